From an optimization exercise on the open Yosys and OpenROAD flow, aimed at small area; shortcuts taken in it are not production practice. Only simulation tests tie the RTL to the original design; equivalence was not proved. The runs stand in the order in which they began. Some may have run side by side, so a run need not build on the results above it, and the first need not be the original design. The series may have gaps, and a smaller design here may also do less where the tests do not look. Power figures rest on the tool's default switching activity, not on a simulated workload.

### flow/design.v
module dcpu16_core (
    input  wire         clk,
    input  wire         rst,         
    input  wire         start,       
    output wire         busy,        
    output reg          mem_req,
    output reg          mem_we,
    output reg  [15:0]  mem_addr,
    output reg  [15:0]  mem_wdata,
    input  wire         mem_ready,
    input  wire [15:0]  mem_rdata,
    output wire [127:0] regs,        
    output wire [15:0]  pc,
    output wire [15:0]  sp,
    output wire         o
);
    localparam [2:0] S_IDLE  = 3'd0,
                     S_FETCH = 3'd1,
                     S_RES   = 3'd2,
                     S_EXT   = 3'd3,
                     S_MRD   = 3'd4,
                     S_EXEC  = 3'd5,
                     S_WB    = 3'd6;
    localparam [2:0] L_REG = 3'd0,
                     L_MEM = 3'd1,
                     L_SP  = 3'd2,
                     L_PC  = 3'd3,
                     L_O   = 3'd4,
                     L_LIT = 3'd5;
    reg [15:0] gpr [0:7];
    reg [15:0] pc_r;
    reg [15:0] sp_r;
    reg        o_r;
    reg [2:0]  state;
    reg [15:0] ir;           
    reg        which;        
    reg [15:0] cur_addr;     
    reg [2:0]  a_kind;
    reg [15:0] a_loc;        
    reg [15:0] a_val;
    reg [15:0] b_val;
    reg [15:0] wb_val;
    wire [3:0] op = ir[3:0];
    wire [5:0] ca = ir[9:4];
    wire [5:0] cb = ir[15:10];
    wire [5:0] code = which ? cb : ca;
    assign busy = (state != S_IDLE);
    assign regs = {gpr[7], gpr[6], gpr[5], gpr[4], gpr[3], gpr[2], gpr[1], gpr[0]};
    assign pc   = pc_r;
    assign sp   = sp_r;
    assign o    = o_r;
    reg [15:0] ex_result;
    reg        ex_has_result;
    reg        ex_skip;
    reg        ex_writes_o;
    reg        ex_o;
    wire [16:0] add_raw = {1'b0, a_val} + {1'b0, b_val};
    wire [16:0] sub_raw = {1'b0, a_val} - {1'b0, b_val};
    wire [31:0] mul_raw = a_val * b_val;
    wire [15:0] div_q   = (b_val == 16'd0) ? 16'd0 : a_val / b_val;
    wire [15:0] mod_r   = (b_val == 16'd0) ? 16'd0 : a_val % b_val;
    wire        big_sh  = (b_val[15:4] != 12'd0);
    wire [31:0] shl_raw = {16'd0, a_val} << b_val[3:0];
    wire [15:0] shr_raw = a_val >> b_val[3:0];
    always @(*) begin
        ex_result     = 16'd0;
        ex_has_result = 1'b0;
        ex_skip       = 1'b0;
        ex_writes_o   = 1'b0;
        ex_o          = 1'b0;
        case (op)
            4'd0: ;  
            4'd1: begin  
                ex_result = b_val; ex_has_result = 1'b1;
            end
            4'd2: begin  
                ex_result = add_raw[15:0]; ex_has_result = 1'b1;
                ex_writes_o = 1'b1; ex_o = add_raw[16];
            end
            4'd3: begin  
                ex_result = sub_raw[15:0]; ex_has_result = 1'b1;
                ex_writes_o = 1'b1; ex_o = sub_raw[16];
            end
            4'd4: begin  
                ex_result = mul_raw[15:0]; ex_has_result = 1'b1;
                ex_writes_o = 1'b1; ex_o = (mul_raw[31:16] != 16'd0);
            end
            4'd5: begin  
                ex_result = div_q; ex_has_result = 1'b1;
                ex_writes_o = 1'b1; ex_o = (b_val == 16'd0);
            end
            4'd6: begin  
                ex_result = mod_r; ex_has_result = 1'b1;
                ex_writes_o = 1'b1; ex_o = 1'b0;
            end
            4'd7: begin  
                ex_result = big_sh ? 16'd0 : shl_raw[15:0]; ex_has_result = 1'b1;
                ex_writes_o = 1'b1;
                ex_o = big_sh ? (a_val != 16'd0) : (shl_raw[31:16] != 16'd0);
            end
            4'd8: begin  
                ex_result = big_sh ? 16'd0 : shr_raw; ex_has_result = 1'b1;
                ex_writes_o = 1'b1; ex_o = 1'b0;
            end
            4'd9:  begin ex_result = a_val & b_val; ex_has_result = 1'b1; end  
            4'd10: begin ex_result = a_val | b_val; ex_has_result = 1'b1; end  
            4'd11: begin ex_result = a_val ^ b_val; ex_has_result = 1'b1; end  
            4'd12: ex_skip = (a_val != b_val);              
            4'd13: ex_skip = (a_val == b_val);              
            4'd14: ex_skip = !(a_val > b_val);              
            4'd15: ex_skip = ((a_val & b_val) == 16'd0);    
        endcase
    end
    wire code_ext = (code[5:3] == 3'b010) || (code == 6'd30) || (code == 6'd31);
    task finish_operand(input [2:0] kind, input [15:0] loc, input [15:0] val);
        begin
            if (!which) begin
                a_kind <= kind;
                a_loc  <= loc;
                a_val  <= val;
                which  <= 1'b1;
                state  <= S_RES;
            end else begin
                b_val  <= val;
                state  <= S_EXEC;
            end
        end
    endtask
    integer i;
    always @(posedge clk) begin
        if (rst) begin
            state    <= S_IDLE;
            for (i = 0; i < 8; i = i + 1) gpr[i] <= 16'd0;
            pc_r     <= 16'd0;
            sp_r     <= 16'd0;
            o_r      <= 1'b0;
            ir       <= 16'd0;
            which    <= 1'b0;
            cur_addr <= 16'd0;
            a_kind   <= L_LIT;
            a_loc    <= 16'd0;
            a_val    <= 16'd0;
            b_val    <= 16'd0;
            wb_val   <= 16'd0;
        end else begin
            case (state)
                S_IDLE: begin
                    if (start) state <= S_FETCH;
                end
                S_FETCH: begin
                    if (mem_ready) begin
                        ir    <= mem_rdata;
                        which <= 1'b0;
                        state <= S_RES;
                    end
                end
                S_RES: begin
                    if (code_ext) begin
                        state <= S_EXT;
                    end else if (code[5]) begin
                        finish_operand(L_LIT, 16'd0, {11'd0, code[4:0]});
                    end else if (code[5:3] == 3'b000) begin
                        finish_operand(L_REG, {13'd0, code[2:0]}, gpr[code[2:0]]);
                    end else if (code[5:3] == 3'b001) begin
                        cur_addr <= gpr[code[2:0]];
                        state    <= S_MRD;
                    end else begin
                        case (code)
                            6'd24: begin  
                                cur_addr <= sp_r;
                                sp_r     <= sp_r + 16'd1;
                                state    <= S_MRD;
                            end
                            6'd25: begin  
                                cur_addr <= sp_r;
                                state    <= S_MRD;
                            end
                            6'd26: begin  
                                cur_addr <= sp_r - 16'd1;
                                sp_r     <= sp_r - 16'd1;
                                state    <= S_MRD;
                            end
                            6'd27: finish_operand(L_SP, 16'd0, sp_r);
                            6'd28: finish_operand(L_PC, 16'd0, pc_r);
                            default: finish_operand(L_O, 16'd0, {15'd0, o_r});  
                        endcase
                    end
                end
                S_EXT: begin
                    if (mem_ready) begin
                        pc_r <= pc_r + 16'd1;
                        if (code == 6'd31) begin
                            finish_operand(L_LIT, 16'd0, mem_rdata);
                        end else if (code == 6'd30) begin
                            cur_addr <= mem_rdata;
                            state    <= S_MRD;
                        end else begin
                            cur_addr <= gpr[code[2:0]] + mem_rdata;
                            state    <= S_MRD;
                        end
                    end
                end
                S_MRD: begin
                    if (mem_ready) finish_operand(L_MEM, cur_addr, mem_rdata);
                end
                S_EXEC: begin
                    if (ex_writes_o) o_r <= ex_o;
                    if (ex_has_result) begin
                        case (a_kind)
                            L_REG: gpr[a_loc[2:0]] <= ex_result;
                            L_SP:  sp_r <= ex_result;
                            L_O:   o_r  <= (ex_result != 16'd0);
                            default: ;
                        endcase
                    end
                    if (ex_has_result && a_kind == L_PC)
                        pc_r <= ex_result + 16'd1;
                    else
                        pc_r <= pc_r + (ex_skip ? 16'd2 : 16'd1);
                    wb_val <= ex_result;
                    if (ex_has_result && a_kind == L_MEM)
                        state <= S_WB;
                    else
                        state <= S_IDLE;
                end
                S_WB: begin
                    if (mem_ready) state <= S_IDLE;
                end
                default: state <= S_IDLE;
            endcase
        end
    end
    always @(*) begin
        mem_req   = 1'b0;
        mem_we    = 1'b0;
        mem_addr  = 16'd0;
        mem_wdata = 16'd0;
        case (state)
            S_FETCH: begin
                mem_req  = 1'b1;
                mem_addr = pc_r;
            end
            S_EXT: begin
                mem_req  = 1'b1;
                mem_addr = pc_r + 16'd1;
            end
            S_MRD: begin
                mem_req  = 1'b1;
                mem_addr = cur_addr;
            end
            S_WB: begin
                mem_req   = 1'b1;
                mem_we    = 1'b1;
                mem_addr  = a_loc;
                mem_wdata = wb_val;
            end
            default: ;
        endcase
    end
endmodule
### flow/run.sh
#!/bin/bash
# synth_recipe.tcl (not shown) runs the flow's synth.tcl, then flattens the netlist and writes it again
# the make line also repeats each setting of config.mk as NAME=value (left out here)
make -C /OpenROAD-flow-scripts/flow DESIGN_CONFIG=/design/flow/config.mk WORK_HOME=/design/flow/orfs CLKGATE_MAP_FILE= SYNTH_SCRIPT=/design/flow/synth_recipe.tcl finish
### flow/config.mk
export PLATFORM = sky130hd
export DESIGN_NAME = dcpu16_core
export DESIGN_NICKNAME = dcpu16_core
export VERILOG_FILES = /design/flow/design.v
export SDC_FILE = /design/flow/constraint.sdc
export NUM_CORES = 4
export LEC_CHECK = 0
export CAP_MARGIN = 20
export CORE_MARGIN = 2
export CORE_UTILIZATION = 40
export PLACE_DENSITY = 0.6
export SLEW_MARGIN = 20
### flow/constraint.sdc
create_clock -name core_clock -period 33.0 [get_ports {clk}]
set_input_delay 6.6000 -clock core_clock [delete_from_list [all_inputs] [get_ports {clk}]]
set_output_delay 6.6000 -clock core_clock [all_outputs]
set_load 0.01 [all_outputs]
==> flow_summary_export.csv, run 1 <==
group,metric,value,unit
drt,drt_wl_total,153,mm
setup_path,worst_path_most_repeated_cell,"ha_1",
timing,setup_viol,0,
run,maxCapViolCount,0,
floorplanning,die_h,302,um
floorplanning,die_w,302,um
floorplanning,start_util,40.2,%
setup_path,cpMaxStageDelayCell,"a211oi_1",
place,dp_worst_setup_slack,0.240,ns
hold_path,hp-class,"flip-flop to flip-flop",
clock_tree,worstSkewPairLatency,0.60,ns
drt,wire_per_inst,26.7,um
setup_path,cpPeakStageDelay,0.63,ns
drt,drt_first_iter_violations,3742,
clock_tree,clock_path_buffers,3,
timing,worst_pin_slew,1.12,ns
timing,hold_ws,0.460,ns
clock_tree,root_buffer,"clkbuf_16",
clock_tree,clk_transition_reported_paths,0.07,ns
timing,relSlewSlack,24.7,%
setup_path,cp_top_family,"compound AO/OA/AOI/OAI gates",
timing,skew,0.0260,ns
place,placed_area,38700,sq um
floorplanning,core_area,88100,sq um
global_routing,use_met3,6.40,%
synth,syn_area,35500,sq um
global_routing,grt_pass1_vias,34233,
place,dp.cells,5670,
synth,yosys.area.top_type,"fa_1",
floorplanning,rows,109,
synth,synth_area_per_cell,7.89,sq um
setup_path,crit_path_end_kind,"flip-flop",
setup_path,worstSetupPathType,"flip-flop to flip-flop",
timing,finalCriticalPeriod,31.22,ns
final_layout,final_common_cell,"nor2_1",
synth,synth-async-reset-ratio,0,%
place,place.gp.congestion,1.03,
floorplanning,die_area,91000,sq um
clock_tree,ctsHtreeMaxLevel,1,
synth,syn_nets,5025,
drt,dr_total_vias,35490,
drt,drc,0,
place,numPortBuffers,215,
final_layout,final_nets,5070,
clock_tree,postCtsSetupBuffers,0,
global_routing,grt_pass1_wl,225,mm
drt,vias_per_cell,6.20,
setup_path,r2r_setup_slack,1.78,ns
setup_path,worstPathMaxFanout,20,
run_status,status,"no timing/DRC/antenna violations",
floorplanning,io_pins,216,
clock_tree,cts_sinks,264,
synth,synth_cell_types,101,
global_routing,antenna_found_initial,4,
timing,hold_violations,0,
global_routing,grtUsageMet2,52.0,%
setup_path,path_buf_inv,6,
timing,fmax,32.0,MHz
clock_tree,cts_hold_buf,0,
setup_path,worstPathArrival,31.65,ns
timing,final.setup.worst_slack,1.78,ns
synth,synth_top_area_share,11.2,%
final_layout,final_cell_area,39700,sq um
timing,finalMaxSlewViolations,0,
synth,ys_seq_area_share,18.5,%
setup_path,critical_path_required,33.43,ns
clock_tree,cts_tree,"built",
global_routing,grt-busiest-layer,"met2",
setup_path,startpoint_type,"flip-flop",
clock_tree,cts-buffers-inserted,28,
final_layout,most-common-layout-cells,"696 x nor2_1, 378 x nand2_1, 363 x inv_1, 315 x ha_1, 295 x a21oi_1",
final_layout,final_cell_count_no_fill,5724,
clock_tree,cts_resized,0,
drt,ant_nets,0,
global_routing,grt_overflow_total,0,
global_routing,grt_max_degree,69,
synth,synth-warning-count,1,
place,hpwl,115,mm
final_layout,layout-drive-gt1-share,7.15,%
synth,synth-seq-cells,264,
synth,synthFlopType,"dfxtp_1",
global_routing,grt.total_usage,32.8,%
drt,drt_first_pass_iters,8,
synth,syn-instance-count,4491,
synth,synthTopCellsByArea,"fa_1 11%, ha_1 11%, edfxtp_1 11%, dfxtp_1 7.7%, nor2_1 7.4%",
final_layout,area_growth,12.1,%
timing,finalCritPeriodShare,94.6,%
global_routing,grtUsageMet1,42.9,%
synth,synth_edf_count,128,
==> tightest hold or removal path, delay by kind of cell, from the launching register on <==
kind | cells | cell delay (ns)
DFF | 1 | 0.31
and+or+nand+nor | 1 | 0.05
AOI/OAI and AO/OA | 1 | 0.05
==> final timing paths <==
check / endpoint / cells after the start / startpoint
max: o_r / 115 / b_val[6]
min: wb_val[2] / 2 / wb_val[2]
max reg2reg: o_r / 115 / b_val[6]
min reg2reg: wb_val[2] / 2 / wb_val[2]
==> through the flow <==
step	utilization (%)	setup TNS [ns]
after floorplan	-	0
after global placement	43.9	0
after detailed placement	44.0	0
after CTS	45.0	0
after global routing	45.1	-0.0105
final	45.1	0
==> synth_stat cells, types with 12 or more instances <==
cell and number:
nor2_1 699, a211o_1 17, fa_1 199, o31ai_1 30, o21ai_0 211, a221oi_1 35, nor3_1 121, mux2i_1 53
edfxtp_1 128, clkbuf_1 244, nor2b_1 32, a21o_1 59, buf_2 14, a21oi_1 297, nand4_1 33, o2111ai_1 12
o22ai_1 37, xnor2_1 85, o211ai_1 56, inv_1 364, nand2b_1 32, and2_1 25, xor2_1 70, a22oi_1 38
o221ai_1 19, a31oi_1 47, nor4_1 33, or3_1 39, mux2_2 12, and3_1 58, nand2_1 379, o21a_1 64
or2_2 20, a311oi_1 19, a211oi_1 57, nand3_1 77, buf_1 36, ha_1 315, dfxtp_1 136, mux4_2 63
==> cells by family (layout without fill, tap and decap cells) <==
group / Yosys count / count (layout) / share of synthesized area (%)
buffers and inverters: 674 / 741 / 7.28
AO/OA/AOI/OAI: 1144 / 1144 / 21.5
flip-flops: 264 / 264 / 18.5
adder cells (fa/ha/maj): 514 / 514 / 22.4
multiplexers: 130 / 130 / 5.96
XOR/XNOR: 155 / 155 / 3.83
AND/OR/NAND/NOR: 1610 / 1610 / 20.6
other: 0 / 1 / 0
==> layer usage <==
layer,vias up,share of wire [%],routed length [um]
li1,16043,-,-
met1,17228,41,62200
met2,1838,45,68200
met3,375,9.3,14300
met4,6,5.4,8290
met5,-,0.027,41
==> layout make-up <==
| cell class | count | area [sq um] |
|---|---|---|
| Clock inverter | 17 | 148 |
| Antenna cell | 1 | 2.50 |
| Fill cell | 8894 | 48400 |
| Clock buffer | 35 | 768 |
| Sequential cell | 264 | 6570 |
| Timing Repair Buffer | 316 | 2920 |
| Multi-Input combinational cell | 3553 | 26500 |
| Inverter | 373 | 1400 |
| Tap cell | 1165 | 1460 |
==> flip-flops by register name, summed over array words and instances, names as in the netlist, 16 cells and up <==
name / flops
cur_addr: 16
pc_r: 16
sp_r: 16
gpr: 128
wb_val: 16
a_loc: 16
a_val: 16
ir: 16
b_val: 16
Power of run 1 is left out: the tool's default activity adds up to more than one toggle a clock period on the data nets, which glitch-free logic cannot reach.
==> inputs of run 2 (changes only) <==
==> flow/design.v (replaced) <==
module dcpu16_core (
    input  wire         clk,
    input  wire         rst,         
    input  wire         start,       
    output wire         busy,        
    output reg          mem_req,
    output reg          mem_we,
    output reg  [15:0]  mem_addr,
    output wire [15:0]  mem_wdata,
    input  wire         mem_ready,
    input  wire [15:0]  mem_rdata,
    output wire [127:0] regs,        
    output wire [15:0]  pc,
    output wire [15:0]  sp,
    output wire         o
);
    localparam [3:0] S_IDLE  = 4'd0,
                     S_FETCH = 4'd1,
                     S_RES   = 4'd2,
                     S_POP2  = 4'd3,
                     S_NW    = 4'd4,
                     S_RD    = 4'd5,
                     S_EXEC  = 4'd6,
                     S_LOOPR = 4'd7,    
                     S_LOOPL = 4'd8,    
                     S_OH    = 4'd9,    
                     S_DFIN  = 4'd10,   
                     S_MVH   = 4'd11,   
                     S_WB    = 4'd12,
                     S_SKIP  = 4'd13,
                     S_END   = 4'd14;
    reg [15:0] gpr [0:7];
    reg [15:0] pc_r;
    reg [15:0] sp_r;
    reg        o_r;
    reg [3:0]  st;
    reg [15:0] ir;
    reg        which;
    reg [4:0]  cnt;
    reg [15:0] X, Y, H, L;
    wire [3:0] op   = ir[3:0];
    wire [5:0] ca   = ir[9:4];
    wire [5:0] cb   = ir[15:10];
    wire [5:0] code = which ? cb : ca;
    assign busy = (st != S_IDLE);
    assign regs = {gpr[7], gpr[6], gpr[5], gpr[4], gpr[3], gpr[2], gpr[1], gpr[0]};
    assign pc   = pc_r;
    assign sp   = sp_r;
    assign o    = o_r;
    assign mem_wdata = X;
    reg p_pc, p_sp, p_gpr, p_x, p_h, p_hs;      
    reg q_y, q_rd, q_one, q_lit, q_o;           
    reg sub;                                    
    reg [1:0] lop;                              
    reg ld_v, ld_a;                             
    reg ld_x, ld_y, ld_h, ld_l, ld_pc, ld_sp, ld_gpr;
    reg shr_step, shl_step;
    reg o_ld;  reg o_nx;
    reg [3:0]  st_nx;
    reg        which_nx;
    reg        cnt_clr, cnt_inc;
    reg [2:0]  gi;                              
    wire [15:0] gval = gpr[gi];
    wire [15:0] P = ({16{p_pc}}  & pc_r)
                  | ({16{p_sp}}  & sp_r)
                  | ({16{p_gpr}} & gval)
                  | ({16{p_x}}   & X)
                  | ({16{p_h}}   & H)
                  | ({16{p_hs}}  & {H[14:0], X[15]});
    wire [15:0] Q = ({16{q_y}}   & Y)
                  | ({16{q_rd}}  & mem_rdata)
                  | {15'd0, q_one}
                  | ({16{q_lit}} & {11'd0, code[4:0]})
                  | {15'd0, q_o & o_r};
    wire [16:0] sum17 = {1'b0, P} + {1'b0, Q ^ {16{sub}}} + {16'd0, sub};
    wire [15:0] sum  = sum17[15:0];
    wire        cout = sum17[16];
    reg  [15:0] res;
    always @(*) begin
        case (lop)
            2'd0: res = sum;
            2'd1: res = P & Q;
            2'd2: res = P | Q;
            default: res = P ^ Q;
        endcase
    end
    wire zero = (res == 16'd0);
    wire big   = (Y[15:4] != 12'd0);
    wire stopc = cnt[4] | (!big && (op == 4'd7 || op == 4'd8) && cnt[3:0] == Y[3:0]);
    wire qbit  = (op != 4'd7) & (H[15] | cout);
    wire c_reg  = (code[5:3] == 3'd0);
    wire c_ind  = (code[5:3] == 3'd1);
    wire c_idx  = (code[5:3] == 3'd2);
    wire c_lit  = code[5];
    wire d_reg  = (ca[5:3] == 3'd0);
    wire d_mem  = (ca[5:3] == 3'd1) || (ca[5:3] == 3'd2) || (ca == 6'd24) ||
                  (ca == 6'd25) || (ca == 6'd26) || (ca == 6'd30);
    always @(*) begin
        p_pc = 0; p_sp = 0; p_gpr = 0; p_x = 0; p_h = 0; p_hs = 0;
        q_y = 0; q_rd = 0; q_one = 0; q_lit = 0; q_o = 0;
        sub = 0; lop = 2'd0;
        ld_v = 0; ld_a = 0;
        ld_x = 0; ld_y = 0; ld_h = 0; ld_l = 0; ld_pc = 0; ld_sp = 0; ld_gpr = 0;
        shr_step = 0; shl_step = 0;
        o_ld = 0; o_nx = 0;
        st_nx = st;
        which_nx = which;
        cnt_clr = 0; cnt_inc = 0;
        gi = code[2:0];
        mem_req = 0; mem_we = 0; mem_addr = pc_r;
        case (st)
            S_IDLE: begin
                if (start) st_nx = S_FETCH;
            end
            S_FETCH: begin
                mem_req = 1;
                ld_h = 1;             
                cnt_clr = 1;
                which_nx = 1'b0;
                if (mem_ready) st_nx = S_RES;
            end
            S_RES: begin
                if (c_lit) begin
                    q_lit = 1; ld_v = 1;
                end else if (c_reg) begin
                    p_gpr = 1; ld_v = 1;
                end else if (c_ind) begin
                    p_gpr = 1; ld_a = 1; st_nx = S_RD;
                end else if (c_idx || code == 6'd30 || code == 6'd31) begin
                    p_pc = 1; q_one = 1; ld_pc = 1; st_nx = S_NW;
                end else begin
                    case (code[2:0])
                        3'd0: begin p_sp = 1; ld_a = 1; st_nx = S_POP2; end        
                        3'd1: begin p_sp = 1; ld_a = 1; st_nx = S_RD; end          
                        3'd2: begin p_sp = 1; q_one = 1; sub = 1; ld_a = 1;        
                                    ld_sp = 1; st_nx = S_RD; end
                        3'd3: begin p_sp = 1; ld_v = 1; end                        
                        3'd4: begin p_pc = 1; ld_v = 1; end                        
                        default: begin q_o = 1; ld_v = 1; end                      
                    endcase
                end
            end
            S_POP2: begin
                p_sp = 1; q_one = 1; ld_sp = 1; st_nx = S_RD;
            end
            S_NW: begin
                mem_req = 1;
                q_rd = 1;
                if (code == 6'd31) begin
                    ld_v = mem_ready;
                end else begin
                    p_gpr = !code[3];      
                    ld_a = mem_ready;
                    if (mem_ready) st_nx = S_RD;
                end
            end
            S_RD: begin
                mem_req = 1;
                mem_addr = which ? Y : L;
                q_rd = 1;
                ld_v = mem_ready;
            end
            S_EXEC: begin
                p_x = 1; q_y = 1;
                case (op)
                    4'd0: st_nx = S_END;
                    4'd1: begin p_x = 0; ld_x = 1; st_nx = S_WB; end
                    4'd2: begin ld_x = 1; o_ld = 1; o_nx = cout; st_nx = S_WB; end
                    4'd3: begin sub = 1; ld_x = 1; o_ld = 1; o_nx = !cout; st_nx = S_WB; end
                    4'd4, 4'd8: st_nx = S_LOOPR;
                    4'd5, 4'd6, 4'd7: st_nx = S_LOOPL;
                    4'd9:  begin lop = 2'd1; ld_x = 1; st_nx = S_WB; end
                    4'd10: begin lop = 2'd2; ld_x = 1; st_nx = S_WB; end
                    4'd11: begin lop = 2'd3; ld_x = 1; st_nx = S_WB; end
                    4'd12: begin sub = 1; st_nx = zero ? S_END : S_SKIP; end
                    4'd13: begin sub = 1; st_nx = zero ? S_SKIP : S_END; end
                    4'd14: begin sub = 1; st_nx = (zero || !cout) ? S_SKIP : S_END; end
                    default: begin lop = 2'd1; st_nx = zero ? S_SKIP : S_END; end
                endcase
            end
            S_LOOPR: begin
                p_h = 1;
                q_y = (op == 4'd4) & X[0];
                if (stopc) begin
                    if (op == 4'd4) st_nx = S_OH;
                    else begin o_ld = 1; o_nx = 1'b0; st_nx = S_WB; end
                end else begin
                    shr_step = 1; cnt_inc = 1;
                end
            end
            S_LOOPL: begin
                p_hs = 1;
                q_y = (op != 4'd7);
                sub = 1;
                if (stopc) begin
                    st_nx = (op == 4'd7) ? S_OH : S_DFIN;
                end else begin
                    shl_step = 1; cnt_inc = 1;
                end
            end
            S_OH: begin
                p_h = 1; o_ld = 1; o_nx = !zero; st_nx = S_WB;
            end
            S_DFIN: begin
                q_y = 1;
                if (zero) begin ld_x = 1; ld_h = 1; end
                o_ld = 1; o_nx = (op == 4'd5) & zero;
                st_nx = (op == 4'd5) ? S_WB : S_MVH;
            end
            S_MVH: begin
                p_h = 1; ld_x = 1; st_nx = S_WB;
            end
            S_WB: begin
                p_x = 1;
                gi = ca[2:0];
                st_nx = S_END;
                if (d_reg) ld_gpr = 1;
                else if (ca == 6'd27) ld_sp = 1;
                else if (ca == 6'd28) begin q_one = 1; ld_pc = 1; st_nx = S_IDLE; end
                else if (ca == 6'd29) begin o_ld = 1; o_nx = !zero; end
                else if (d_mem) begin
                    mem_req = 1; mem_we = 1; mem_addr = L;
                    st_nx = mem_ready ? S_END : S_WB;
                end
            end
            S_SKIP: begin
                p_pc = 1; q_one = 1; ld_pc = 1; st_nx = S_END;
            end
            S_END: begin
                p_pc = 1; q_one = 1; ld_pc = 1; st_nx = S_IDLE;
            end
            default: st_nx = S_IDLE;
        endcase
        if (ld_v) begin
            if (which) begin ld_y = 1; st_nx = S_EXEC; end
            else begin ld_x = 1; which_nx = 1'b1; st_nx = S_RES; end
        end
        if (ld_a) begin
            if (which) ld_y = 1; else ld_l = 1;
        end
    end
    wire [15:0] wdat = res & {16{~rst}};
    integer k;
    always @(posedge clk) begin
        for (k = 0; k < 8; k = k + 1)
            if (rst || (ld_gpr && gi == k[2:0])) gpr[k] <= wdat;
        if (rst || ld_pc) pc_r <= wdat;
        if (rst || ld_sp) sp_r <= wdat;
        if (rst || o_ld)  o_r  <= o_nx & ~rst;
    end
    always @(posedge clk) begin
        if (rst) st <= S_IDLE;
        else     st <= st_nx;
        which <= which_nx;
        if (cnt_clr) cnt <= 5'd0;
        else if (cnt_inc) cnt <= cnt + 5'd1;
        if (st == S_FETCH) ir <= mem_rdata;
        if (ld_x) X <= res;
        else if (shr_step) X <= {sum[0], X[15:1]};
        else if (shl_step) X <= {X[14:0], qbit};
        if (ld_y) Y <= res;
        if (ld_h) H <= res;
        else if (shr_step) H <= {cout, sum[15:1]};
        else if (shl_step) H <= qbit ? sum : P;
        if (ld_l) L <= res;
    end
endmodule
--- a/flow/config.mk
+++ b/flow/config.mk
@@ -5,6 +5,7 @@
 export SDC_FILE = /design/flow/constraint.sdc
 export NUM_CORES = 4
 export LEC_CHECK = 0
+export ABC_AREA = 1
 export CAP_MARGIN = 20
 export CORE_MARGIN = 2
 export CORE_UTILIZATION = 40
==> flow_summary_export.csv, run 2 <==
group,metric,value,unit
run_status,status,"no timing/DRC/antenna violations",
setup_path,r2r_end,"X[4]",
synth,ys_seq_area_share,52.9,%
setup_path,r2r_setup_slack,24.98,ns
setup_path,critical_path_required,33.19,ns
timing,setup_viol,0,
timing,final.setup.worst_slack,21.37,ns
final_layout,layout-drive-gt1-share,8.52,%
drt,dr_total_vias,12952,
clock_tree,root_buffer,"clkbuf_16",
setup_path,worstPathMaxFanout,29,
place,hpwl,43.6,mm
synth,synth-async-reset-ratio,0,%
drt,drc,0,
setup_path,cp.depth,23,
synth,syn_nets,1568,
floorplanning,die_w,192,um
synth,syn-instance-count,1500,
timing,finalMaxSlewViolations,0,
final_layout,area_growth,25.7,%
timing,fin_tns_setup,0,ns
place,place.gp.congestion,1.00,
final_layout,top_register,"gpr",
final_layout,final_cell_area,17700,sq um
final_layout,multi_input_area,5650,sq um
synth,synth-warning-count,2,
synth,synth_mux_area_share,0,%
clock_tree,cts_hold_buf,0,
synth,yosys.area.top_type,"edfxtp_1",
run,maxCapViolCount,0,
setup_path,cp_top_family,"simple AND/OR/NAND/NOR gates",
clock_tree,ctsHtreeMaxLevel,1,
timing,worst_pin_slew,1.09,ns
synth,synth_xor_area_share,1.37,%
pwr,p_int,0.000894,W
synth,syn_area,14100,sq um
synth,synthTopCellsByArea,"edfxtp_1 51%, nand2_1 7.2%, inv_1 5.3%, ha_1 4.2%, nor2_1 3.4%",
timing,hold_violations,0,
drt,drt-met1-wl,23.2,mm
drt,dr_wl_met3,6.69,mm
setup_path,path_cells,"clkdlybuf4s50_1 > nand2_1 > a21boi_0 > xnor2_1 > ha_1 > a21oi_1 > o21a_1 > nand2_1 > a21boi_0 > xnor2_1 > nand2_1 > nand2_1 > a21oi_1 > nand2_1 > nor3_1 > nand3_1 > nor3_2 > nand3_2 > inv_2 > nand3_4 > nand2_4 > inv_2 > nand2_1",
synth,synth-compound-area-share,16.1,%
hold_path,holdPathStages,2,
synth,synth.most_common_cell,"nand2_1",
setup_path,crit_path_end_kind,"flip-flop",
timing,finalCritPeriodShare,35.2,%
pwr,peakVddDrop,49.7,uV
setup_path,r2r_start,"which",
floorplanning,die_h,192,um
synth,synth_comb_area_leader,"simple AND/OR/NAND/NOR gates",
timing,finalCriticalPeriod,11.63,ns
hold_path,hp-start,"cnt[4]",
clock_tree,postCtsSetupBuffers,0,
final_layout,utilization,51.1,%
floorplanning,rows,68,
setup_path,reg2regPathDepth,33,
final_layout,seqCellArea,7440,sq um
drt,drt_first_pass_iters,7,
hold_path,hp-class,"flip-flop to flip-flop",
setup_path,worstPathArrival,11.82,ns
final_layout,largest_reg_flops,128,
setup_path,startpoint_type,"input port",
clock_tree,cts_tree,"built",
hold_path,hold_path_end,"cnt[4]",
place,numPortBuffers,215,
place,placed_area,16800,sq um
setup_path,cpMaxStageDelayCell,"nand2_1",
global_routing,grt_max_degree,37,
global_routing,grt_pass1_vias,12084,
floorplanning,core_area,34600,sq um
floorplanning,io_pins,216,
setup_path,path_buf_inv,3,
global_routing,grt_pass1_wl,81.7,mm
final_layout,diodes,0,
setup_path,worst_path_most_repeated_cell,"nand2_1",
synth,synth_area_per_cell,9.38,sq um
drt,drt_wl_total,57.1,mm
final_layout,final_nets,1797,
synth,synth_top_area_share,51.4,%
drt,vias_per_cell,5.88,
drt,ant_nets,0,
global_routing,grt_overflow_total,0,
timing,fmax,86.0,MHz
drt,highest_layer,"met5",
pwr,p_seq_share,33.7,%
pwr,combPwrFrac,48.5,%
drt,wl_met2,25.5,mm
clock_tree,clk_transition_reported_paths,0.06,ns
clock_tree,clock_path_buffers,3,
timing,relSlewSlack,27.3,%
global_routing,antenna_found_initial,1,
synth,yosys-top-cells-count,"270 x nand2_1, 241 x edfxtp_1, 198 x inv_1, 128 x nor2_1, 88 x o21ai_0",
synth,synth_simple_gate_area_share,18.0,%
synth,synthFlopType,"edfxtp_1",
pwr,clkPwrFrac,17.9,%
global_routing,grt.total_usage,30.9,%
pwr,p_switching,0.000713,W
place,dp_worst_setup_slack,20.92,ns
pwr,p_leak,7.21,nW
synth,synth_fa_ha_area_share,4.32,%
floorplanning,start_util,40.6,%
final_layout,most-common-layout-cells,"270 x nand2_1, 241 x edfxtp_1, 215 x clkdlybuf4s50_1, 198 x inv_1, 126 x nor2_1",
clock_tree,cts_sinks,251,
drt,wire_per_inst,25.9,um
floorplanning,die_area,36700,sq um
clock_tree,cts-buffers-inserted,27,
setup_path,cpPeakStageDelay,0.60,ns
synth,synth_cell_types,62,
pwr,p_total,0.00161,W
pwr,p_sw_share,44.3,%
synth,synth_edf_count,241,
synth,synth-seq-cells,251,
setup_path,worstSetupPathType,"input port to flip-flop",
timing,skew,0.0161,ns
final_layout,final_common_cell,"nand2_1",
final_layout,fillCellCount,3145,
clock_tree,cts_resized,0,
clock_tree,worstSkewPairLatency,0.57,ns
pwr,powerDensity,90.9,nW/um^2
timing,grt_setup_unrepaired,"no",
drt,drt_first_iter_violations,1753,
run 2: cell types whose count changed after synthesis, sizes merged, moves of 68 or more:
cell,delta
nor3,-101
xor2,-68
o21ai,-108
dfxtp,-126
ha,-268
nor2,-557
fa,-198
edfxtp,+113
inv,-150
a21oi,-223
clkbuf,-212
nand2,-94
run 2: layer usage:
metal	vias up	GRT usage, %
met2	845	47.9
li1	5748	-
met5	-	0
met3	111	7.20
met1	6246	43.3
met4	2	8.88
run 2: power by group through the flow:
stage                     logic [W]  registers [W]  clock network [W]
final                      0.000779       0.000541           0.000287
after global placement     0.000755       0.000544                  0
after global routing       0.000831       0.000546           0.000300
after floorplan            0.000388       0.000546                  0
after detailed placement   0.000758       0.000544                  0
after CTS                  0.000762       0.000539           0.000289
run 2: cells by family after synthesis:
kind of cell / count (synthesis)
AND/OR/NAND/NOR: 564
flip-flops: 251
buffers and inverters: 264
XOR/XNOR: 22
AO/OA/AOI/OAI: 351
adder cells (fa/ha/maj): 48
run 2: how the worst max path moves through the flow:
| stage | start | end | slack [ns] |
|---|---|---|---|
| floorplan | mem_rdata[0] | H[0] | 22.28 |
| CTS | mem_rdata[0] | X[4] | 21.49 |
| global route | mem_rdata[0] | X[3] | 20.91 |
| detailed placement | mem_rdata[0] | X[4] | 20.92 |
| finish | mem_rdata[7] | X[4] | 21.37 |
| global placement | mem_rdata[7] | X[4] | 21.05 |
run 2: cell type report:
type / instances / area share (%)
flip-flops and latches: 251 / 42.0
multi-input cells: 985 / 31.9
repair buffers: 244 / 13.5
inverters: 220 / 4.68
clock buffers: 33 / 3.95
well taps: 455 / 3.22
clock inverters: 16 / 0.672
run 2: tightest hold or removal path: cells and delay by family, from the launching register on:
family | cells | cell delay [ns]
buffers and inverters | 1 | 0.06
flip-flops | 1 | 0.30
AO/OA/AOI/OAI | 1 | 0.06
run 2: stage by stage:
stage / hold WS, ns / cells
after floorplan: 0.436 / 1500
after global placement: 0.452 / 2154
after detailed placement: 0.460 / 2154
after CTS: 0.478 / 2203
after global routing: 0.491 / 2204
final: 0.465 / 2204
==> inputs of run 3 (changes only) <==
==> flow/design.v (replaced) <==
module dcpu16_core (
    input  wire         clk,
    input  wire         rst,         
    input  wire         start,       
    output wire         busy,        
    output reg          mem_req,
    output reg          mem_we,
    output wire [15:0]  mem_addr,
    output wire [15:0]  mem_wdata,
    input  wire         mem_ready,
    input  wire [15:0]  mem_rdata,
    output wire [127:0] regs,        
    output wire [15:0]  pc,
    output wire [15:0]  sp,
    output wire         o
);
    localparam [3:0] S_IDLE  = 4'd0,
                     S_FETCH = 4'd1,
                     S_RES   = 4'd2,
                     S_POP2  = 4'd3,
                     S_NW    = 4'd4,
                     S_RD    = 4'd5,
                     S_EXEC  = 4'd6,
                     S_LOOP  = 4'd7,    
                     S_DFIN  = 4'd10,   
                     S_MVH   = 4'd11,   
                     S_WB    = 4'd12,
                     S_SKIP  = 4'd13,
                     S_END   = 4'd14,
                     S_PREP  = 4'd15;   
    reg [15:0] gpr [0:7];
    reg [15:0] pc_r;
    reg [15:0] sp_r;
    reg        o_r;
    reg [3:0]  st;
    reg [9:0]  ir;           
    reg        which;
    reg [4:0]  cnt;
    reg [15:0] X, Y, H, L;
    reg        sgn;
    wire [3:0] op   = ir[3:0];
    wire [5:0] ca   = ir[9:4];
    wire [5:0] cb   = Y[15:10];
    wire [5:0] code = which ? cb : ca;
    assign busy = (st != S_IDLE);
    assign regs = {gpr[7], gpr[6], gpr[5], gpr[4], gpr[3], gpr[2], gpr[1], gpr[0]};
    assign pc   = pc_r;
    assign sp   = sp_r;
    assign o    = o_r;
    assign mem_wdata = X;
    assign mem_addr  = L;
    reg p_pc, p_sp, p_gpr, p_x, p_h, p_hs;      
    reg q_y, q_rd, q_one, q_lit, q_o;           
    reg sub;                                    
    reg chain, kin, csel;                       
    reg ld_v, ld_a;                             
    reg ld_x, ld_y, ld_h, ld_l, ld_pc, ld_sp, ld_gpr;
    reg shl_step;
    reg o_ld;  reg o_nx;
    reg [3:0]  st_nx;
    reg        which_nx;
    reg        cnt_clr, cnt_inc;
    reg [2:0]  gi;                              
    wire [15:0] gval = gpr[gi];
    wire [15:0] P = ({16{p_pc}}  & pc_r)
                  | ({16{p_sp}}  & sp_r)
                  | ({16{p_gpr}} & gval)
                  | ({16{p_x}}   & X)
                  | ({16{p_h}}   & H)
                  | ({16{p_hs}}  & {H[14:0], X[15] & (op != 4'd4)});
    wire [15:0] Q = ({16{q_y}}   & Y)
                  | ({16{q_rd}}  & mem_rdata)
                  | {15'd0, q_one}
                  | ({16{q_lit}} & {11'd0, code[4:0]})
                  | {15'd0, q_o & o_r};
    wire [15:0] Qx = Q ^ {16{sub}};
    reg  [15:0] sum, co;
    reg         ci;
    integer b;
    always @(*) begin
        for (b = 0; b < 16; b = b + 1) begin
            ci = chain ? ((b == 0) ? sub : co[b-1]) : kin;
            sum[b] = P[b] ^ Qx[b] ^ ci;
            co[b]  = (P[b] & Qx[b]) | (P[b] & ci) | (Qx[b] & ci);
        end
    end
    wire        cout = co[15];
    wire [15:0] res  = csel ? co : sum;
    wire zero = (res == 16'd0);
    wire big   = (Y[15:4] != 12'd0);
    wire is_dm = (op == 4'd5) | (op == 4'd6);
    wire sh_en = (op == 4'd7) ? (big | (cnt[3:0] < Y[3:0])) :
                 (op == 4'd8) ? (!big & (cnt[3:0] >= Y[3:0])) : 1'b1;
    wire nsgn  = H[15] ^ cout ^ sub;
    wire qbit  = is_dm & ~nsgn;
    wire c_reg  = (code[5:3] == 3'd0);
    wire c_ind  = (code[5:3] == 3'd1);
    wire c_idx  = (code[5:3] == 3'd2);
    wire c_lit  = code[5];
    wire d_reg  = (ca[5:3] == 3'd0);
    wire d_mem  = (ca[5:3] == 3'd1) || (ca[5:3] == 3'd2) || (ca == 6'd24) ||
                  (ca == 6'd25) || (ca == 6'd26) || (ca == 6'd30);
    always @(*) begin
        p_pc = 0; p_sp = 0; p_gpr = 0; p_x = 0; p_h = 0; p_hs = 0;
        q_y = 0; q_rd = 0; q_one = 0; q_lit = 0; q_o = 0;
        sub = 0; chain = 1; kin = 0; csel = 0;
        ld_v = 0; ld_a = 0;
        ld_x = 0; ld_y = 0; ld_h = 0; ld_l = 0; ld_pc = 0; ld_sp = 0; ld_gpr = 0;
        shl_step = 0;
        o_ld = 0; o_nx = 0;
        st_nx = st;
        which_nx = which;
        cnt_clr = 0; cnt_inc = 0;
        gi = code[2:0];
        mem_req = 0; mem_we = 0;
        case (st)
            S_IDLE: begin
                ld_h = 1;             
                cnt_clr = 1;
                if (start) st_nx = S_FETCH;
            end
            S_FETCH: begin
                mem_req = 1;
                q_rd = 1; ld_y = 1;   
                which_nx = 1'b0;
                if (mem_ready) st_nx = S_RES;
            end
            S_RES: begin
                if (c_lit) begin
                    q_lit = 1; ld_v = 1;
                end else if (c_reg) begin
                    p_gpr = 1; ld_v = 1;
                end else if (c_ind) begin
                    p_gpr = 1; ld_a = 1; st_nx = S_RD;
                end else if (c_idx || code == 6'd30 || code == 6'd31) begin
                    p_pc = 1; q_one = 1; ld_pc = 1; ld_l = 1; st_nx = S_NW;
                end else begin
                    case (code[2:0])
                        3'd0: begin p_sp = 1; ld_a = 1; st_nx = S_POP2; end        
                        3'd1: begin p_sp = 1; ld_a = 1; st_nx = S_RD; end          
                        3'd2: begin p_sp = 1; q_one = 1; sub = 1; ld_a = 1;        
                                    ld_sp = 1; st_nx = S_RD; end
                        3'd3: begin p_sp = 1; ld_v = 1; end                        
                        3'd4: begin p_pc = 1; ld_v = 1; end                        
                        default: begin q_o = 1; ld_v = 1; end                      
                    endcase
                end
            end
            S_POP2: begin
                p_sp = 1; q_one = 1; ld_sp = 1; st_nx = S_RD;
            end
            S_NW: begin
                mem_req = 1;
                q_rd = 1;
                if (code == 6'd31) begin
                    ld_v = mem_ready;
                end else begin
                    p_gpr = !code[3];      
                    ld_a = mem_ready;
                    if (mem_ready) st_nx = S_RD;
                end
            end
            S_RD: begin
                mem_req = 1;
                q_rd = 1;
                ld_v = mem_ready;
            end
            S_EXEC: begin
                p_x = 1; q_y = 1;
                case (op)
                    4'd0: st_nx = S_END;
                    4'd1: begin p_x = 0; ld_x = 1; st_nx = S_WB; end
                    4'd2: begin ld_x = 1; o_ld = 1; o_nx = cout; st_nx = S_WB; end
                    4'd3: begin sub = 1; ld_x = 1; o_ld = 1; o_nx = !cout; st_nx = S_WB; end
                    4'd4, 4'd5, 4'd6, 4'd7, 4'd8: st_nx = S_LOOP;
                    4'd9:  begin chain = 0; csel = 1; ld_x = 1; st_nx = S_WB; end
                    4'd10: begin chain = 0; kin = 1; csel = 1; ld_x = 1; st_nx = S_WB; end
                    4'd11: begin chain = 0; ld_x = 1; st_nx = S_WB; end
                    4'd12: begin sub = 1; st_nx = zero ? S_END : S_SKIP; end
                    4'd13: begin sub = 1; st_nx = zero ? S_SKIP : S_END; end
                    4'd14: begin sub = 1; st_nx = (zero || !cout) ? S_SKIP : S_END; end
                    default: begin chain = 0; csel = 1; st_nx = zero ? S_SKIP : S_END; end
                endcase
            end
            S_LOOP: begin
                p_hs = 1;
                q_y = is_dm | (op == 4'd4 & X[15]);
                sub = is_dm & ~sgn;
                if (cnt[4]) begin
                    case (op)
                        4'd4: begin o_ld = 1; o_nx = sgn; st_nx = S_MVH; end
                        4'd7: begin o_ld = 1; o_nx = sgn; st_nx = S_WB; end
                        4'd8: begin o_ld = 1; o_nx = 1'b0; st_nx = S_MVH; end
                        default: st_nx = S_DFIN;
                    endcase
                end else begin
                    cnt_inc = 1;
                    shl_step = sh_en;
                end
            end
            S_DFIN: begin
                q_y = 1;
                if (zero) begin ld_x = 1; ld_h = 1; end
                o_ld = 1; o_nx = (op == 4'd5) & zero;
                st_nx = (op == 4'd5) ? S_WB : S_MVH;
            end
            S_MVH: begin
                p_h = 1; q_y = sgn & (op == 4'd6); ld_x = 1; st_nx = S_WB;
            end
            S_WB: begin
                p_x = 1;
                gi = ca[2:0];
                st_nx = S_END;
                if (d_reg) ld_gpr = 1;
                else if (ca == 6'd27) ld_sp = 1;
                else if (ca == 6'd28) begin q_one = 1; ld_pc = 1; ld_l = 1; st_nx = S_IDLE; end
                else if (ca == 6'd29) begin o_ld = 1; o_nx = !zero; end
                else if (d_mem) begin
                    mem_req = 1; mem_we = 1;
                    st_nx = mem_ready ? S_END : S_WB;
                end
            end
            S_SKIP: begin
                p_pc = 1; q_one = 1; ld_pc = 1; st_nx = S_END;
            end
            S_END: begin
                p_pc = 1; q_one = 1; ld_pc = 1; ld_l = 1; st_nx = S_IDLE;
            end
            S_PREP: begin
                if (which) begin p_x = 1; ld_l = 1; which_nx = 1'b0; end
                else begin
                    mem_req = 1; q_rd = 1; ld_x = mem_ready;
                    if (mem_ready) st_nx = S_EXEC;
                end
            end
            default: st_nx = S_IDLE;
        endcase
        if (ld_v) begin
            if (which) begin ld_y = 1; st_nx = d_mem ? S_PREP : S_EXEC; end
            else begin ld_x = 1; which_nx = 1'b1; st_nx = S_RES; end
        end
        if (ld_a) begin
            ld_l = 1;
            if (!which) ld_x = 1;
        end
        if (!which && st_nx == S_RD) begin
            which_nx = 1'b1; st_nx = S_RES;
        end
    end
    wire [15:0] wdat = res & {16{~rst}};
    integer k;
    always @(posedge clk) begin
        for (k = 0; k < 8; k = k + 1)
            if (rst || (ld_gpr && gi == k[2:0])) gpr[k] <= wdat;
        if (rst || ld_pc) pc_r <= wdat;
        if (rst || ld_sp) sp_r <= wdat;
        if (rst || o_ld)  o_r  <= o_nx & ~rst;
        if (rst || ld_l)  L    <= wdat;    
    end
    always @(posedge clk) begin
        if (rst) st <= S_IDLE;
        else     st <= st_nx;
        which <= which_nx;
        if (cnt_clr) cnt <= 5'd0;
        else if (cnt_inc) cnt <= cnt + 5'd1;
        if (st == S_FETCH) ir <= mem_rdata[9:0];
        if (ld_x) X <= res;
        else if (shl_step) X <= {X[14:0], qbit};
        if (ld_y) Y <= res;
        if (ld_h) H <= res;
        else if (shl_step) H <= res;
        if (st == S_IDLE) sgn <= 1'b0;
        else if (shl_step) sgn <= (op == 4'd4) ? (sgn | H[15] | cout) :
                                  (op == 4'd7) ? (sgn | X[15]) : nsgn;
    end
endmodule
==> flow/flow/run.sh (new file) <==
#!/bin/bash
# Own flow: the standard layout (standard.sh) with three changes.
#  1. Synthesis is the standard one, except that ABC maps the logic with an
#     area-oriented script (flow/abc_area.script in place of ORFS's own).
#     ABC does not touch registers: their names and cells are unchanged.
#  2. Port buffers are buf_1 cells (every port still gets its own buffer).
#  3. Clock tree: clkbuf_16 cells, sink clusters of up to 25, no dummy loads.
# Each step's full output goes to a log file in the work folder.
set -euo pipefail
W=$PWD
rm -rf "$W/scripts_abc"
cp -r "$FLOW_HOME/scripts" "$W/scripts_abc"
cp "$W/flow/abc_area.script" "$W/scripts_abc/abc_area.script"
bash standard.sh SCRIPTS_DIR="$W/scripts_abc" synth > "$W/flow_synth.log" 2>&1
bash standard.sh \
  "BUFFER_PORTS_ARGS=-buffer_cell sky130_fd_sc_hd__buf_1" \
  "CTS_ARGS=-sink_clustering_enable -repair_clock_nets -buf_list sky130_fd_sc_hd__clkbuf_16 -sink_clustering_size 25 -sink_clustering_max_diameter 100 -dont_use_dummy_load" \
  finish > "$W/flow_finish.log" 2>&1
==> flow/flow/abc_area.script (new file) <==
strash
&get -n; &fraig -x; &put
dc2; dc2
&get -n; &dch -f; &nf -R 1000 -p -F 10 -A 10; &put
==> flow/standard.sh (new file) <==
#!/bin/bash
# synth_recipe.tcl (not shown) runs the flow's synth.tcl, then flattens the netlist and writes it again
# the make line also repeats each setting of config.mk as NAME=value (left out here)
make -C /OpenROAD-flow-scripts/flow DESIGN_CONFIG=/design/flow/config.mk WORK_HOME=/design/flow/orfs CLKGATE_MAP_FILE= SYNTH_SCRIPT=/design/flow/synth_recipe.tcl "${@:-finish}"
removed: flow/run.sh
==> flow_summary_export.csv, run 3 <==
group,metric,value,unit
global_routing,grt_pass1_wl,54.1,mm
clock_tree,root_buffer,"clkbuf_16",
global_routing,grt.total_usage,25.4,%
final_layout,area_growth,16.2,%
synth,synth-warning-count,2,
setup_path,critical_path_required,33.10,ns
drt,vias_per_cell,6.12,
final_layout,final_nets,1061,
floorplanning,io_pins,216,
clock_tree,ctsHtreeMaxLevel,1,
setup_path,cp-startpoint,"mem_rdata[0]",
setup_path,critPathCapture,"X[15]",
drt,dr_wl_met3,3.99,mm
final_layout,most-common-layout-cells,"235 x edfxtp_1, 215 x buf_1, 67 x nand2_1, 49 x nor2_1, 42 x a222oi_1",
clock_tree,clock_path_buffers,3,
run,maxCapViolCount,0,
synth,synth_cell_types,54,
final_layout,diodes,0,
synth,synth-seq-cells,246,
timing,skew,0.0489,ns
timing,worst_pin_slew,1.12,ns
clock_tree,cts_resized,0,
synth,synth_edf_count,235,
drt,wire_per_inst,27.5,um
clock_tree,worstSkewPairLatency,0.50,ns
drt,dr_total_vias,8316,
timing,finalCritPeriodShare,55.8,%
clock_tree,postCtsSetupBuffers,0,
clock_tree,cts_tree,"built",
global_routing,grt_max_degree,31,
timing,hold_violations,0,
drt,wl_met2,17.4,mm
synth,synth_comb_area_leader,"compound AO/OA/AOI/OAI gates",
pwr,powerDensity,94.2,nW/um^2
floorplanning,rows,60,
synth,yosys-top-cells-count,"235 x edfxtp_1, 67 x nand2_1, 49 x nor2_1, 42 x a222oi_1, 39 x a21oi_1",
setup_path,worstPathMaxFanout,24,
global_routing,grt_overflow_total,0,
synth,synthTopCellsByArea,"edfxtp_1 65%, a222oi_1 3.8%, fa_1 2.9%, nand2_1 2.3%, dfxtp_1 2.0%",
setup_path,r2r_end,"X[15]",
drt,ant_nets,0,
final_layout,final_common_cell,"edfxtp_1",
setup_path,reg2regPathDepth,46,
place,hpwl,26.0,mm
floorplanning,die_w,169,um
synth,synth_area_per_cell,14.2,sq um
synth,synth-async-reset-ratio,0,%
setup_path,cpMaxStageDelayCell,"nand2b_1",
clock_tree,cts-buffers-inserted,14,
drt,drc,0,
synth,synthFlopType,"edfxtp_1",
floorplanning,die_h,169,um
clock_tree,cts_hold_buf,0,
drt,highest_layer,"met4",
floorplanning,core_area,26900,sq um
timing,relSlewSlack,25.3,%
global_routing,grt_pass1_vias,8067,
timing,grt_setup_unrepaired,"no",
setup_path,worstPathArrival,18.51,ns
setup_path,cp_top_family,"adder cells",
synth,synth_mux_area_share,3.21,%
final_layout,largest_reg_flops,128,
setup_path,worstSetupPathType,"input port to flip-flop",
setup_path,path_buf_inv,1,
setup_path,cpPeakStageDelay,0.67,ns
synth,yosys.area.top_type,"edfxtp_1",
drt,drt_first_pass_iters,8,
timing,finalCriticalPeriod,18.41,ns
timing,fmax,54.3,MHz
setup_path,r2r_start,"which",
pwr,peakVddDrop,42.6,uV
pwr,p_leak,4.24,nW
global_routing,antenna_found_initial,0,
setup_path,startpoint_type,"input port",
setup_path,cp.depth,42,
floorplanning,die_area,28700,sq um
synth,syn_nets,810,
synth,synth-compound-area-share,15.0,%
drt,drt_wl_total,37.4,mm
synth,synth.most_common_cell,"edfxtp_1",
synth,synth_simple_gate_area_share,9.67,%
synth,synth_xor_area_share,1.52,%
hold_path,hp-class,"flip-flop to flip-flop",
synth,synth_top_area_share,64.6,%
timing,setup_viol,0,
timing,fin_tns_setup,0,ns
final_layout,layout-drive-gt1-share,3.93,%
final_layout,top_register,"gpr",
synth,syn_area,10900,sq um
clock_tree,clk_transition_reported_paths,0.09,ns
drt,drt_first_iter_violations,1158,
setup_path,r2r_setup_slack,18.30,ns
synth,syn-instance-count,769,
timing,hold_ws,0.567,ns
place,numPortBuffers,215,
setup_path,worst_path_most_repeated_cell,"fa_1",
place,place.gp.congestion,0.854,
floorplanning,start_util,40.7,%
timing,finalMaxSlewViolations,0,
clock_tree,cts_sinks,246,
run_status,status,"no timing/DRC/antenna violations",
synth,synth_fa_ha_area_share,3.50,%
setup_path,crit_path_end_kind,"flip-flop",
synth,ys_seq_area_share,66.6,%
drt,drt-met1-wl,15.2,mm
run 3: cell type report:
class / count / area [sq um]
clock buffers: 14 / 350
fillers: 2473 / 14200
inverters: 15 / 56.3
multi-input cells: 508 / 3630
flip-flops and latches: 246 / 7280
well taps: 341 / 427
repair buffers: 235 / 957
run 3: power by group:
| part | internal (W) | total [W] | switching, W |
|---|---|---|---|
| logic | 0.000131 | 0.000455 | 0.000324 |
| clock network | 0.0000764 | 0.000174 | 0.0000973 |
| registers | 0.000494 | 0.000568 | 0.0000736 |
run 3: how the worst min path moves through the flow:
stage / startpoint / to / slack (ns) / cells past startpoint
finish: cnt[3] / cnt[4] / 0.57 / 2
global route: cnt[3] / cnt[3] / 0.61 / 2
CTS: cnt[3] / cnt[4] / 0.56 / 2
detailed placement: cnt[3] / cnt[4] / 0.55 / 2
global placement: cnt[3] / cnt[4] / 0.55 / 2
floorplan: cnt[3] / cnt[3] / 0.50 / 2
run 3: cells by family after synthesis:
| kind of cell | after synthesis |
|---|---|
| buffers and inverters | 15 |
| adder cells (fa/ha/maj) | 21 |
| flip-flops | 246 |
| AND/OR/NAND/NOR | 214 |
| XOR/XNOR | 19 |
| AO/OA/AOI/OAI | 221 |
| multiplexers | 33 |
run 3: stage by stage:
stage                     power, W  utilization (%)  instance area, sq um  worst slack (ns)  std cells
after global routing       0.00126             47.2                 12700             13.97       1359
after global placement     0.00102             45.9                 12300             14.18       1345
after floorplan           0.000803                -                 10900             15.02        769
final                      0.00120             47.2                 12700             14.59       1359
after detailed placement   0.00102             45.9                 12300             13.84       1345
after CTS                  0.00119             47.2                 12700             14.34       1359
run 3: layer usage:
layer,track usage (%),vias to the layer above
met1,35.3,4126
met5,0,-
met4,5.83,0
met3,7.25,45
met2,39.9,496
li1,-,3649
run 3: tightest hold or removal path, stage by stage, from the launching register on:
cell and delay, ns:
dfxtp_1 0.35, a21oi_1 0.13, nor2_1 0.04
==> inputs of run 4 (changes only) <==
--- a/flow/design.v
+++ b/flow/design.v
@@ -22,6 +22,7 @@
                      S_RD    = 4'd5,
                      S_EXEC  = 4'd6,
                      S_LOOP  = 4'd7,    
+                     S_POST  = 4'd9,    
                      S_DFIN  = 4'd10,   
                      S_MVH   = 4'd11,   
                      S_WB    = 4'd12,
@@ -35,7 +36,7 @@
     reg [3:0]  st;
     reg [9:0]  ir;           
     reg        which;
-    reg [4:0]  cnt;
+    reg [3:0]  cnt;
     reg [15:0] X, Y, H, L;
     reg        sgn;
     wire [3:0] op   = ir[3:0];
@@ -52,7 +53,6 @@
     reg p_pc, p_sp, p_gpr, p_x, p_h, p_hs;      
     reg q_y, q_rd, q_one, q_lit, q_o;           
     reg sub;                                    
-    reg chain, kin, csel;                       
     reg ld_v, ld_a;                             
     reg ld_x, ld_y, ld_h, ld_l, ld_pc, ld_sp, ld_gpr;
     reg shl_step;
@@ -67,43 +67,46 @@
                   | ({16{p_gpr}} & gval)
                   | ({16{p_x}}   & X)
                   | ({16{p_h}}   & H)
-                  | ({16{p_hs}}  & {H[14:0], X[15] & (op != 4'd4)});
+                  | ({16{p_hs}}  & {H[14:0], hs_lsb});
     wire [15:0] Q = ({16{q_y}}   & Y)
                   | ({16{q_rd}}  & mem_rdata)
                   | {15'd0, q_one}
                   | ({16{q_lit}} & {11'd0, code[4:0]})
                   | {15'd0, q_o & o_r};
     wire [15:0] Qx = Q ^ {16{sub}};
-    reg  [15:0] sum, co;
+    reg  [15:0] res, co;
     reg         ci;
     integer b;
     always @(*) begin
         for (b = 0; b < 16; b = b + 1) begin
-            ci = chain ? ((b == 0) ? sub : co[b-1]) : kin;
-            sum[b] = P[b] ^ Qx[b] ^ ci;
+            ci = (b == 0) ? sub : co[b-1];
+            res[b] = P[b] ^ Qx[b] ^ ci;
             co[b]  = (P[b] & Qx[b]) | (P[b] & ci) | (Qx[b] & ci);
         end
     end
     wire        cout = co[15];
-    wire [15:0] res  = csel ? co : sum;
     wire zero = (res == 16'd0);
     wire big   = (Y[15:4] != 12'd0);
     wire is_dm = (op == 4'd5) | (op == 4'd6);
-    wire sh_en = (op == 4'd7) ? (big | (cnt[3:0] < Y[3:0])) :
-                 (op == 4'd8) ? (!big & (cnt[3:0] >= Y[3:0])) : 1'b1;
+    wire is_lg = (op == 4'd9) | (op == 4'd10) | (op == 4'd11) | (op == 4'd15);
+    wire yb    = Y[~cnt];
+    wire bitop = (op == 4'd10) ? (X[15] | yb) :
+                 (op == 4'd11) ? (X[15] ^ yb) : (X[15] & yb);
+    wire hs_lsb = is_lg ? bitop : (X[15] & (op != 4'd4));
+    wire sh_en = (op == 4'd7) ? (big | (cnt < Y[3:0])) :
+                 (op == 4'd8) ? (!big & (cnt >= Y[3:0])) : 1'b1;
     wire nsgn  = H[15] ^ cout ^ sub;
     wire qbit  = is_dm & ~nsgn;
     wire c_reg  = (code[5:3] == 3'd0);
     wire c_ind  = (code[5:3] == 3'd1);
     wire c_idx  = (code[5:3] == 3'd2);
     wire c_lit  = code[5];
-    wire d_reg  = (ca[5:3] == 3'd0);
     wire d_mem  = (ca[5:3] == 3'd1) || (ca[5:3] == 3'd2) || (ca == 6'd24) ||
                   (ca == 6'd25) || (ca == 6'd26) || (ca == 6'd30);
     always @(*) begin
         p_pc = 0; p_sp = 0; p_gpr = 0; p_x = 0; p_h = 0; p_hs = 0;
         q_y = 0; q_rd = 0; q_one = 0; q_lit = 0; q_o = 0;
-        sub = 0; chain = 1; kin = 0; csel = 0;
+        sub = 0;
         ld_v = 0; ld_a = 0;
         ld_x = 0; ld_y = 0; ld_h = 0; ld_l = 0; ld_pc = 0; ld_sp = 0; ld_gpr = 0;
         shl_step = 0;
@@ -172,31 +175,29 @@
                     4'd1: begin p_x = 0; ld_x = 1; st_nx = S_WB; end
                     4'd2: begin ld_x = 1; o_ld = 1; o_nx = cout; st_nx = S_WB; end
                     4'd3: begin sub = 1; ld_x = 1; o_ld = 1; o_nx = !cout; st_nx = S_WB; end
-                    4'd4, 4'd5, 4'd6, 4'd7, 4'd8: st_nx = S_LOOP;
-                    4'd9:  begin chain = 0; csel = 1; ld_x = 1; st_nx = S_WB; end
-                    4'd10: begin chain = 0; kin = 1; csel = 1; ld_x = 1; st_nx = S_WB; end
-                    4'd11: begin chain = 0; ld_x = 1; st_nx = S_WB; end
+                    4'd4, 4'd5, 4'd6, 4'd7, 4'd8,
+                    4'd9, 4'd10, 4'd11, 4'd15: st_nx = S_LOOP;
                     4'd12: begin sub = 1; st_nx = zero ? S_END : S_SKIP; end
                     4'd13: begin sub = 1; st_nx = zero ? S_SKIP : S_END; end
-                    4'd14: begin sub = 1; st_nx = (zero || !cout) ? S_SKIP : S_END; end
-                    default: begin chain = 0; csel = 1; st_nx = zero ? S_SKIP : S_END; end
+                    default: begin sub = 1; st_nx = (zero || !cout) ? S_SKIP : S_END; end   
                 endcase
             end
             S_LOOP: begin
                 p_hs = 1;
                 q_y = is_dm | (op == 4'd4 & X[15]);
                 sub = is_dm & ~sgn;
-                if (cnt[4]) begin
-                    case (op)
-                        4'd4: begin o_ld = 1; o_nx = sgn; st_nx = S_MVH; end
-                        4'd7: begin o_ld = 1; o_nx = sgn; st_nx = S_WB; end
-                        4'd8: begin o_ld = 1; o_nx = 1'b0; st_nx = S_MVH; end
-                        default: st_nx = S_DFIN;
-                    endcase
-                end else begin
-                    cnt_inc = 1;
-                    shl_step = sh_en;
-                end
+                cnt_inc = 1;
+                shl_step = sh_en;
+                if (cnt == 4'd15) st_nx = S_POST;
+            end
+            S_POST: begin
+                case (op)
+                    4'd4: begin o_ld = 1; o_nx = sgn; st_nx = S_MVH; end
+                    4'd7: begin o_ld = 1; o_nx = sgn; st_nx = S_WB; end
+                    4'd8: begin o_ld = 1; o_nx = 1'b0; st_nx = S_MVH; end
+                    4'd5, 4'd6: st_nx = S_DFIN;
+                    default: st_nx = S_MVH;    
+                endcase
             end
             S_DFIN: begin
                 q_y = 1;
@@ -205,13 +206,14 @@
                 st_nx = (op == 4'd5) ? S_WB : S_MVH;
             end
             S_MVH: begin
-                p_h = 1; q_y = sgn & (op == 4'd6); ld_x = 1; st_nx = S_WB;
+                p_h = 1; q_y = sgn & (op == 4'd6); ld_x = 1;
+                if (op == 4'd15) st_nx = zero ? S_SKIP : S_END;    
+                else st_nx = S_WB;
             end
             S_WB: begin
                 p_x = 1;
-                gi = ca[2:0];
                 st_nx = S_END;
-                if (d_reg) ld_gpr = 1;
+                if (c_reg) ld_gpr = 1;
                 else if (ca == 6'd27) ld_sp = 1;
                 else if (ca == 6'd28) begin q_one = 1; ld_pc = 1; ld_l = 1; st_nx = S_IDLE; end
                 else if (ca == 6'd29) begin o_ld = 1; o_nx = !zero; end
@@ -227,23 +229,23 @@
                 p_pc = 1; q_one = 1; ld_pc = 1; ld_l = 1; st_nx = S_IDLE;
             end
             S_PREP: begin
-                if (which) begin p_x = 1; ld_l = 1; which_nx = 1'b0; end
+                if (!which) begin p_x = 1; ld_l = 1; which_nx = 1'b1; end
                 else begin
                     mem_req = 1; q_rd = 1; ld_x = mem_ready;
-                    if (mem_ready) st_nx = S_EXEC;
+                    if (mem_ready) begin which_nx = 1'b0; st_nx = S_EXEC; end
                 end
             end
             default: st_nx = S_IDLE;
         endcase
         if (ld_v) begin
-            if (which) begin ld_y = 1; st_nx = d_mem ? S_PREP : S_EXEC; end
+            if (which) begin ld_y = 1; which_nx = 1'b0; st_nx = d_mem ? S_PREP : S_EXEC; end
             else begin ld_x = 1; which_nx = 1'b1; st_nx = S_RES; end
         end
         if (ld_a) begin
             ld_l = 1;
             if (!which) ld_x = 1;
         end
-        if (!which && st_nx == S_RD) begin
+        if (!which && st_nx == S_RD && st != S_PREP) begin
             which_nx = 1'b1; st_nx = S_RES;
         end
     end
@@ -261,8 +263,8 @@
         if (rst) st <= S_IDLE;
         else     st <= st_nx;
         which <= which_nx;
-        if (cnt_clr) cnt <= 5'd0;
-        else if (cnt_inc) cnt <= cnt + 5'd1;
+        if (cnt_clr) cnt <= 4'd0;
+        else if (cnt_inc) cnt <= cnt + 4'd1;
         if (st == S_FETCH) ir <= mem_rdata[9:0];
         if (ld_x) X <= res;
         else if (shl_step) X <= {X[14:0], qbit};
==> flow_summary_export.csv, run 4 <==
group,metric,value,unit
run_status,status,"no timing/DRC/antenna violations",
clock_tree,cts_resized,0,
final_layout,final_nets,1072,
synth,syn_nets,817,
synth,ys_seq_area_share,67.4,%
clock_tree,postCtsSetupBuffers,0,
synth,synth_area_per_cell,13.9,sq um
global_routing,antenna_found_initial,0,
pwr,p_switching,0.000369,W
place,dp.cells,1354,
pwr,p_leak,4.19,nW
pwr,p_seq_share,49.6,%
setup_path,cpPeakStageDelay,0.52,ns
drt,dr_total_vias,8459,
pwr,clkPwrFrac,17.6,%
final_layout,diodes,0,
synth,yosys-top-cells-count,"235 x edfxtp_1, 70 x nor2_1, 67 x nand2_1, 49 x a222oi_1, 40 x o21ai_0",
place,dp_worst_setup_slack,16.96,ns
synth,synth-async-reset-ratio,0,%
floorplanning,start_util,40.4,%
pwr,peakVddDrop,46.3,uV
run,maxCapViolCount,0,
setup_path,worstPathMaxFanout,10,
clock_tree,cts-buffers-inserted,14,
synth,synth.most_common_cell,"edfxtp_1",
clock_tree,clk_transition_reported_paths,0.10,ns
floorplanning,die_w,168,um
timing,worst_pin_slew,1.12,ns
global_routing,grt_overflow_total,0,
final_layout,largest_reg_flops,128,
timing,fmax,66.1,MHz
hold_path,hold_path_end,"sgn",
drt,ant_nets,0,
drt,wire_per_inst,27.6,um
global_routing,grt_pass1_vias,8189,
timing,finalCritPeriodShare,45.8,%
hold_path,holdPathStages,2,
timing,hold_violations,0,
setup_path,worstPathArrival,15.51,ns
pwr,p_total,0.000979,W
floorplanning,die_h,168,um
drt,drt_first_iter_violations,1168,
timing,finalMaxSlewViolations,0,
place,hpwl,26.3,mm
setup_path,worst_path_most_repeated_cell,"fa_1",
timing,hold_ws,0.607,ns
hold_path,hp-start,"sgn",
timing,setup_viol,0,
synth,synth-warning-count,2,
clock_tree,root_buffer,"clkbuf_16",
clock_tree,ctsHtreeMaxLevel,1,
setup_path,r2r_setup_slack,21.55,ns
synth,synth-seq-cells,245,
global_routing,grt_pass1_wl,54.9,mm
hold_path,hp-class,"flip-flop to flip-flop",
setup_path,r2r_start,"which",
place,numPortBuffers,215,
drt,drt_wl_total,37.8,mm
clock_tree,clock_path_buffers,3,
setup_path,worstSetupPathType,"input port to flip-flop",
final_layout,most-common-layout-cells,"235 x edfxtp_1, 215 x buf_1, 67 x nand2_1, 65 x nor2_1, 49 x a222oi_1",
setup_path,critical_path_required,33.38,ns
clock_tree,cts_tree,"built",
synth,synthTopCellsByArea,"edfxtp_1 66%, a222oi_1 4.6%, fa_1 2.8%, nor2_1 2.4%, nand2_1 2.3%",
global_routing,grt_max_degree,32,
timing,finalCriticalPeriod,15.13,ns
setup_path,reg2regPathDepth,41,
pwr,combPwrFrac,32.8,%
clock_tree,worstSkewPairLatency,0.50,ns
synth,syn-instance-count,775,
final_layout,top_register,"gpr",
timing,grt_setup_unrepaired,"no",
timing,final.setup.worst_slack,17.87,ns
floorplanning,die_area,28200,sq um
place,place.gp.congestion,0.943,
floorplanning,io_pins,216,
drt,vias_per_cell,6.18,
final_layout,final_cell_count_no_fill,1369,
timing,fin_tns_setup,0,ns
timing,skew,0.0668,ns
final_layout,layout-drive-gt1-share,4.86,%
synth,yosys.area.top_type,"edfxtp_1",
global_routing,grt.total_usage,26.3,%
drt,drt_first_pass_iters,6,
clock_tree,cts_sinks,245,
clock_tree,cts_hold_buf,0,
setup_path,crit_path_end_kind,"flip-flop",
synth,synth_top_area_share,65.6,%
pwr,powerDensity,78.0,nW/um^2
pwr,p_int,0.000610,W
pwr,p_sw_share,37.7,%
synth,syn_area,10800,sq um
floorplanning,core_area,26700,sq um
floorplanning,rows,60,
synth,synthFlopType,"edfxtp_1",
setup_path,r2r_end,"st[2]",
setup_path,cpMaxStageDelayCell,"fa_1",
setup_path,startpoint_type,"input port",
final_layout,final_common_cell,"edfxtp_1",
drt,drc,0,
final_layout,area_growth,16.7,%
final_layout,fillCellCount,2467,
timing,relSlewSlack,25.2,%
synth,synth_cell_types,49,
synth,synth_edf_count,235,
## run 4: cell types whose count changed after synthesis, moves of 12 or more
cell / delta
mux2i_1: -12
a21o_1: -17
o21ai_0: +18
a21oi_1: -12
clkinv_1: +19
nor2_1: +21
## run 4: layout make-up
class | instances | area [sq um] | area share, %
flip-flops and latches | 245 | 7260 | 57.8
repair buffers | 239 | 991 | 7.89
clock buffers | 14 | 350 | 2.79
well taps | 341 | 427 | 3.40
multi-input cells | 496 | 3410 | 27.1
inverters | 34 | 128 | 1.02
## run 4: per-stage QoR
stage	instance area (sq um)	utilization, %
after floorplan	10800	-
after global placement	12200	45.8
after detailed placement	12200	45.8
after CTS	12500	47.1
after global routing	12600	47.1
final	12600	47.1
## run 4: cell families (layout without fill, tap and decap cells)
kind of cell | after synthesis | count (layout) | synth area share [%]
flops | 245 | 245 | 67.4
simple gates | 230 | 230 | 9.92
compound gates | 210 | 210 | 14.5
buf+inv | 34 | 287 | 1.19
fa+ha+maj | 22 | 22 | 3.60
xor+xnor | 19 | 19 | 1.55
mux | 15 | 15 | 1.83
## run 4: routing by layer
layer | GRT usage, % | wire [um] | vias to the layer above
li1 | - | - | 3650
met2 | 41.4 | 17500 | 500
met5 | 0 | 0 | -
met4 | 10.3 | 1500 | 0
met3 | 5.22 | 3500 | 63
met1 | 36.2 | 15300 | 4246
## run 4: critical path, delay by kind of cell
kind	cells	cell delay [ns]
AOI/OAI and AO/OA	3	0.77
adders and majority gates	15	5.63
buffers and inverters	7	0.76
muxes	1	0.18
and+or+nand+nor	9	1.55
## run 4: worst max-delay path by stage
stage / slack, ns / startpoint / depth (start not counted) / end
2_1_floorplan: 16.82 / mem_rdata[0] / 28 / X[0]
3_5_place_dp: 16.96 / mem_rdata[0] / 30 / X[10]
5_1_grt: 17.30 / mem_rdata[0] / 35 / st[2]
4_1_cts: 17.43 / mem_rdata[0] / 30 / X[14]
6_report: 17.87 / mem_rdata[0] / 35 / st[2]
3_3_place_gp: 17.28 / mem_rdata[0] / 30 / X[10]
## run 4: power by group through the flow
| stage | registers [W] | logic, W | clock network (W) |
|---|---|---|---|
| floorplan | 0.000496 | 0.000162 | 0 |
| global placement | 0.000490 | 0.000314 | 0 |
| detailed placement | 0.000491 | 0.000316 | 0 |
| CTS | 0.000484 | 0.000318 | 0.000175 |
| global route | 0.000492 | 0.000348 | 0.000184 |
| finish | 0.000486 | 0.000321 | 0.000173 |
==> inputs of run 5 (changes only) <==
==> flow/flow/run.sh (replaced) <==
#!/bin/bash
# Own flow: the standard layout (standard.sh) with three changes.
#  1. Synthesis is the standard one, except that ABC maps the logic with an
#     area-oriented script (flow/abc_area.script in place of ORFS's own).
#     ABC does not touch registers: their names and cells are unchanged.
#  2. Port buffers are buf_1 cells (every port still gets its own buffer).
#  3. Clock tree: clkbuf_16 leaf buffers for sink clusters of up to 25,
#     smaller tree and root buffers, no dummy loads.
# Each step's full output goes to a log file in the work folder.
set -euo pipefail
W=$PWD
rm -rf "$W/scripts_abc"
cp -r "$FLOW_HOME/scripts" "$W/scripts_abc"
cp "$W/flow/abc_area.script" "$W/scripts_abc/abc_area.script"
bash standard.sh SCRIPTS_DIR="$W/scripts_abc" synth > "$W/flow_synth.log" 2>&1
bash standard.sh \
  "BUFFER_PORTS_ARGS=-buffer_cell sky130_fd_sc_hd__buf_1" \
  "CTS_ARGS=-sink_clustering_enable -repair_clock_nets -dont_use_dummy_load -buf_list sky130_fd_sc_hd__clkbuf_16 -sink_clustering_size 25 -sink_clustering_max_diameter 100 -tree_buf sky130_fd_sc_hd__clkbuf_2 -root_buf sky130_fd_sc_hd__clkbuf_4" \
  finish > "$W/flow_finish.log" 2>&1
==> flow_summary_export.csv, run 5 <==
group,metric,value,unit
setup_path,cpMaxStageDelayCell,"fa_1",
setup_path,crit_path_end_kind,"flip-flop",
clock_tree,worstSkewPairLatency,0.69,ns
timing,fin_tns_setup,0,ns
pwr,powerDensity,77.1,nW/um^2
setup_path,r2r_setup_slack,21.56,ns
setup_path,cp-startpoint,"mem_rdata[0]",
clock_tree,cts_resized,0,
floorplanning,die_h,168,um
place,place.gp.congestion,0.943,
synth,synth_cell_types,49,
pwr,p_leak,4.16,nW
drt,drt_first_pass_iters,6,
timing,finalCritPeriodShare,45.5,%
timing,relSlewSlack,23.0,%
drt,drt_first_iter_violations,1174,
global_routing,grt_overflow_total,0,
synth,synthTopCellsByArea,"edfxtp_1 66%, a222oi_1 4.6%, fa_1 2.8%, nor2_1 2.4%, nand2_1 2.3%",
timing,finalCriticalPeriod,15.00,ns
global_routing,grt.total_usage,26.3,%
floorplanning,rows,60,
synth,syn_nets,817,
setup_path,r2r_start,"which",
synth,synth-async-reset-ratio,0,%
place,hpwl,26.3,mm
synth,synth_top_area_share,65.6,%
pwr,combPwrFrac,33.3,%
clock_tree,cts_sinks,245,
run,maxCapViolCount,0,
pwr,peakVddDrop,46.2,uV
pwr,p_seq_share,50.3,%
drt,drc,0,
synth,synthFlopType,"edfxtp_1",
drt,wire_per_inst,27.5,um
final_layout,final_nets,1072,
clock_tree,clk_transition_reported_paths,0.10,ns
drt,ant_nets,0,
clock_tree,cts-buffers-inserted,14,
timing,fmax,66.7,MHz
clock_tree,clock_path_buffers,3,
drt,drt_wl_total,37.7,mm
global_routing,grt_pass1_wl,54.8,mm
synth,ys_seq_area_share,67.4,%
hold_path,hp-class,"flip-flop to flip-flop",
setup_path,cpPeakStageDelay,0.52,ns
final_layout,top_register,"gpr",
timing,setup_viol,0,
run_status,status,"no timing/DRC/antenna violations",
final_layout,largest_reg_flops,128,
setup_path,startpoint_type,"input port",
setup_path,worstPathArrival,15.58,ns
floorplanning,die_area,28200,sq um
final_layout,seqCellArea,7260,sq um
synth,synth-warning-count,2,
floorplanning,start_util,40.4,%
floorplanning,core_area,26700,sq um
setup_path,worstPathMaxFanout,10,
timing,finalMaxSlewViolations,0,
global_routing,antenna_found_initial,1,
drt,vias_per_cell,6.13,
place,dp.cells,1354,
drt,dr_total_vias,8396,
timing,worst_pin_slew,1.16,ns
floorplanning,die_w,168,um
pwr,p_switching,0.000367,W
timing,hold_violations,0,
synth,synth_area_per_cell,13.9,sq um
setup_path,worst_path_most_repeated_cell,"fa_1",
clock_tree,cts_tree,"built",
synth,syn-instance-count,775,
global_routing,grt_pass1_vias,8180,
pwr,p_sw_share,38.1,%
pwr,clkPwrFrac,16.4,%
final_layout,fillCellCount,2471,
global_routing,grt_max_degree,32,
synth,yosys-top-cells-count,"235 x edfxtp_1, 70 x nor2_1, 67 x nand2_1, 49 x a222oi_1, 40 x o21ai_0",
final_layout,multi_input_area,3410,sq um
setup_path,reg2regPathDepth,41,
timing,skew,0.110,ns
place,placed_area,12200,sq um
setup_path,critPathCapture,"st[2]",
setup_path,critical_path_required,33.58,ns
place,numPortBuffers,215,
synth,yosys.area.top_type,"edfxtp_1",
final_layout,final_common_cell,"edfxtp_1",
final_layout,area_growth,16.3,%
clock_tree,cts_hold_buf,0,
clock_tree,postCtsSetupBuffers,0,
timing,grt_setup_unrepaired,"no",
floorplanning,io_pins,216,
setup_path,worstSetupPathType,"input port to flip-flop",
synth,synth_edf_count,235,
final_layout,most-common-layout-cells,"235 x edfxtp_1, 215 x buf_1, 67 x nand2_1, 65 x nor2_1, 49 x a222oi_1",
timing,final.setup.worst_slack,18.00,ns
synth,synth-seq-cells,245,
pwr,p_int,0.000597,W
clock_tree,ctsHtreeMaxLevel,1,
synth,synth.most_common_cell,"edfxtp_1",
final_layout,final_cell_area,12500,sq um
synth,syn_area,10800,sq um
place,dp_worst_setup_slack,16.96,ns
setup_path,r2r_end,"st[2]",
final_layout,final_cell_count_no_fill,1370,
final_layout,layout-drive-gt1-share,4.86,%
clock_tree,root_buffer,"clkbuf_4",
-- run 5: critical path, delay by kind of cell --
family	cells	cell delay (ns)
AOI/OAI and AO/OA	3	0.82
adders and majority gates	15	5.62
buffers and inverters	7	0.76
muxes	1	0.18
and+or+nand+nor	9	1.57
-- run 5: layer usage --
| layer | track usage (%) | vias up | part of all wire (%) |
|---|---|---|---|
| li1 | - | 3650 | - |
| met1 | 35.8 | 4188 | 40 |
| met2 | 41.4 | 495 | 46 |
| met3 | 5.83 | 63 | 9.7 |
| met4 | 10.0 | 0 | 4.1 |
| met5 | 0 | - | 0 |
-- run 5: per-stage QoR --
stage	hold slack [ns]	power [W]	utilization [%]
floorplan	0.473	0.000658	-
global placement	0.568	0.000804	45.8
detailed placement	0.568	0.000806	45.8
CTS	0.584	0.000963	46.9
global route	0.618	0.00101	46.9
finish	0.596	0.000964	46.9
-- run 5: how the worst min path moves through the flow --
stage / cells past startpoint / slack [ns] / startpoint / to
after floorplan: 2 / 0.47 / sgn / sgn
after global placement: 2 / 0.57 / sgn / sgn
after global routing: 2 / 0.62 / sgn / sgn
final: 2 / 0.60 / X[6] / X[7]
after detailed placement: 2 / 0.57 / sgn / sgn
after CTS: 2 / 0.58 / sgn / sgn
-- run 5: cell families (layout without fill, tap and decap cells) --
group / after synthesis / count (layout) / share of synthesized area [%]
muxes: 15 / 15 / 1.83
DFF: 245 / 245 / 67.4
buffers and inverters: 34 / 287 / 1.19
AOI/OAI and AO/OA: 210 / 210 / 14.5
xor gates and xnor gates: 19 / 19 / 1.55
other: 0 / 1 / 0
adders and majority gates: 22 / 22 / 3.60
and+or+nand+nor: 230 / 230 / 9.92
-- run 5: cell type report --
type | instances | area share [%]
Clock buffer | 14 | 2.38
Antenna cell | 1 | 0.0200
Multi-Input combinational cell | 496 | 27.3
Inverter | 34 | 1.02
Timing Repair Buffer | 239 | 7.92
Sequential cell | 245 | 58.0
Tap cell | 341 | 3.41
-- run 5: power groups by stage --
stage / Clock, W / Sequential [W] / Combinational (W)
4_1_cts: 0.000160 / 0.000484 / 0.000318
6_report: 0.000158 / 0.000485 / 0.000321
2_1_floorplan: 0 / 0.000496 / 0.000162
5_1_grt: 0.000170 / 0.000492 / 0.000348
3_5_place_dp: 0 / 0.000491 / 0.000316
3_3_place_gp: 0 / 0.000490 / 0.000314
==> inputs of run 6 (changes only) <==
--- a/flow/design.v
+++ b/flow/design.v
@@ -24,7 +24,6 @@
                      S_LOOP  = 4'd7,    
                      S_POST  = 4'd9,    
                      S_DFIN  = 4'd10,   
-                     S_MVH   = 4'd11,   
                      S_WB    = 4'd12,
                      S_SKIP  = 4'd13,
                      S_END   = 4'd14,
@@ -50,7 +49,7 @@
     assign o    = o_r;
     assign mem_wdata = X;
     assign mem_addr  = L;
-    reg p_pc, p_sp, p_gpr, p_x, p_h, p_hs;      
+    reg p_pc, p_sp, p_gpr, p_x, p_hs;           
     reg q_y, q_rd, q_one, q_lit, q_o;           
     reg sub;                                    
     reg ld_v, ld_a;                             
@@ -66,7 +65,6 @@
                   | ({16{p_sp}}  & sp_r)
                   | ({16{p_gpr}} & gval)
                   | ({16{p_x}}   & X)
-                  | ({16{p_h}}   & H)
                   | ({16{p_hs}}  & {H[14:0], hs_lsb});
     wire [15:0] Q = ({16{q_y}}   & Y)
                   | ({16{q_rd}}  & mem_rdata)
@@ -92,11 +90,11 @@
     wire yb    = Y[~cnt];
     wire bitop = (op == 4'd10) ? (X[15] | yb) :
                  (op == 4'd11) ? (X[15] ^ yb) : (X[15] & yb);
-    wire hs_lsb = is_lg ? bitop : (X[15] & (op != 4'd4));
+    wire hs_lsb = X[15] & (op != 4'd4);
     wire sh_en = (op == 4'd7) ? (big | (cnt < Y[3:0])) :
                  (op == 4'd8) ? (!big & (cnt >= Y[3:0])) : 1'b1;
     wire nsgn  = H[15] ^ cout ^ sub;
-    wire qbit  = is_dm & ~nsgn;
+    wire qbit  = is_dm ? ~nsgn : (is_lg & bitop);
     wire c_reg  = (code[5:3] == 3'd0);
     wire c_ind  = (code[5:3] == 3'd1);
     wire c_idx  = (code[5:3] == 3'd2);
@@ -104,7 +102,7 @@
     wire d_mem  = (ca[5:3] == 3'd1) || (ca[5:3] == 3'd2) || (ca == 6'd24) ||
                   (ca == 6'd25) || (ca == 6'd26) || (ca == 6'd30);
     always @(*) begin
-        p_pc = 0; p_sp = 0; p_gpr = 0; p_x = 0; p_h = 0; p_hs = 0;
+        p_pc = 0; p_sp = 0; p_gpr = 0; p_x = 0; p_hs = 0;
         q_y = 0; q_rd = 0; q_one = 0; q_lit = 0; q_o = 0;
         sub = 0;
         ld_v = 0; ld_a = 0;
@@ -188,27 +186,27 @@
                 sub = is_dm & ~sgn;
                 cnt_inc = 1;
                 shl_step = sh_en;
-                if (cnt == 4'd15) st_nx = S_POST;
+                if (cnt == 4'd15) begin
+                    st_nx = S_POST;
+                    if (op == 4'd4 || op == 4'd6 || op == 4'd8) ld_x = 1;
+                    if (op == 4'd8) p_hs = !big;
+                end
             end
             S_POST: begin
                 case (op)
-                    4'd4: begin o_ld = 1; o_nx = sgn; st_nx = S_MVH; end
-                    4'd7: begin o_ld = 1; o_nx = sgn; st_nx = S_WB; end
-                    4'd8: begin o_ld = 1; o_nx = 1'b0; st_nx = S_MVH; end
-                    4'd5, 4'd6: st_nx = S_DFIN;
-                    default: st_nx = S_MVH;    
+                    4'd4, 4'd7: begin o_ld = 1; o_nx = sgn; st_nx = S_WB; end
+                    4'd8: begin o_ld = 1; o_nx = 1'b0; st_nx = S_WB; end
+                    4'd5: st_nx = S_DFIN;
+                    4'd6: begin p_x = 1; q_y = sgn; ld_x = 1; st_nx = S_DFIN; end   
+                    4'd15: begin p_x = 1; st_nx = zero ? S_SKIP : S_END; end   
+                    default: st_nx = S_WB;     
                 endcase
             end
             S_DFIN: begin
                 q_y = 1;
-                if (zero) begin ld_x = 1; ld_h = 1; end
+                if (zero) ld_x = 1;
                 o_ld = 1; o_nx = (op == 4'd5) & zero;
-                st_nx = (op == 4'd5) ? S_WB : S_MVH;
-            end
-            S_MVH: begin
-                p_h = 1; q_y = sgn & (op == 4'd6); ld_x = 1;
-                if (op == 4'd15) st_nx = zero ? S_SKIP : S_END;    
-                else st_nx = S_WB;
+                st_nx = S_WB;
             end
             S_WB: begin
                 p_x = 1;
==> flow_summary_export.csv, run 6 <==
group,metric,value,unit
clock_tree,root_buffer,"clkbuf_4",
pwr,p_leak,4.20,nW
drt,drt_first_pass_iters,9,
setup_path,worstSetupPathType,"input port to flip-flop",
synth,yosys.area.top_type,"edfxtp_1",
final_layout,most-common-layout-cells,"235 x edfxtp_1, 215 x buf_1, 93 x nand2_1, 56 x nor2_1, 46 x a222oi_1",
floorplanning,io_pins,216,
final_layout,fillCellCount,2424,
setup_path,cpMaxStageDelayCell,"fa_1",
synth,synth_area_per_cell,13.6,sq um
drt,dr_total_vias,8268,
synth,synth-async-reset-ratio,0,%
timing,finalCriticalPeriod,15.39,ns
drt,drt_first_iter_violations,1259,
place,numPortBuffers,215,
setup_path,cpPeakStageDelay,0.52,ns
place,place.gp.congestion,0.862,
run,maxCapViolCount,0,
clock_tree,clock_path_buffers,3,
global_routing,grt.total_usage,25.1,%
final_layout,largest_reg_flops,128,
setup_path,critical_path_required,33.52,ns
clock_tree,cts_resized,0,
setup_path,startpoint_type,"input port",
pwr,powerDensity,89.0,nW/um^2
synth,synth-warning-count,2,
timing,hold_violations,0,
floorplanning,rows,59,
timing,relSlewSlack,30.5,%
floorplanning,die_h,168,um
timing,skew,0.149,ns
global_routing,antenna_found_initial,1,
synth,synth_top_area_share,65.9,%
global_routing,grt_overflow_total,0,
clock_tree,postCtsSetupBuffers,0,
setup_path,crit_path_end_kind,"flip-flop",
synth,syn_nets,828,
global_routing,grt_max_degree,32,
final_layout,final_cell_count_no_fill,1369,
final_layout,layout-drive-gt1-share,3.87,%
timing,grt_setup_unrepaired,"no",
floorplanning,die_area,28100,sq um
floorplanning,core_area,26200,sq um
final_layout,area_growth,15.8,%
pwr,peakVddDrop,43.5,uV
timing,fmax,65.0,MHz
clock_tree,cts-buffers-inserted,14,
drt,ant_nets,0,
drt,drc,0,
drt,vias_per_cell,6.04,
synth,synth-seq-cells,245,
final_layout,top_register,"gpr",
global_routing,grt_pass1_wl,52.4,mm
setup_path,worstPathArrival,15.91,ns
clock_tree,clk_transition_reported_paths,0.10,ns
clock_tree,cts_hold_buf,0,
run_status,status,"no timing/DRC/antenna violations",
final_layout,final_common_cell,"edfxtp_1",
synth,synthTopCellsByArea,"edfxtp_1 66%, a222oi_1 4.3%, nand2_1 3.3%, fa_1 2.8%, nor2_1 2.1%",
hold_path,hp-class,"flip-flop to flip-flop",
final_layout,final_nets,1077,
drt,wire_per_inst,26.5,um
synth,yosys-top-cells-count,"235 x edfxtp_1, 93 x nand2_1, 60 x nor2_1, 46 x a222oi_1, 38 x a21oi_1",
clock_tree,cts_sinks,245,
final_layout,multi_input_area,3350,sq um
synth,ys_seq_area_share,67.7,%
global_routing,grt_pass1_vias,8048,
synth,synth_cell_types,48,
floorplanning,die_w,168,um
setup_path,worstPathMaxFanout,7,
clock_tree,ctsHtreeMaxLevel,1,
setup_path,worst_path_most_repeated_cell,"fa_1",
final_layout,seqCellArea,7260,sq um
synth,syn-instance-count,786,
drt,drt_wl_total,36.2,mm
clock_tree,worstSkewPairLatency,0.71,ns
place,dp.cells,1353,
timing,setup_viol,0,
synth,synth.most_common_cell,"edfxtp_1",
timing,finalMaxSlewViolations,0,
timing,fin_tns_setup,0,ns
timing,worst_pin_slew,1.04,ns
synth,synth_edf_count,235,
place,hpwl,25.8,mm
final_layout,utilization,47.4,%
timing,finalCritPeriodShare,46.6,%
clock_tree,cts_tree,"built",
floorplanning,start_util,40.9,%
synth,synthFlopType,"edfxtp_1",
synth,syn_area,10700,sq um
run 6: changes by cell type after synthesis, sizes merged, moves of 3 or more:
| cell | previous run | this run |
|---|---|---|
| nor2 | 70 | 60 |
| nor4 | 10 | 7 |
| o21ai | 40 | 36 |
| a222oi | 49 | 46 |
| a21oi | 27 | 38 |
| nand3 | 19 | 29 |
| a221oi | 20 | 9 |
| a22o | 1 | 7 |
| and3 | 8 | 4 |
| a31oi | 10 | 2 |
| or4 | 0 | 3 |
| nand2 | 67 | 93 |
run 6: layout make-up:
| cell class | count | area share, % |
|---|---|---|
| Antenna cell | 1 | 0.0202 |
| Clock buffer | 14 | 2.40 |
| Inverter | 36 | 1.09 |
| Multi-Input combinational cell | 505 | 27.0 |
| Sequential cell | 245 | 58.5 |
| Tap cell | 335 | 3.38 |
| Timing Repair Buffer | 233 | 7.65 |
run 6: final timing paths:
| kind | start | to | slack, ns | cells after the start |
|---|---|---|---|---|
| setup / recovery | mem_rdata[0] | st[3] | 17.61 | 37 |
| hold / removal | X[0] | X[1] | 0.52 | 2 |
| setup reg to reg | which | st[3] | 21.09 | 40 |
| hold reg to reg | X[0] | X[1] | 0.52 | 2 |
run 6: per-stage QoR:
stage	cell area [sq um]	hold slack, ns	setup slack [ns]	total power (W)
detailed placement	12100	0.532	17.01	0.000946
global placement	12100	0.526	17.19	0.000944
floorplan	10700	0.493	16.85	0.000751
global route	12400	0.543	17.19	0.00116
finish	12400	0.525	17.61	0.00110
CTS	12400	0.510	17.66	0.00110
run 6: critical path, delay by kind of cell:
kind                       cells  cell delay [ns]
and+or+nand+nor                8             1.72
buffers and inverters          8             0.80
AOI/OAI and AO/OA              6             1.22
adders and majority gates     15             5.53
run 6: cell families (layout without fill, tap and decap cells):
| family | Yosys count | in the layout | share of synthesized area [%] |
|---|---|---|---|
| other | 0 | 1 | 0 |
| xor gates and xnor gates | 20 | 20 | 1.63 |
| and+or+nand+nor | 252 | 252 | 10.8 |
| adders and majority gates | 22 | 22 | 3.62 |
| buffers and inverters | 36 | 283 | 1.26 |
| DFF | 245 | 245 | 67.7 |
| muxes | 12 | 12 | 1.41 |
| AOI/OAI and AO/OA | 199 | 199 | 13.5 |
run 6: report_power, final:
group / internal [W] / switching (W)
Combinational: 0.000120 / 0.000285
Clock: 0.0000631 / 0.0000962
Sequential: 0.000476 / 0.0000647
run 6: layer usage:
layer / vias to the layer above / wire length [um] / track usage, % / share of wire [%]
li1: 3617 / - / - / -
met1: 4165 / 15000 / 34.8 / 41
met2: 440 / 17500 / 41.5 / 48
met3: 46 / 3100 / 4.25 / 8.5
met4: 0 / 661 / 6.12 / 1.8
met5: - / 0 / 0 / 0
==> inputs of run 7 (changes only) <==
--- a/flow/design.v
+++ b/flow/design.v
@@ -87,9 +87,8 @@
     wire big   = (Y[15:4] != 12'd0);
     wire is_dm = (op == 4'd5) | (op == 4'd6);
     wire is_lg = (op == 4'd9) | (op == 4'd10) | (op == 4'd11) | (op == 4'd15);
-    wire yb    = Y[~cnt];
-    wire bitop = (op == 4'd10) ? (X[15] | yb) :
-                 (op == 4'd11) ? (X[15] ^ yb) : (X[15] & yb);
+    wire bitop = (op == 4'd10) ? (X[15] | H[15]) :
+                 (op == 4'd11) ? (X[15] ^ H[15]) : (X[15] & H[15]);
     wire hs_lsb = X[15] & (op != 4'd4);
     wire sh_en = (op == 4'd7) ? (big | (cnt < Y[3:0])) :
                  (op == 4'd8) ? (!big & (cnt >= Y[3:0])) : 1'b1;
@@ -173,8 +172,8 @@
                     4'd1: begin p_x = 0; ld_x = 1; st_nx = S_WB; end
                     4'd2: begin ld_x = 1; o_ld = 1; o_nx = cout; st_nx = S_WB; end
                     4'd3: begin sub = 1; ld_x = 1; o_ld = 1; o_nx = !cout; st_nx = S_WB; end
-                    4'd4, 4'd5, 4'd6, 4'd7, 4'd8,
-                    4'd9, 4'd10, 4'd11, 4'd15: st_nx = S_LOOP;
+                    4'd4, 4'd5, 4'd6, 4'd7, 4'd8: st_nx = S_LOOP;
+                    4'd9, 4'd10, 4'd11, 4'd15: begin p_x = 0; ld_h = 1; st_nx = S_LOOP; end   
                     4'd12: begin sub = 1; st_nx = zero ? S_END : S_SKIP; end
                     4'd13: begin sub = 1; st_nx = zero ? S_SKIP : S_END; end
                     default: begin sub = 1; st_nx = (zero || !cout) ? S_SKIP : S_END; end   
==> flow_summary_export.csv, run 7 <==
group,metric,value,unit
setup_path,startpoint_type,"input port",
hold_path,holdPathStages,2,
place,numPortBuffers,215,
place,place.gp.congestion,0.903,
timing,fin_tns_setup,0,ns
pwr,peakVddDrop,44.2,uV
clock_tree,ctsHtreeMaxLevel,1,
drt,drc,0,
drt,vias_per_cell,6.10,
timing,setup_viol,0,
synth,yosys.area.top_type,"edfxtp_1",
pwr,p_int,0.000591,W
synth,synth-seq-cells,245,
synth,synth-warning-count,2,
setup_path,reg2regPathDepth,33,
setup_path,worst_path_most_repeated_cell,"fa_1",
synth,synth_cell_types,45,
synth,synth_comb_area_leader,"compound AO/OA/AOI/OAI gates",
synth,yosys-top-cells-count,"235 x edfxtp_1, 69 x nand2_1, 66 x nor2_1, 41 x a222oi_1, 39 x o21ai_0",
global_routing,grt_max_degree,31,
synth,synthFlopType,"edfxtp_1",
synth,synth-async-reset-ratio,0,%
synth,synth_area_per_cell,13.9,sq um
global_routing,grt_overflow_total,0,
drt,dr_total_vias,8229,
synth,synth.most_common_cell,"edfxtp_1",
hold_path,hp-start,"cnt[0]",
setup_path,r2r_start,"which",
setup_path,r2r_end,"X[0]",
synth,syn_area,10600,sq um
floorplanning,die_h,167,um
setup_path,cpPeakStageDelay,0.89,ns
place,hpwl,25.8,mm
final_layout,final_cell_area,12300,sq um
timing,fmax,65.0,MHz
clock_tree,postCtsSetupBuffers,0,
setup_path,worstPathMaxFanout,16,
drt,drt_wl_total,36.3,mm
floorplanning,die_area,27700,sq um
floorplanning,start_util,40.7,%
final_layout,most-common-layout-cells,"235 x edfxtp_1, 215 x buf_1, 69 x nand2_1, 63 x nor2_1, 41 x a222oi_1",
floorplanning,core_area,26000,sq um
global_routing,grt.total_usage,25.0,%
timing,relSlewSlack,22.3,%
setup_path,cpMaxStageDelayCell,"nor3_1",
setup_path,worstSetupPathType,"input port to flip-flop",
drt,wire_per_inst,26.9,um
synth,synth_top_area_share,66.8,%
run_status,status,"no timing/DRC/antenna violations",
pwr,p_leak,4.09,nW
drt,drt_first_iter_violations,1016,
synth,synth_xor_area_share,1.57,%
synth,ys_seq_area_share,68.7,%
timing,finalMaxSlewViolations,0,
clock_tree,clock_path_buffers,3,
synth,syn_nets,800,
global_routing,grt_pass1_wl,51.7,mm
clock_tree,cts_hold_buf,0,
pwr,p_sw_share,37.7,%
pwr,clkPwrFrac,16.4,%
synth,syn-instance-count,758,
pwr,p_seq_share,50.9,%
timing,worst_pin_slew,1.16,ns
final_layout,area_growth,16.6,%
final_layout,largest_reg_flops,128,
clock_tree,root_buffer,"clkbuf_4",
clock_tree,cts-buffers-inserted,14,
synth,synthTopCellsByArea,"edfxtp_1 67%, a222oi_1 3.9%, fa_1 2.8%, nand2_1 2.5%, nor2_1 2.3%",
synth,synth_fa_ha_area_share,3.67,%
synth,synth_mux_area_share,1.11,%
timing,hold_violations,0,
hold_path,hp-class,"flip-flop to flip-flop",
setup_path,critical_path_required,33.23,ns
synth,synth_simple_gate_area_share,9.47,%
final_layout,final_nets,1058,
global_routing,antenna_found_initial,1,
timing,skew,0.144,ns
run,maxCapViolCount,0,
final_layout,final_common_cell,"edfxtp_1",
synth,synth_edf_count,235,
final_layout,fillCellCount,2386,
clock_tree,worstSkewPairLatency,0.72,ns
floorplanning,die_w,167,um
pwr,combPwrFrac,32.7,%
timing,finalCriticalPeriod,15.38,ns
place,placed_area,12000,sq um
clock_tree,cts_tree,"built",
clock_tree,cts_sinks,245,
final_layout,layout-drive-gt1-share,4.64,%
drt,drt_first_pass_iters,7,
hold_path,hold_path_end,"cnt[0]",
clock_tree,clk_transition_reported_paths,0.09,ns
floorplanning,io_pins,216,
pwr,p_switching,0.000358,W
floorplanning,rows,59,
pwr,powerDensity,76.9,nW/um^2
setup_path,r2r_setup_slack,21.18,ns
synth,synth-compound-area-share,14.5,%
setup_path,worstPathArrival,15.62,ns
timing,finalCritPeriodShare,46.6,%
setup_path,crit_path_end_kind,"flip-flop",
clock_tree,cts_resized,0,
final_layout,top_register,"gpr",
drt,ant_nets,0,
global_routing,grt_pass1_vias,7870,
timing,grt_setup_unrepaired,"no",
==> run 7: worst max-delay path by stage <==
stage / startpoint / endpoint / slack (ns)
floorplan: mem_rdata[0] / X[14] / 18.09
global placement: mem_rdata[0] / X[9] / 17.27
detailed placement: mem_rdata[0] / X[9] / 17.12
CTS: mem_rdata[0] / X[0] / 17.77
global route: mem_rdata[1] / X[1] / 17.39
finish: mem_rdata[0] / X[0] / 17.62
==> run 7: cell type report <==
class / count / area (sq um) / area share (%)
sequential: 245 / 7260 / 58.9
multi-input combinational: 484 / 3230 / 26.2
timing repair buffer: 242 / 1010 / 8.22
tap: 335 / 419 / 3.40
clock buffer: 14 / 298 / 2.42
inverter: 29 / 109 / 0.883
antenna: 1 / 2.50 / 0.0203
==> run 7: cell families after synthesis <==
group | Yosys count
and+or+nand+nor | 222
buffers and inverters | 29
AOI/OAI and AO/OA | 210
muxes | 11
DFF | 245
adders and majority gates | 22
xor gates and xnor gates | 19
==> run 7: worst max-delay path, delay by kind of cell <==
| kind | cells | cell delay [ns] |
|---|---|---|
| buffers and inverters | 5 | 0.39 |
| adders and majority gates | 15 | 5.60 |
| muxes | 1 | 0.15 |
| and+or+nand+nor | 10 | 2.87 |
==> run 7: metal layers <==
layer	share of wire (%)	GRT usage (%)
met1	40	33.2
met2	47	40.3
met3	9.6	6.39
met4	3.3	7.95
met5	0	0
==> run 7: power by group through the flow <==
stage / Combinational [W] / Sequential, W / Clock [W]
2_1_floorplan: 0.000156 / 0.000494 / 0
6_report: 0.000310 / 0.000483 / 0.000156
3_5_place_dp: 0.000304 / 0.000488 / 0
3_3_place_gp: 0.000302 / 0.000488 / 0
4_1_cts: 0.000306 / 0.000482 / 0.000158
5_1_grt: 0.000333 / 0.000489 / 0.000168
==> run 7: stage by stage <==
step	worst slack [ns]	power (W)	utilization [%]	cells	hold slack, ns
after floorplan	18.09	0.000650	-	758	0.489
after global placement	17.27	0.000790	46.2	1334	0.510
after detailed placement	17.12	0.000792	46.2	1334	0.538
after CTS	17.77	0.000945	47.4	1348	0.528
after global routing	17.39	0.000989	47.4	1350	0.555
final	17.62	0.000948	47.4	1350	0.535
==> inputs of run 8 (changes only) <==
--- a/flow/design.v
+++ b/flow/design.v
@@ -5,7 +5,7 @@
     output wire         busy,        
     output reg          mem_req,
     output reg          mem_we,
-    output wire [15:0]  mem_addr,
+    output reg  [15:0]  mem_addr,
     output wire [15:0]  mem_wdata,
     input  wire         mem_ready,
     input  wire [15:0]  mem_rdata,
@@ -24,7 +24,9 @@
                      S_LOOP  = 4'd7,    
                      S_POST  = 4'd9,    
                      S_DFIN  = 4'd10,   
+                     S_WN    = 4'd8,    
                      S_WB    = 4'd12,
+                     S_WW    = 4'd11,   
                      S_SKIP  = 4'd13,
                      S_END   = 4'd14,
                      S_PREP  = 4'd15;   
@@ -36,8 +38,9 @@
     reg [9:0]  ir;           
     reg        which;
     reg [3:0]  cnt;
-    reg [15:0] X, Y, H, L;
+    reg [15:0] X, Y, H;
     reg        sgn;
+    reg [1:0]  bk;           
     wire [3:0] op   = ir[3:0];
     wire [5:0] ca   = ir[9:4];
     wire [5:0] cb   = Y[15:10];
@@ -48,12 +51,11 @@
     assign sp   = sp_r;
     assign o    = o_r;
     assign mem_wdata = X;
-    assign mem_addr  = L;
     reg p_pc, p_sp, p_gpr, p_x, p_hs;           
-    reg q_y, q_rd, q_one, q_lit, q_o;           
+    reg q_y, q_rd, q_one, q_two, q_lit, q_o;    
     reg sub;                                    
     reg ld_v, ld_a;                             
-    reg ld_x, ld_y, ld_h, ld_l, ld_pc, ld_sp, ld_gpr;
+    reg ld_x, ld_y, ld_h, ld_pc, ld_sp, ld_gpr;
     reg shl_step;
     reg o_ld;  reg o_nx;
     reg [3:0]  st_nx;
@@ -68,7 +70,7 @@
                   | ({16{p_hs}}  & {H[14:0], hs_lsb});
     wire [15:0] Q = ({16{q_y}}   & Y)
                   | ({16{q_rd}}  & mem_rdata)
-                  | {15'd0, q_one}
+                  | {14'd0, q_two, q_one}
                   | ({16{q_lit}} & {11'd0, code[4:0]})
                   | {15'd0, q_o & o_r};
     wire [15:0] Qx = Q ^ {16{sub}};
@@ -100,19 +102,20 @@
     wire c_lit  = code[5];
     wire d_mem  = (ca[5:3] == 3'd1) || (ca[5:3] == 3'd2) || (ca == 6'd24) ||
                   (ca == 6'd25) || (ca == 6'd26) || (ca == 6'd30);
+    wire c_nw   = c_idx || (code == 6'd30) || (code == 6'd31);
     always @(*) begin
         p_pc = 0; p_sp = 0; p_gpr = 0; p_x = 0; p_hs = 0;
-        q_y = 0; q_rd = 0; q_one = 0; q_lit = 0; q_o = 0;
+        q_y = 0; q_rd = 0; q_one = 0; q_two = 0; q_lit = 0; q_o = 0;
         sub = 0;
         ld_v = 0; ld_a = 0;
-        ld_x = 0; ld_y = 0; ld_h = 0; ld_l = 0; ld_pc = 0; ld_sp = 0; ld_gpr = 0;
+        ld_x = 0; ld_y = 0; ld_h = 0; ld_pc = 0; ld_sp = 0; ld_gpr = 0;
         shl_step = 0;
         o_ld = 0; o_nx = 0;
         st_nx = st;
         which_nx = which;
         cnt_clr = 0; cnt_inc = 0;
         gi = code[2:0];
-        mem_req = 0; mem_we = 0;
+        mem_req = 0; mem_we = 0; mem_addr = Y;
         case (st)
             S_IDLE: begin
                 ld_h = 1;             
@@ -120,7 +123,7 @@
                 if (start) st_nx = S_FETCH;
             end
             S_FETCH: begin
-                mem_req = 1;
+                mem_req = 1; mem_addr = pc_r;
                 q_rd = 1; ld_y = 1;   
                 which_nx = 1'b0;
                 if (mem_ready) st_nx = S_RES;
@@ -132,8 +135,8 @@
                     p_gpr = 1; ld_v = 1;
                 end else if (c_ind) begin
                     p_gpr = 1; ld_a = 1; st_nx = S_RD;
-                end else if (c_idx || code == 6'd30 || code == 6'd31) begin
-                    p_pc = 1; q_one = 1; ld_pc = 1; ld_l = 1; st_nx = S_NW;
+                end else if (c_nw) begin
+                    p_pc = 1; q_one = 1; ld_pc = 1; st_nx = S_NW;
                 end else begin
                     case (code[2:0])
                         3'd0: begin p_sp = 1; ld_a = 1; st_nx = S_POP2; end        
@@ -150,7 +153,7 @@
                 p_sp = 1; q_one = 1; ld_sp = 1; st_nx = S_RD;
             end
             S_NW: begin
-                mem_req = 1;
+                mem_req = 1; mem_addr = pc_r;
                 q_rd = 1;
                 if (code == 6'd31) begin
                     ld_v = mem_ready;
@@ -212,25 +215,43 @@
                 st_nx = S_END;
                 if (c_reg) ld_gpr = 1;
                 else if (ca == 6'd27) ld_sp = 1;
-                else if (ca == 6'd28) begin q_one = 1; ld_pc = 1; ld_l = 1; st_nx = S_IDLE; end
+                else if (ca == 6'd28) begin q_one = 1; ld_pc = 1; st_nx = S_IDLE; end
                 else if (ca == 6'd29) begin o_ld = 1; o_nx = !zero; end
                 else if (d_mem) begin
-                    mem_req = 1; mem_we = 1;
-                    st_nx = mem_ready ? S_END : S_WB;
-                end
+                    p_x = 0; ld_y = 1; st_nx = S_WW;
+                    if (c_ind) p_gpr = 1;                       
+                    else if (c_nw) begin                        
+                        p_pc = 1; sub = 1;                      
+                        q_one = (bk == 2'd1); st_nx = S_WN;
+                    end else begin                              
+                        p_sp = 1;
+                        if (ca[1:0] == 2'b00) begin             
+                            if (bk == 2'd2) begin sub = 1; q_two = 1; end
+                            else if (bk != 2'd3) begin sub = 1; q_one = 1; end
+                        end else begin                          
+                            if (bk == 2'd2) begin sub = 1; q_one = 1; end
+                            else if (bk == 2'd3) q_one = 1;
+                        end
+                    end
+                end
+            end
+            S_WN: begin
+                mem_req = 1; q_rd = 1; p_gpr = c_idx;
+                if (mem_ready) begin ld_y = 1; st_nx = S_WW; end
+            end
+            S_WW: begin
+                mem_req = 1; mem_we = 1;
+                if (mem_ready) st_nx = S_END;
             end
             S_SKIP: begin
                 p_pc = 1; q_one = 1; ld_pc = 1; st_nx = S_END;
             end
             S_END: begin
-                p_pc = 1; q_one = 1; ld_pc = 1; ld_l = 1; st_nx = S_IDLE;
+                p_pc = 1; q_one = 1; ld_pc = 1; st_nx = S_IDLE;
             end
             S_PREP: begin
-                if (!which) begin p_x = 1; ld_l = 1; which_nx = 1'b1; end
-                else begin
-                    mem_req = 1; q_rd = 1; ld_x = mem_ready;
-                    if (mem_ready) begin which_nx = 1'b0; st_nx = S_EXEC; end
-                end
+                mem_req = 1; mem_addr = X; q_rd = 1; ld_x = mem_ready;
+                if (mem_ready) st_nx = S_EXEC;
             end
             default: st_nx = S_IDLE;
         endcase
@@ -239,10 +260,9 @@
             else begin ld_x = 1; which_nx = 1'b1; st_nx = S_RES; end
         end
         if (ld_a) begin
-            ld_l = 1;
-            if (!which) ld_x = 1;
-        end
-        if (!which && st_nx == S_RD && st != S_PREP) begin
+            if (which) ld_y = 1; else ld_x = 1;
+        end
+        if (!which && st_nx == S_RD) begin
             which_nx = 1'b1; st_nx = S_RES;
         end
     end
@@ -254,7 +274,6 @@
         if (rst || ld_pc) pc_r <= wdat;
         if (rst || ld_sp) sp_r <= wdat;
         if (rst || o_ld)  o_r  <= o_nx & ~rst;
-        if (rst || ld_l)  L    <= wdat;    
     end
     always @(posedge clk) begin
         if (rst) st <= S_IDLE;
@@ -263,6 +282,8 @@
         if (cnt_clr) cnt <= 4'd0;
         else if (cnt_inc) cnt <= cnt + 4'd1;
         if (st == S_FETCH) ir <= mem_rdata[9:0];
+        if (st == S_RES && which)
+            bk <= c_nw ? 2'd1 : (code == 6'd24) ? 2'd2 : (code == 6'd26) ? 2'd3 : 2'd0;
         if (ld_x) X <= res;
         else if (shl_step) X <= {X[14:0], qbit};
         if (ld_y) Y <= res;
==> flow_summary_export.csv, run 8 <==
group,metric,value,unit
setup_path,worstPathArrival,16.15,ns
synth,synth_edf_count,221,
clock_tree,cts-buffers-inserted,13,
clock_tree,ctsHtreeMaxLevel,1,
synth,synth_xor_area_share,1.65,%
synth,syn_nets,867,
final_layout,most-common-layout-cells,"221 x edfxtp_1, 215 x buf_1, 98 x nand2_1, 65 x nor2_1, 55 x a222oi_1",
global_routing,antenna_found_initial,2,
floorplanning,core_area,26100,sq um
final_layout,layout-drive-gt1-share,4.98,%
synth,yosys.area.top_type,"edfxtp_1",
timing,finalMaxSlewViolations,0,
global_routing,grtUsageMet2,41.6,%
synth,synth_mux_area_share,0.885,%
pwr,p_sw_share,43.4,%
timing,finalCritPeriodShare,48.2,%
drt,wire_per_inst,26.8,um
synth,synth-warning-count,2,
synth,synth.most_common_cell,"edfxtp_1",
synth,ys_seq_area_share,64.5,%
setup_path,critical_path_required,33.23,ns
timing,worst_pin_slew,1.09,ns
synth,synth-seq-cells,231,
setup_path,r2r_setup_slack,20.36,ns
global_routing,grt-busiest-layer,"met2",
drt,drt_first_iter_violations,1325,
place,numPortBuffers,215,
final_layout,final_nets,1128,
pwr,clkPwrFrac,12.2,%
global_routing,grt_pass1_wl,55.4,mm
drt,drc,0,
setup_path,worst_path_most_repeated_cell,"fa_1",
global_routing,grt_pass1_vias,8577,
floorplanning,start_util,40.7,%
synth,synth_area_per_cell,12.9,sq um
clock_tree,cts_hold_buf,0,
drt,drt_first_pass_iters,10,
timing,grt_setup_unrepaired,"no",
pwr,combPwrFrac,41.0,%
floorplanning,die_h,167,um
clock_tree,clock_path_buffers,3,
final_layout,utilization,47.5,%
floorplanning,io_pins,216,
final_layout,top_register,"gpr",
run_status,status,"no timing/DRC/antenna violations",
synth,syn_area,10600,sq um
hold_path,hp-class,"flip-flop to flip-flop",
synth,synth_fa_ha_area_share,3.66,%
clock_tree,postCtsSetupBuffers,0,
synth,synth_comb_area_leader,"compound AO/OA/AOI/OAI gates",
pwr,p_switching,0.000525,W
global_routing,grt.total_usage,26.5,%
place,place.gp.congestion,0.950,
pwr,p_int,0.000685,W
setup_path,worstPathMaxFanout,31,
global_routing,grt_overflow_total,0,
global_routing,grt_max_degree,32,
pwr,p_leak,4.14,nW
floorplanning,rows,59,
synth,synthFlopType,"edfxtp_1",
final_layout,fillCellCount,2427,
timing,fmax,62.8,MHz
run,maxCapViolCount,0,
drt,dr_total_vias,8951,
synth,synth-compound-area-share,15.5,%
synth,synthTopCellsByArea,"edfxtp_1 63%, a222oi_1 5.2%, nand2_1 3.5%, fa_1 2.8%, a22oi_1 2.4%",
final_layout,area_growth,16.8,%
setup_path,worstSetupPathType,"input port to flip-flop",
pwr,peakVddDrop,47.5,uV
clock_tree,cts_tree,"built",
timing,skew,0.117,ns
synth,synth-async-reset-ratio,0,%
floorplanning,die_w,167,um
final_layout,largest_reg_flops,128,
setup_path,cpPeakStageDelay,0.75,ns
synth,synth_top_area_share,62.6,%
pwr,powerDensity,97.7,nW/um^2
clock_tree,cts_resized,0,
setup_path,crit_path_end_kind,"flip-flop",
global_routing,grtUsageMet1,35.6,%
pwr,p_seq_share,46.8,%
timing,finalCriticalPeriod,15.92,ns
global_routing,use_met3,5.35,%
drt,ant_nets,0,
synth,synth_cell_types,53,
drt,drt_wl_total,38.1,mm
floorplanning,die_area,27800,sq um
clock_tree,root_buffer,"clkbuf_4",
timing,relSlewSlack,27.3,%
clock_tree,cts_sinks,231,
setup_path,cpMaxStageDelayCell,"nand2_1",
place,hpwl,26.5,mm
clock_tree,clk_transition_reported_paths,0.10,ns
timing,fin_tns_setup,0,ns
synth,yosys-top-cells-count,"221 x edfxtp_1, 98 x nand2_1, 68 x nor2_1, 55 x a222oi_1, 44 x o21ai_0",
setup_path,startpoint_type,"input port",
drt,vias_per_cell,6.30,
timing,setup_viol,0,
synth,synth_simple_gate_area_share,12.3,%
timing,hold_violations,0,
final_layout,final_common_cell,"edfxtp_1",
synth,syn-instance-count,825,
clock_tree,worstSkewPairLatency,0.69,ns
run 8: changes by cell type in the layout (fill, tap and decap cells not counted), sizes merged, moves of 5 or more:
cell	previous run	this run
nand2	69	98
a222oi	41	55
edfxtp	235	221
clkinv	29	42
nand3	19	31
nor3	23	16
a21oi	37	31
o21ai	39	44
or4	2	7
run 8: routing by layer:
metal | part of all wire, % | vias up
li1 | - | 3824
met1 | 38 | 4416
met2 | 46 | 606
met3 | 11 | 105
met4 | 4.9 | 0
met5 | 0 | -
run 8: path summary, 6_finish.rpt:
kind	startpoint	to	depth (start not counted)
setup / recovery	mem_rdata[0]	X[8]	32
hold / removal	cnt[0]	cnt[0]	2
setup reg to reg	st[1]	X[8]	35
hold reg to reg	cnt[0]	cnt[0]	2
run 8: cells by family (layout without fill, tap and decap cells):
family                   count (synthesis)  after routing
other                                    0              2
AO/OA/AOI/OAI                          221            221
flip-flops                             231            231
AND/OR/NAND/NOR                        280            280
buffers and inverters                   42            301
multiplexers                             9              9
adder cells (fa/ha/maj)                 22             22
XOR/XNOR                                20             20
run 8: per-stage QoR:
| step | power (W) | hold slack (ns) | worst slack [ns] | instances | instance area (sq um) |
|---|---|---|---|---|---|
| finish | 0.00121 | 0.510 | 17.08 | 1421 | 12400 |
| global placement | 0.00105 | 0.499 | 16.83 | 1404 | 12100 |
| floorplan | 0.000812 | 0.463 | 17.11 | 825 | 10600 |
| CTS | 0.00120 | 0.515 | 17.24 | 1418 | 12400 |
| global route | 0.00127 | 0.562 | 16.70 | 1421 | 12400 |
| detailed placement | 0.00106 | 0.501 | 16.67 | 1405 | 12100 |
run 8: power by group through the flow:
stage	Combinational (W)	Sequential, W	Clock [W]
finish	0.000496	0.000566	0.000147
global route	0.000531	0.000578	0.000157
CTS	0.000491	0.000563	0.000148
detailed placement	0.000489	0.000569	0
global placement	0.000486	0.000568	0
floorplan	0.000233	0.000579	0
run 8: area by class of cell:
cell class / instances / area [sq um] / share of cell area (%)
Sequential cell: 231 / 6840 / 55.2
Multi-Input combinational cell: 552 / 3640 / 29.4
Timing Repair Buffer: 246 / 1050 / 8.49
Tap cell: 335 / 419 / 3.39
Clock buffer: 13 / 273 / 2.20
Inverter: 42 / 158 / 1.27
Antenna cell: 2 / 5.00 / 0.0404
run 8: critical path, delay by kind of cell:
family | cells | cell delay [ns]
AO/OA/AOI/OAI | 4 | 1.12
adder cells (fa/ha/maj) | 15 | 5.56
buffers and inverters | 7 | 0.76
AND/OR/NAND/NOR | 6 | 2.10

-- re-timing with driven ports --
In the flow no input, the clock included, has a driving cell. The finished layouts below were timed again as built, in two steps.
Step 1: set_driving_cell puts a clkbuf_16 on clk and a buf_2 on each other input, an assumption about the parent block.
Step 2 also shifts input and output timing later by t, the mid clock arrival at the registers, as if the neighbouring blocks saw the same clock.
a / b / c = ideal / step 1 / step 2; a / b = the first two.
run | shift t [ns] | setup WS [ns] | worst register clock-pin slew, ns | cell pins on the clock port's net
run 1 | 0.647 | 1.777 / 1.777 / 1.777 | 0.07 / 0.07 | 1
run 2 | 0.615 | 21.371 / 21.400 / 20.785 | 0.07 / 0.07 | 1
run 3 | 0.528 | 14.591 / 14.617 / 14.088 | 0.10 / 0.10 | 1
run 4 | 0.517 | 17.874 / 17.898 / 17.381 | 0.10 / 0.10 | 1
run 5 | 0.683 | 18.001 / 18.019 / 17.336 | 0.10 / 0.10 | 1
run 6 | 0.680 | 17.612 / 17.629 / 16.948 | 0.10 / 0.10 | 1
run 7 | 0.691 | 17.619 / 17.637 / 16.946 | 0.10 / 0.10 | 1
run 8 | 0.676 | 17.082 / 17.099 / 16.423 | 0.11 / 0.11 | 1
After both steps every run listed still meets setup and hold. For run 7, which loses most, drivers alone change the setup slack by +0.018 ns; drivers and shift together by -0.673 ns.
